This design comes from an exercise in tuning for small area and few clock cycles on the open sky130 flow, not from production work. Only simulation tests tie the RTL to the original design; equivalence was not proved. Runs are listed by start time; runs that overlapped did not see each other's results, and the first one shown may already differ from the original design. Some runs may be left out. An edit can pass the tests and still lose a function that they never use.

==> design/flow/design.v <==
module crc8_byte (
    input  wire [7:0] crc_in,
    input  wire [7:0] data,
    input  wire [7:0] poly,
    output reg  [7:0] crc_out
);
    integer k;
    reg [7:0] x;
    always @* begin
        x = crc_in ^ data;
        for (k = 0; k < 8; k = k + 1)
            x = x[7] ? ({x[6:0], 1'b0} ^ poly) : {x[6:0], 1'b0};
        crc_out = x;
    end
endmodule
module macphy_codec (
    input  wire        clk,
    input  wire        rst,
    input  wire        req_valid,
    output wire        req_ready,
    input  wire [7:0]  req_op,
    input  wire [31:0] req_a,
    input  wire [31:0] req_b,
    input  wire [31:0] req_c,
    input  wire        req_null,
    input  wire        din_valid,
    output wire        din_ready,
    input  wire [7:0]  din_data,
    output wire        dout_valid,
    input  wire        dout_ready,
    output wire [7:0]  dout_data,
    output wire        bus_valid,
    input  wire        bus_ready,
    output wire [7:0]  bus_tx,
    output wire        bus_last,
    input  wire [7:0]  bus_rx,
    input  wire        bus_err,
    input  wire [7:0]  bus_err_code,
    output wire        rsp_valid,
    input  wire        rsp_ready,
    output wire [7:0]  rsp_status,
    output wire [7:0]  rsp_info,
    output wire [31:0] rsp_data,
    output wire [31:0] rsp_aux,
    output wire        rsp_flag,
    output wire        fault,
    output wire [1:0]  fault_code
);
    localparam [7:0] OP_INIT   = 8'h01, OP_DEINIT = 8'h02,
                     OP_CRC8   = 8'h10, OP_CRCCHK = 8'h11,
                     OP_REGWR  = 8'h20, OP_REGRD  = 8'h21,
                     OP_REGUPD = 8'h22, OP_WFDEC  = 8'h23,
                     OP_C22RD  = 8'h30, OP_C22WR  = 8'h31,
                     OP_C45RD  = 8'h32, OP_C45WR  = 8'h33,
                     OP_FIFOTX = 8'h40, OP_FIFORX = 8'h41;
    localparam [7:0] ST_OK = 8'd0, ST_WBLOCK = 8'd1, ST_INVARG = 8'd2,
                     ST_BUSERR = 8'd3, ST_TIMEOUT = 8'd4, ST_INVOP = 8'd5;
    localparam [7:0] INFO_NO_SPACE = 8'd1, INFO_FIFO_ERR = 8'd2;
    localparam [7:0] INFO_PORT = 8'd1, INFO_NULL = 8'd2, INFO_LEN = 8'd3,
                     INFO_TOO_LONG = 8'd4, INFO_CAPACITY = 8'd5, INFO_VARIANT = 8'd6;
    localparam [1:0] F_UNINIT = 2'd1, F_REINIT = 2'd2, F_RX_SHORT = 2'd3;
    localparam [12:0] MDIOACC0 = 13'h020, MDIOACC1 = 13'h021;
    localparam [2:0]  MAX_POLLS = 3'd4;
    localparam [12:0] TX_SPACE_ADDR = 13'h032, TX_FSIZE_ADDR = 13'h030, TX_DATA_ADDR = 13'h031,
                      STATUS_ADDR = 13'h008, FLUSH_ADDR = 13'h036,
                      RX_FSIZE0 = 13'h090, RX_DATA0 = 13'h091,
                      RX_FSIZE1 = 13'h0C0, RX_DATA1 = 13'h0C1;
    localparam        FIFO_ERR_BIT = 1;
    localparam [1:0] K_REG = 2'd0, K_FTX = 2'd1, K_FRX = 2'd2;
    localparam [2:0] S_IDLE = 3'd0, S_DATA = 3'd1, S_XFER = 3'd2,
                     S_NEXT = 3'd3, S_RSP = 3'd4, S_FAULT = 3'd5;
    reg [2:0]  st;
    reg        cfg_valid;
    reg [7:0]  cfg_poly;
    reg        cfg_crc_en;
    reg [1:0]  cfg_ports;
    reg [1:0]  fault_r;
    reg [7:0]  op;
    reg [31:0] ra, rb, rc;
    reg [15:0] cnt;
    reg [7:0]  crc_acc;
    reg [2:0]  wf_n;
    reg        wf_len_ok;
    reg [55:0] wf_buf;
    reg [1:0]  x_kind;
    reg        x_read;
    reg [47:0] x_buf;
    reg [10:0] x_idx;
    reg [10:0] x_len;
    reg [7:0]  x_crc;
    reg [31:0] x_rx;
    reg        x_err;
    reg [7:0]  x_code;
    reg [10:0] fl;           
    reg [10:0] tx_hi;        
    reg [10:0] rx_lo;        
    reg [10:0] rx_hi;        
    reg [10:0] rx_n;         
    reg        dout_full;
    reg [7:0]  dout_q;
    reg [2:0]  step;
    reg [2:0]  polls;
    reg [7:0]  r_status, r_info;
    reg [31:0] r_data, r_aux;
    reg        r_flag;
    wire [10:0] hlen    = cfg_crc_en ? 11'd3 : 11'd2;      
    wire [10:0] tx_lo   = cfg_crc_en ? 11'd5 : 11'd4;      
    wire        crc_pos = cfg_crc_en && !x_read && (x_idx == ((x_kind == K_FTX) ? 11'd4 : 11'd6));
    wire        in_din  = (x_kind == K_FTX) && (x_idx >= tx_lo) && (x_idx < tx_hi);
    wire        in_dout = (x_kind == K_FRX) && (x_idx >= rx_lo) && (x_idx < rx_hi);
    assign req_ready  = (st == S_IDLE);
    assign din_ready  = ((st == S_DATA) && (cnt != 16'd0)) ||
                        ((st == S_XFER) && in_din && bus_ready);
    assign bus_valid  = (st == S_XFER) && (!in_din || din_valid) &&
                        (!in_dout || !dout_full || dout_ready);
    assign bus_tx     = crc_pos ? x_crc : (in_din ? din_data : x_buf[47:40]);
    assign bus_last   = (x_idx == x_len - 11'd1);
    assign dout_valid = dout_full;
    assign dout_data  = dout_q;
    assign rsp_valid  = (st == S_RSP);
    assign rsp_status = r_status;
    assign rsp_info   = r_info;
    assign rsp_data   = r_data;
    assign rsp_aux    = r_aux;
    assign rsp_flag   = r_flag;
    assign fault      = (st == S_FAULT);
    assign fault_code = fault_r;
    wire [7:0] din_crc;
    crc8_byte u_din_crc (.crc_in(crc_acc), .data(din_data), .poly(cfg_poly), .crc_out(din_crc));
    wire [7:0] bus_crc;
    crc8_byte u_bus_crc (.crc_in(x_crc), .data(bus_tx), .poly(cfg_poly), .crc_out(bus_crc));
    wire [31:0] cw_c22   = (req_op == OP_C22RD)
                         ? {4'b0001, 2'b10, req_a[4:0], req_b[4:0], 16'h0000}
                         : {4'b0001, 2'b01, req_a[4:0], req_b[4:0], req_c[15:0]};
    wire [31:0] cw_c45_1 = {4'b0000, 2'b00, req_a[4:0], req_b[4:0], req_c[15:0]};
    wire [31:0] cw_c45_2 = (op == OP_C45RD)
                         ? {4'b0000, 2'b11, ra[4:0], rb[4:0], 16'h0000}
                         : {4'b0000, 2'b01, ra[4:0], rb[4:0], rc[31:16]};
    wire [55:0] wf_frame = cfg_crc_en ? wf_buf : {wf_buf[47:0], 8'h00};
    wire [15:0] wf_hdr   = wf_frame[55:40];
    wire [31:0] wf_value = wf_frame[39:8];
    wire [7:0]  wf_crc   = wf_frame[7:0];
    wire        wf_cd    = wf_hdr[15];
    wire        wf_rw    = wf_hdr[13];
    wire [15:0] wf_rsvd  = wf_hdr & 16'h4000;
    wire        port_ok  = {6'h0, req_a[7:0]} < {12'h0, cfg_ports};
    wire        lens_ok  = (req_b[7:0] == 8'd6) && (req_b[15:8] == 8'd6) && (req_b[23:16] == 8'd2);
    wire [16:0] tx_pl    = (req_c[15:0] < 16'd46) ? 17'd46 : {1'b0, req_c[15:0]};
    wire [16:0] tx_fl    = {6'h0, hlen} + 17'd14 + tx_pl;
    wire [16:0] tx_al    = (tx_fl + 17'd3) & ~17'd3;
    wire        tx_long  = tx_al > 17'd1534;
    wire        no_space = (x_rx < 32'd2) || ({22'h0, fl} > ({x_rx, 1'b0} - 33'd4));
    wire [31:0] fs       = x_rx;
    wire [31:0] rx_n32   = fs - {21'h0, hlen} - 32'd14;
    wire        c45      = op[1];
    wire        is_rd    = !op[0];
    task start_xfer;
        input        rd;
        input [12:0] addr;
        input [31:0] value;
        begin
            x_kind <= K_REG;
            x_buf  <= {1'b1, 1'b0, !rd, addr, rd ? 32'h0 : value};
            x_read <= rd;
            x_len  <= (rd || cfg_crc_en) ? 11'd7 : 11'd6;
            x_idx  <= 11'd0;
            x_crc  <= 8'h00;
            st     <= S_XFER;
        end
    endtask
    task respond;
        input [7:0]  status;
        input [7:0]  info;
        input [31:0] data;
        input [31:0] aux;
        input        flag;
        begin
            r_status <= status;
            r_info   <= info;
            r_data   <= data;
            r_aux    <= aux;
            r_flag   <= flag;
            st       <= S_RSP;
        end
    endtask
    always @(posedge clk) begin
        if (rst) begin
            st        <= S_IDLE;
            cfg_valid <= 1'b0;
            fault_r   <= 2'd0;
            dout_full <= 1'b0;
        end else begin
            if (dout_full && dout_ready)
                dout_full <= 1'b0;
            case (st)
            S_IDLE: if (req_valid) begin
                op <= req_op;
                ra <= req_a;
                rb <= req_b;
                rc <= req_c;
                step  <= 3'd0;
                polls <= 3'd0;
                if (!cfg_valid && req_op != OP_INIT) begin
                    fault_r <= F_UNINIT;
                    st      <= S_FAULT;
                end else if (cfg_valid && req_op == OP_INIT) begin
                    fault_r <= F_REINIT;
                    st      <= S_FAULT;
                end else begin
                    case (req_op)
                    OP_INIT:
                        if (req_c[7:0] != 8'd1 && req_c[7:0] != 8'd2)
                            respond(ST_INVARG, INFO_VARIANT, 32'h0, 32'h0, 1'b0);
                        else begin
                            cfg_poly   <= req_a[7:0];
                            cfg_crc_en <= req_b[0];
                            cfg_ports  <= req_c[1:0];
                            cfg_valid  <= 1'b1;
                            respond(ST_OK, 8'h00, 32'h0, 32'h0, 1'b0);
                        end
                    OP_DEINIT: begin
                        cfg_valid <= 1'b0;
                        respond(ST_OK, 8'h00, 32'h0, 32'h0, 1'b0);
                    end
                    OP_CRC8, OP_CRCCHK, OP_WFDEC:
                        if (req_null)
                            respond(ST_INVARG, INFO_NULL, 32'h0, 32'h0, 1'b0);
                        else begin
                            cnt       <= req_a[15:0];
                            crc_acc   <= (req_op != OP_WFDEC && req_b[8]) ? req_b[7:0] : 8'h00;
                            wf_n      <= 3'd0;
                            wf_len_ok <= (req_a[15:0] == (cfg_crc_en ? 16'd7 : 16'd6));
                            st        <= S_DATA;
                        end
                    OP_REGWR:
                        start_xfer(1'b0, req_a[12:0], req_b);
                    OP_REGRD, OP_REGUPD:
                        start_xfer(1'b1, req_a[12:0], 32'h0);
                    OP_C22RD, OP_C22WR:
                        start_xfer(1'b0, MDIOACC0, cw_c22);
                    OP_C45RD, OP_C45WR:
                        start_xfer(1'b0, MDIOACC0, cw_c45_1);
                    OP_FIFOTX:
                        if (!port_ok)
                            respond(ST_INVARG, INFO_PORT, 32'h0, 32'h0, 1'b0);
                        else if (req_null)
                            respond(ST_INVARG, INFO_NULL, 32'h0, 32'h0, 1'b0);
                        else if (!lens_ok)
                            respond(ST_INVARG, INFO_LEN, 32'h0, 32'h0, 1'b0);
                        else if (tx_long)
                            respond(ST_INVARG, INFO_TOO_LONG, 32'h0, 32'h0, 1'b0);
                        else begin
                            fl    <= tx_fl[10:0];
                            tx_hi <= tx_lo + 11'd14 + req_c[10:0];
                            start_xfer(1'b1, TX_SPACE_ADDR, 32'h0);
                        end
                    OP_FIFORX:
                        if (!port_ok)
                            respond(ST_INVARG, INFO_PORT, 32'h0, 32'h0, 1'b0);
                        else if (req_null)
                            respond(ST_INVARG, INFO_NULL, 32'h0, 32'h0, 1'b0);
                        else
                            start_xfer(1'b1, req_a[0] ? RX_FSIZE1 : RX_FSIZE0, 32'h0);
                    default:
                        respond(ST_INVOP, req_op, 32'h0, 32'h0, 1'b0);
                    endcase
                end
            end
            S_DATA:
                if (cnt == 16'd0) begin
                    case (op)
                    OP_CRC8:
                        respond(ST_OK, 8'h00, {24'h0, crc_acc}, 32'h0, 1'b0);
                    OP_CRCCHK:
                        respond(ST_OK, 8'h00, {24'h0, crc_acc}, 32'h0, crc_acc == rc[7:0]);
                    default:  
                        if (!wf_len_ok)
                            respond(ST_INVARG, INFO_LEN, 32'h0, 32'h0, 1'b0);
                        else
                            respond(ST_OK, 8'h00, wf_value,
                                    {wf_cd & wf_rw, wf_rw, wf_cd, wf_hdr[12:0], wf_rsvd},
                                    cfg_crc_en ? (wf_crc == crc_acc) : 1'b1);
                    endcase
                end else if (din_valid) begin
                    cnt    <= cnt - 16'd1;
                    wf_buf <= {wf_buf[47:0], din_data};
                    if (op != OP_WFDEC || wf_n < 3'd6)
                        crc_acc <= din_crc;
                    if (wf_n != 3'd7)
                        wf_n <= wf_n + 3'd1;
                end
            S_XFER:
                if (bus_valid && bus_ready) begin
                    x_idx <= x_idx + 11'd1;
                    x_buf <= {x_buf[39:0], 8'h00};
                    x_crc <= bus_crc;
                    if (x_idx >= 11'd3)
                        x_rx <= {x_rx[23:0], bus_rx};
                    if (in_dout) begin
                        dout_full <= 1'b1;
                        dout_q    <= bus_rx;
                    end
                    if (bus_last) begin
                        x_err  <= bus_err;
                        x_code <= bus_err_code;
                        st     <= S_NEXT;
                    end
                end
            S_NEXT:
                if (dout_full)
                    ;  
                else if (x_err)
                    respond(ST_BUSERR, x_code, 32'h0, 32'h0, 1'b0);
                else begin
                    case (op)
                    OP_REGWR:
                        respond(ST_OK, 8'h00, 32'h0, 32'h0, 1'b0);
                    OP_REGRD:
                        respond(ST_OK, 8'h00, x_rx, 32'h0, 1'b0);
                    OP_REGUPD:
                        if (step == 3'd0) begin
                            step <= 3'd1;
                            start_xfer(1'b0, ra[12:0], (x_rx & ~rb) | (rc & rb));
                        end else
                            respond(ST_OK, 8'h00, 32'h0, 32'h0, 1'b0);
                    OP_FIFOTX:
                        case (step)
                        3'd0:  
                            if (no_space)
                                respond(ST_WBLOCK, INFO_NO_SPACE, 32'h0, 32'h0, 1'b0);
                            else begin
                                step <= 3'd1;
                                start_xfer(1'b0, TX_FSIZE_ADDR, {21'h0, fl});
                            end
                        3'd1: begin  
                            step   <= 3'd2;
                            x_kind <= K_FTX;
                            x_buf  <= {3'b101, TX_DATA_ADDR, 8'h00, ra[7:0], 16'h0000};
                            x_read <= 1'b0;
                            x_len  <= 11'd2 + ((fl + 11'd3) & ~11'd3);
                            x_idx  <= 11'd0;
                            x_crc  <= 8'h00;
                            st     <= S_XFER;
                        end
                        3'd2: begin  
                            step <= 3'd3;
                            start_xfer(1'b1, STATUS_ADDR, 32'h0);
                        end
                        3'd3:  
                            if (x_rx[FIFO_ERR_BIT]) begin
                                step <= 3'd4;
                                start_xfer(1'b0, FLUSH_ADDR, 32'h0000_0002);
                            end else
                                respond(ST_OK, 8'h00, 32'h0, 32'h0, 1'b0);
                        3'd4: begin
                            step <= 3'd5;
                            start_xfer(1'b0, FLUSH_ADDR, 32'h0000_0000);
                        end
                        default:
                            respond(ST_WBLOCK, INFO_FIFO_ERR, 32'h0, 32'h0, 1'b0);
                        endcase
                    OP_FIFORX:
                        if (step == 3'd0) begin
                            if (fs < {21'h0, hlen} + 32'd4)
                                respond(ST_OK, 8'h00, 32'h0, 32'h0, 1'b0);
                            else if (fs < {21'h0, hlen} + 32'd14) begin
                                fault_r <= F_RX_SHORT;
                                st      <= S_FAULT;
                            end else if (fs > 32'd1532)
                                respond(ST_INVARG, INFO_TOO_LONG, 32'h0, 32'h0, 1'b0);
                            else if (rx_n32 > rb)
                                respond(ST_INVARG, INFO_CAPACITY, 32'h0, 32'h0, 1'b0);
                            else begin
                                step   <= 3'd1;
                                rx_n   <= rx_n32[10:0];
                                rx_lo  <= 11'd3 + hlen;
                                rx_hi  <= 11'd3 + fs[10:0];
                                x_kind <= K_FRX;
                                x_buf  <= {3'b100, ra[0] ? RX_DATA1 : RX_DATA0, 32'h0};
                                x_read <= 1'b1;
                                x_len  <= 11'd3 + ((fs[10:0] + 11'd3) & ~11'd3);
                                x_idx  <= 11'd0;
                                x_crc  <= 8'h00;
                                st     <= S_XFER;
                            end
                        end else
                            respond(ST_OK, 8'h00, {21'h0, rx_n}, 32'h0, 1'b1);
                    default:  
                        if (!step[0]) begin
                            step  <= step + 3'd1;
                            polls <= 3'd1;
                            start_xfer(1'b1, step[1] ? MDIOACC1 : MDIOACC0, 32'h0);
                        end else if (x_rx[31]) begin
                            if (c45 && step == 3'd1) begin
                                step <= 3'd2;
                                start_xfer(1'b0, MDIOACC1, cw_c45_2);
                            end else
                                respond(ST_OK, 8'h00, is_rd ? {16'h0, x_rx[15:0]} : 32'h0,
                                        32'h0, 1'b0);
                        end else if (polls == MAX_POLLS)
                            respond(ST_TIMEOUT, {7'h0, step[1]}, 32'h0, 32'h0, 1'b0);
                        else begin
                            polls <= polls + 3'd1;
                            start_xfer(1'b1, step[1] ? MDIOACC1 : MDIOACC0, 32'h0);
                        end
                    endcase
                end
            S_RSP:
                if (rsp_ready)
                    st <= S_IDLE;
            default: ;  
            endcase
        end
    end
endmodule
==> design/flow/run.sh <==
#!/bin/bash
# synth_recipe.tcl (not shown) runs the flow's synth.tcl, then flattens the netlist and writes it again
# the make line also repeats each setting of config.mk as NAME=value (left out here)
make -C /OpenROAD-flow-scripts/flow DESIGN_CONFIG=/design/flow/config.mk WORK_HOME=/design/flow/orfs CLKGATE_MAP_FILE= SYNTH_SCRIPT=/design/flow/synth_recipe.tcl finish
==> design/flow/config.mk <==
export PLATFORM = sky130hd
export DESIGN_NAME = macphy_codec
export DESIGN_NICKNAME = macphy_codec
export VERILOG_FILES = /design/flow/design.v
export SDC_FILE = /design/flow/constraint.sdc
export NUM_CORES = 4
export LEC_CHECK = 0
export CAP_MARGIN = 20
export CORE_MARGIN = 2
export CORE_UTILIZATION = 40
export SLEW_MARGIN = 20
==> design/flow/constraint.sdc <==
create_clock -name core_clock -period 7.0 [get_ports {clk}]
set_input_delay 1.4000 -clock core_clock [delete_from_list [all_inputs] [get_ports {clk}]]
set_output_delay 1.4000 -clock core_clock [all_outputs]
set_load 0.01 [all_outputs]
==> flow_metrics.py, run 1 <==
metrics = {
    "drt": {
        "drtIter0Drc": 2777,
        "drcViolationCount": 0,
        "viasPerCell": 6.038,
        "wirelength_um": 96970,
        "detail-route-antenna-nets": 0,
        "vias": 21980,
        "dr.pass1.iters": 8,
        "wl_per_cell_um": 26.64,
    },
    "sta": {
        "finalMaxSlewViolations": 0,
        "fin_crit_sh_pct": 90.22,
        "finClkSkew_ps": 48.02,
        "setup_viol": 0,
        "hold_viol": 0,
        "rsz0062_at_grt": "no",
        "clock.fmax_ghz": 0.1584,
        "finalSetupTns_ps": 0,
        "relSlewSlack_pct": 25.11,
        "worst_pin_slew_ps": 1119,
        "finalCriticalPeriod_ps": 6315,
    },
    "die": {
        "start_util_pct": 40.30,
        "die_h_um": 260.9,
        "core-area_um2": 65510,
        "row_count": 94,
        "ios": 243,
        "fp.dieW_um": 260.9,
        "die_area_um2": 68070,
    },
    "layout": {
        "area_growth_syn_to_layout_pct": 19.09,
        "finalNetCount": 2967,
        "layout-drive-gt1-share_pct": 6.775,
    },
    "critical_path": {
        "cp_max_fo": 17,
        "cp_cell_sequence": "ha_1, a21oi_1, o21ai_0, a21oi_1, o211ai_1, a211oi_2, or2_1, o41ai_1, or3b_1, a2111oi_1, or4_4, nand2_1, a311o_1, nand2_1, xor2_1, nand2_1, xnor3_1, nor2_1",
        "crit_path_end_kind": "register",
        "cp.required_ps": 7310,
        "crit_buf_inv": 0,
        "path_delay_family": "compound AO/OA/AOI/OAI gates",
        "reg2reg_depth": 18,
        "cpMaxStageDelayCell": "edfxtp_1",
        "slowest_delay_ps": 550,
        "path_class": "reg2reg",
        "r2r_slack_ps": 680,
        "crit_path_start_kind": "register",
        "path_common_cell": "nand2_1",
        "worst-path-stages": 18,
        "crit_arrival_ps": 6620,
    },
    "clocking": {
        "cts.path.max_buffers": 3,
        "cts.sinks": 449,
        "h-tree-depth": 2,
        "hold_buffers": 0,
        "post_cts_buffers": 0,
        "root_buffer": "clkbuf_16",
        "clkSlewWorstSetupHoldPaths_ps": 60,
        "numCtsBuffers": 51,
        "cts-resized-gates": 0,
        "clk_latency_ps": 640,
        "cts_tree": "done",
    },
    "placement": {
        "dp_hpwl_um": 72620,
        "gp_congestion": 0.9621,
        "io_buffers": 226,
    },
    "logic_synthesis": {
        "yosys.area.top_type": "edfxtp_1",
        "syn_area_um2": 26400,
        "yosysSeqAreaShare_pct": 50.80,
        "ys_seq_elements": 449,
        "ys.flop_type": "edfxtp_1",
        "yosys_warnings": 2,
        "postSynthCellCount": 2539,
        "ys_async_sr_fraction_pct": 0,
        "synth_top_area_share_pct": 50.27,
        "syn_area_per_cell_um2": 10.40,
        "synthTopCellsByArea": "edfxtp_1, xnor2_1, ha_1",
        "synth_cell_types": 82,
        "synth_edf_count": 442,
    },
    "global_routing": {
        "overflow": 0,
        "grt_max_degree": 63,
        "antenna_found_initial": 3,
        "grt_pass1_wl_um": 141000,
        "track_usage_pct": 28.14,
        "grt_pass1_vias": 20960,
    },
    "run": {
        "cap_violations": 0,
    },
    "min_path": {
        "hold_path_class": "reg2reg",
        "whs_path_depth": 0,
    },
    "run_status": {
        "status": "complete, no violations",
    },
}
## cells in the mapped netlist, types with 47 or more instances
master    instances
edfxtp_1        442
nand2_1         264
nor2_1          230
a21oi_1         184
o21ai_0         152
xnor2_1         146
clkbuf_1        133
inv_1           106
ha_1             93
mux2i_1          76
xor2_1           74
nor3_1           50
nand3_1          47
## final cells by class
| class | instances | area, um^2 |
|---|---|---|
| clock inverters | 32 | 397.9 |
| repair buffers | 291 | 2775 |
| inverters | 106 | 397.9 |
| multi-input cells | 1837 | 12070 |
| diodes | 1 | 2.502 |
| clock buffers | 60 | 1310 |
| fillers | 6048 | 34070 |
| flip-flops and latches | 449 | 13410 |
| well taps | 864 | 1081 |
## metrics by stage
| stage | util [%] | hold WS (ps) | cells | area (um^2) | setup slack (ps) |
|---|---|---|---|---|---|
| global placement | 45.38 | 449.8 | 3547 | 29730 | 679.4 |
| finish | 48.00 | 483.4 | 3640 | 31440 | 684.9 |
| global route | 47.99 | 496.4 | 3639 | 31440 | 184.6 |
| detailed placement | 45.38 | 463.0 | 3547 | 29730 | 576.5 |
| CTS | 47.99 | 480.3 | 3639 | 31440 | 752.0 |
| floorplan | - | 424.4 | 2539 | 26400 | 197.4 |
## cell usage in the layout, fill, tap and decap left out, types with 12 or more instances in the layout
cell               n
o31ai_1           14
a31oi_1           19
and2_1            18
nand2_1          264
nor4_1            20
a22oi_1           40
a222oi_1          18
a221oi_1          13
clkbuf_16         51
mux2_2            16
and3_1            42
mux2i_1           76
inv_1            106
clkdlybuf4s50_1  226
a21oi_1          183
buf_4             63
nand3_1           47
nor3_1            49
a221o_1           26
edfxtp_1         442
o21ai_0          152
nor2b_1           19
nor2_1           222
ha_1              93
a211oi_1          14
nand4_1           26
xor2_1            74
xnor2_1          146
a21o_1            12
o21a_1            13
nand2b_1          24
or3_1             16
## cells by family after synthesis
family / share of synthesized area, %
compound gates: 14.82
xor+xnor: 8.075
fa+ha+maj: 4.483
buf+inv: 3.692
flops: 50.80
mux: 3.564
simple gates: 14.56
## per-layer routing
metal	up-vias	global-route usage, %	part of all wire [%]	wire length (um)
met2	1203	42.78	44	42480
met5	-	0	0	0
met1	10770	39.25	43	41310
met3	239	4.915	8.6	8350
li1	9764	-	-	-
met4	0	12.78	5.0	4827
## sequential cells by signal, indices dropped and copies added, names as in the netlist, 13 cells and up
signal,cells
wf_buf,56
x_buf,48
r_aux,32
r_data,32
rb,32
rc,32
x_rx,32
cnt,16
ra,13
## path summary, 6_finish.rpt
kind	from	endpoint
worst min register to register	wf_buf[30]$_DFFE_PP_	wf_buf[38]$_DFFE_PP_
worst min-delay path	wf_buf[30]$_DFFE_PP_	wf_buf[38]$_DFFE_PP_
worst max-delay path	x_idx[4]$_SDFFCE_PN0P_	x_crc[3]$_SDFFCE_PN0P_
worst max register to register	x_idx[4]$_SDFFCE_PN0P_	x_crc[3]$_SDFFCE_PN0P_
Testbench counts, summed over its fixed seeds: cycles 124,163.
Power of run 1 is not shown: the default activity estimate is doubtful for this run.
==> run 2: changes to the inputs <==
==> design/flow/design.v (replaced) <==
module crc8_byte (
    input  wire [7:0] crc_in,
    input  wire [7:0] data,
    input  wire [7:0] poly,
    output reg  [7:0] crc_out
);
    integer k;
    reg [7:0] x;
    always @* begin
        x = crc_in ^ data;
        for (k = 0; k < 8; k = k + 1)
            x = x[7] ? ({x[6:0], 1'b0} ^ poly) : {x[6:0], 1'b0};
        crc_out = x;
    end
endmodule
module macphy_codec (
    input  wire        clk,
    input  wire        rst,
    input  wire        req_valid,
    output wire        req_ready,
    input  wire [7:0]  req_op,
    input  wire [31:0] req_a,
    input  wire [31:0] req_b,
    input  wire [31:0] req_c,
    input  wire        req_null,
    input  wire        din_valid,
    output wire        din_ready,
    input  wire [7:0]  din_data,
    output wire        dout_valid,
    input  wire        dout_ready,
    output wire [7:0]  dout_data,
    output wire        bus_valid,
    input  wire        bus_ready,
    output wire [7:0]  bus_tx,
    output wire        bus_last,
    input  wire [7:0]  bus_rx,
    input  wire        bus_err,
    input  wire [7:0]  bus_err_code,
    output wire        rsp_valid,
    input  wire        rsp_ready,
    output wire [7:0]  rsp_status,
    output wire [7:0]  rsp_info,
    output wire [31:0] rsp_data,
    output wire [31:0] rsp_aux,
    output wire        rsp_flag,
    output wire        fault,
    output wire [1:0]  fault_code
);
    localparam [7:0] OP_INIT   = 8'h01, OP_DEINIT = 8'h02,
                     OP_CRC8   = 8'h10, OP_CRCCHK = 8'h11,
                     OP_REGWR  = 8'h20, OP_REGRD  = 8'h21,
                     OP_REGUPD = 8'h22, OP_WFDEC  = 8'h23,
                     OP_C22RD  = 8'h30, OP_C22WR  = 8'h31,
                     OP_C45RD  = 8'h32, OP_C45WR  = 8'h33,
                     OP_FIFOTX = 8'h40, OP_FIFORX = 8'h41;
    localparam [2:0] ST_OK = 3'd0, ST_WBLOCK = 3'd1, ST_INVARG = 3'd2,
                     ST_BUSERR = 3'd3, ST_TIMEOUT = 3'd4, ST_INVOP = 3'd5;
    localparam [7:0] INFO_NO_SPACE = 8'd1, INFO_FIFO_ERR = 8'd2;
    localparam [7:0] INFO_PORT = 8'd1, INFO_NULL = 8'd2, INFO_LEN = 8'd3,
                     INFO_TOO_LONG = 8'd4, INFO_CAPACITY = 8'd5, INFO_VARIANT = 8'd6;
    localparam [1:0] F_UNINIT = 2'd1, F_REINIT = 2'd2, F_RX_SHORT = 2'd3;
    localparam [3:0] C_REGWR = 4'd0, C_REGRD = 4'd1, C_REGUPD = 4'd2, C_WFDEC = 4'd3,
                     C_C22RD = 4'd4, C_C22WR = 4'd5, C_C45RD = 4'd6, C_C45WR = 4'd7,
                     C_FTX   = 4'd8, C_FRX   = 4'd9, C_CRC8  = 4'd10, C_CRCCHK = 4'd11;
    localparam [1:0] K_R = 2'd0, K_W = 2'd1, K_TX = 2'd2, K_RX = 2'd3;
    localparam [1:0] S_IDLE = 2'd0, S_DATA = 2'd1, S_XFER = 2'd2, S_RSP = 2'd3;
    localparam [1:0] D_ZERO = 2'd0, D_P16 = 2'd1, D_P32 = 2'd2, D_C8 = 2'd3;
    reg [1:0]  st;
    reg [1:0]  fcode;            
    reg        cfg_valid;
    reg [7:0]  cfg_poly;
    reg        cfg_crc_en;
    reg        cfg_two;          
    reg [3:0]  cls;
    reg [2:0]  step;
    reg [1:0]  polls;            
    reg [1:0]  xk;               
    reg [3:0]  j;                
    reg [31:0] p;
    reg [31:0] q;
    reg [15:0] n;
    reg [7:0]  c;                
    reg        dout_full;
    reg [2:0]  r_st;
    reg [7:0]  r_info;
    reg [1:0]  r_dsel;
    reg        r_aux;
    reg        r_flag;
    wire busy_fault = (fcode != 2'd0);
    wire [3:0] hlen = cfg_crc_en ? 4'd3 : 4'd2;
    wire is_reg  = (cls == C_REGWR) || (cls == C_REGRD) || (cls == C_REGUPD);
    wire is_mdio = (cls[3:2] == 2'b01);
    wire is_ftx  = (cls == C_FTX);
    wire x_wr    = (xk == K_W) || (xk == K_TX);
    reg [12:0] x_addr;
    always @* begin
        if (is_reg)
            x_addr = n[12:0];
        else if (is_mdio)
            x_addr = {12'h010, step[1]};
        else if (is_ftx)
            case (step)
            3'd0:    x_addr = 13'h032;
            3'd1:    x_addr = 13'h030;
            3'd2:    x_addr = 13'h031;
            3'd3:    x_addr = 13'h008;
            default: x_addr = 13'h036;
            endcase
        else  
            x_addr = {5'h0, 1'b1, q[31], q[31] ? 2'b00 : 2'b01, 3'b000, step[0]};
    end
    wire in_din  = (xk == K_TX) && (j >= 4'd5 || (j == 4'd4 && !cfg_crc_en)) && (n != 16'd0);
    wire in_dout = (xk == K_RX) && (j >= 4'd3 + hlen) && (n != 16'd0);
    reg [7:0] tx_b;
    always @* begin
        tx_b = 8'h00;
        if (j == 4'd0)
            tx_b = {2'b10, x_wr, x_addr[12:8]};
        else if (j == 4'd1)
            tx_b = x_addr[7:0];
        else if (xk == K_W)
            tx_b = (j == 4'd6) ? c : p[31:24];
        else if (xk == K_TX) begin
            if (j == 4'd3)
                tx_b = {7'h0, q[31]};
            else if (j == 4'd4 && cfg_crc_en)
                tx_b = c;
            else if (in_din)
                tx_b = din_data;
        end
    end
    wire [10:0] q_rem = q[10:0];
    wire x_last = (xk == K_W) ? (j == (cfg_crc_en ? 4'd6 : 4'd5)) :
                  (xk == K_R) ? (j == 4'd6) : (q_rem == 11'd0);
    assign req_ready  = (st == S_IDLE) && !busy_fault;
    assign din_ready  = !busy_fault && (((st == S_DATA) && (n != 16'd0)) ||
                        ((st == S_XFER) && in_din && bus_ready));
    assign bus_valid  = !busy_fault && (st == S_XFER) && (!in_din || din_valid) &&
                        (!in_dout || !dout_full || dout_ready);
    assign bus_tx     = tx_b;
    assign bus_last   = x_last;
    assign dout_valid = dout_full;
    assign dout_data  = c;
    assign rsp_valid  = !busy_fault && (st == S_RSP) && !dout_full;
    assign rsp_status = {5'h0, r_st};
    assign rsp_info   = r_info;
    assign rsp_data   = (r_dsel == D_P32) ? p :
                        (r_dsel == D_P16) ? {16'h0, p[15:0]} :
                        (r_dsel == D_C8)  ? {24'h0, c} : 32'h0;
    assign rsp_aux    = r_aux ? {q[15] & q[13], q[13], q[15], q[12:0], 1'b0, q[14], 14'h0} : 32'h0;
    assign rsp_flag   = r_flag;
    assign fault      = busy_fault;
    assign fault_code = fcode;
    wire [7:0] crc_nx;
    crc8_byte u_crc (.crc_in(c), .data((st == S_DATA) ? din_data : tx_b), .poly(cfg_poly),
                     .crc_out(crc_nx));
    wire bus_hs = bus_valid && bus_ready;
    wire din_hs = din_valid && din_ready;
    wire       upd_rd  = (cls == C_REGUPD) && (step == 3'd0);
    wire [7:0] rx_in   = upd_rd ? ((bus_rx & ~p[31:24]) | q[31:24]) : bus_rx;
    wire [31:0] p_sh   = {p[23:0], rx_in};
    wire        port_ok = (req_a[7:1] == 7'h0) && (!req_a[0] || cfg_two);
    wire        lens_ok = (req_b[23:0] == 24'h02_06_06);
    wire [10:0] tx_pl   = (req_c[15:0] < 16'd46) ? 11'd46 : req_c[10:0];
    wire [10:0] tx_fl   = {7'h0, hlen} + 11'd14 + tx_pl;
    wire        tx_long = req_c[15:0] > (cfg_crc_en ? 16'd1515 : 16'd1516);
    wire [10:0] fl       = q[10:0];
    wire        no_space = (p_sh[31:11] == 21'h0) && ({p_sh[10:0], 1'b0} < {1'b0, fl} + 12'd4);
    wire [10:0] tx_al1   = {((fl[10:2] + {8'h0, fl[1:0] != 2'b00})), 2'b01};    
    wire [31:0] fs       = p_sh;
    wire        fs_big   = (fs[31:11] != 21'h0);
    wire        fs_lt4   = !fs_big && (fs[10:0] < {7'h0, hlen} + 11'd4);
    wire        fs_lt14  = !fs_big && (fs[10:0] < {7'h0, hlen} + 11'd14);
    wire        fs_long  = fs_big || (fs[10:0] > 11'd1532);
    wire [10:0] rx_n     = fs[10:0] - {7'h0, hlen} - 11'd14;
    wire        cap_bad  = !q[11] && (rx_n > q[10:0]);
    wire [31:0] cw_c22   = req_op[0]
                         ? {4'b0001, 2'b01, req_a[4:0], req_b[4:0], req_c[15:0]}
                         : {4'b0001, 2'b10, req_a[4:0], req_b[4:0], 16'h0000};
    wire [31:0] cw_c45_1 = {4'b0000, 2'b00, req_a[4:0], req_b[4:0], req_c[15:0]};
    wire [31:0] cw_c45_2 = req_op[0]
                         ? {4'b0000, 2'b01, req_a[4:0], req_b[4:0], req_c[31:16]}
                         : {4'b0000, 2'b11, req_a[4:0], req_b[4:0], 16'h0000};
    task respond;
        input [2:0] status;
        input [7:0] info;
        input [1:0] dsel;
        input       aux;
        input       flag;
        begin
            r_st   <= status;
            r_info <= info;
            r_dsel <= dsel;
            r_aux  <= aux;
            r_flag <= flag;
            st     <= S_RSP;
        end
    endtask
    task start_x;
        input [1:0] kind;
        begin
            xk <= kind;
            j  <= 4'd0;
            c  <= 8'h00;
            st <= S_XFER;
        end
    endtask
    wire [7:0] c_fin  = din_hs ? crc_nx : c;
    wire       wf_ok  = (j == (cfg_crc_en ? 4'd6 : 4'd5));       
    always @(posedge clk) begin
        if (rst) begin
            st        <= S_IDLE;
            cfg_valid <= 1'b0;
            fcode     <= 2'd0;
            dout_full <= 1'b0;
        end else begin
            if (dout_full && dout_ready)
                dout_full <= 1'b0;
            if (!busy_fault)
            case (st)
            S_IDLE: if (req_valid) begin
                step  <= 3'd0;
                polls <= 2'd0;
                j     <= 4'd0;
                n     <= req_a[15:0];
                c     <= 8'h00;
                if (!cfg_valid && req_op != OP_INIT)
                    fcode <= F_UNINIT;
                else if (cfg_valid && req_op == OP_INIT)
                    fcode <= F_REINIT;
                else begin
                    case (req_op)
                    OP_INIT:
                        if (req_c[7:0] != 8'd1 && req_c[7:0] != 8'd2)
                            respond(ST_INVARG, INFO_VARIANT, D_ZERO, 1'b0, 1'b0);
                        else begin
                            cfg_poly   <= req_a[7:0];
                            cfg_crc_en <= req_b[0];
                            cfg_two    <= req_c[1];
                            cfg_valid  <= 1'b1;
                            respond(ST_OK, 8'h00, D_ZERO, 1'b0, 1'b0);
                        end
                    OP_DEINIT: begin
                        cfg_valid <= 1'b0;
                        respond(ST_OK, 8'h00, D_ZERO, 1'b0, 1'b0);
                    end
                    OP_CRC8, OP_CRCCHK, OP_WFDEC: begin
                        cls <= (req_op == OP_WFDEC) ? C_WFDEC : req_op[0] ? C_CRCCHK : C_CRC8;
                        q   <= {24'h0, req_c[7:0]};
                        c   <= (req_op != OP_WFDEC && req_b[8]) ? req_b[7:0] : 8'h00;
                        if (req_null)
                            respond(ST_INVARG, INFO_NULL, D_ZERO, 1'b0, 1'b0);
                        else
                            st <= S_DATA;
                    end
                    OP_REGWR: begin
                        cls <= C_REGWR;
                        p   <= req_b;
                        start_x(K_W);
                    end
                    OP_REGRD: begin
                        cls <= C_REGRD;
                        start_x(K_R);
                    end
                    OP_REGUPD: begin
                        cls <= C_REGUPD;
                        p   <= req_b;
                        q   <= req_c & req_b;
                        start_x(K_R);
                    end
                    OP_C22RD, OP_C22WR: begin
                        cls <= req_op[0] ? C_C22WR : C_C22RD;
                        p   <= cw_c22;
                        start_x(K_W);
                    end
                    OP_C45RD, OP_C45WR: begin
                        cls <= req_op[0] ? C_C45WR : C_C45RD;
                        p   <= cw_c45_1;
                        q   <= cw_c45_2;
                        start_x(K_W);
                    end
                    OP_FIFOTX: begin
                        cls <= C_FTX;
                        q   <= {req_a[0], 9'h0, req_c[10:0], tx_fl};
                        if (!port_ok)
                            respond(ST_INVARG, INFO_PORT, D_ZERO, 1'b0, 1'b0);
                        else if (req_null)
                            respond(ST_INVARG, INFO_NULL, D_ZERO, 1'b0, 1'b0);
                        else if (!lens_ok)
                            respond(ST_INVARG, INFO_LEN, D_ZERO, 1'b0, 1'b0);
                        else if (tx_long)
                            respond(ST_INVARG, INFO_TOO_LONG, D_ZERO, 1'b0, 1'b0);
                        else
                            start_x(K_R);
                    end
                    OP_FIFORX: begin
                        cls <= C_FRX;
                        q   <= {req_a[0], 19'h0, req_b[31:11] != 21'h0, req_b[10:0]};
                        if (!port_ok)
                            respond(ST_INVARG, INFO_PORT, D_ZERO, 1'b0, 1'b0);
                        else if (req_null)
                            respond(ST_INVARG, INFO_NULL, D_ZERO, 1'b0, 1'b0);
                        else
                            start_x(K_R);
                    end
                    default:
                        respond(ST_INVOP, req_op, D_ZERO, 1'b0, 1'b0);
                    endcase
                end
            end
            S_DATA: begin
                if (n == 16'd0 || (din_hs && n == 16'd1)) begin
                    if (cls == C_WFDEC) begin
                        if (din_hs && wf_ok)
                            respond(ST_OK, 8'h00, D_P32, 1'b1,
                                    !cfg_crc_en || (din_data == c));
                        else
                            respond(ST_INVARG, INFO_LEN, D_ZERO, 1'b0, 1'b0);
                    end else
                        respond(ST_OK, 8'h00, D_C8, 1'b0,
                                (cls == C_CRCCHK) && (c_fin == q[7:0]));
                end
                if (din_hs) begin
                    n <= n - 16'd1;
                    if (j != 4'd8)
                        j <= j + 4'd1;
                    if (cls != C_WFDEC || j < 4'd6) begin
                        c <= crc_nx;
                        if (cls == C_WFDEC) begin
                            p <= {p[23:0], din_data};
                            q <= {q[23:0], p[31:24]};
                        end
                    end
                end
            end
            S_XFER:
                if (bus_hs) begin
                    if (j != 4'd8)
                        j <= j + 4'd1;
                    if (xk == K_RX) begin
                        if (in_dout) begin
                            dout_full <= 1'b1;
                            c         <= bus_rx;
                            n         <= n - 16'd1;
                        end
                    end else
                        c <= crc_nx;
                    if (in_din)
                        n <= n - 16'd1;
                    if (xk[1])
                        q[10:0] <= q_rem - 11'd1;
                    if ((xk == K_W && j >= 4'd2) || (xk == K_R && j >= 4'd3))
                        p <= p_sh;
                    if (upd_rd && j >= 4'd3)
                        q <= {q[23:0], 8'h00};
                    if (x_last) begin
                        if (bus_err)
                            respond(ST_BUSERR, bus_err_code, D_ZERO, 1'b0, 1'b0);
                        else case (cls)
                        C_REGWR:
                            respond(ST_OK, 8'h00, D_ZERO, 1'b0, 1'b0);
                        C_REGRD:
                            respond(ST_OK, 8'h00, D_P32, 1'b0, 1'b0);
                        C_REGUPD:
                            if (step == 3'd0) begin
                                step <= 3'd1;
                                start_x(K_W);
                            end else
                                respond(ST_OK, 8'h00, D_ZERO, 1'b0, 1'b0);
                        C_FTX:
                            case (step)
                            3'd0:  
                                if (no_space)
                                    respond(ST_WBLOCK, INFO_NO_SPACE, D_ZERO, 1'b0, 1'b0);
                                else begin
                                    step <= 3'd1;
                                    p    <= {21'h0, fl};
                                    start_x(K_W);
                                end
                            3'd1: begin  
                                step    <= 3'd2;
                                n       <= {5'h0, q[21:11]} + 16'd14;
                                q[10:0] <= tx_al1;
                                start_x(K_TX);
                            end
                            3'd2: begin  
                                step <= 3'd3;
                                start_x(K_R);
                            end
                            3'd3:  
                                if (bus_rx[1]) begin
                                    step <= 3'd4;
                                    p    <= 32'h0000_0002;
                                    start_x(K_W);
                                end else
                                    respond(ST_OK, 8'h00, D_ZERO, 1'b0, 1'b0);
                            3'd4: begin
                                step <= 3'd5;
                                p    <= 32'h0000_0000;
                                start_x(K_W);
                            end
                            default:
                                respond(ST_WBLOCK, INFO_FIFO_ERR, D_ZERO, 1'b0, 1'b0);
                            endcase
                        C_FRX:
                            if (step == 3'd0) begin
                                if (fs_lt4)
                                    respond(ST_OK, 8'h00, D_ZERO, 1'b0, 1'b0);
                                else if (fs_lt14)
                                    fcode <= F_RX_SHORT;
                                else if (fs_long)
                                    respond(ST_INVARG, INFO_TOO_LONG, D_ZERO, 1'b0, 1'b0);
                                else if (cap_bad)
                                    respond(ST_INVARG, INFO_CAPACITY, D_ZERO, 1'b0, 1'b0);
                                else begin
                                    step    <= 3'd1;
                                    p       <= {21'h0, rx_n};
                                    n       <= {5'h0, fs[10:0]} - {12'h0, hlen};
                                    q[10:0] <= {fs[10:2] + {8'h0, fs[1:0] != 2'b00}, 2'b10};
                                    start_x(K_RX);
                                end
                            end else
                                respond(ST_OK, 8'h00, D_P32, 1'b0, 1'b1);
                        default:  
                            if (xk == K_W) begin
                                polls <= 2'd0;
                                start_x(K_R);
                            end else if (p[23]) begin
                                if (cls[1] && !step[1]) begin
                                    step[1] <= 1'b1;
                                    p       <= q;
                                    start_x(K_W);
                                end else
                                    respond(ST_OK, 8'h00, cls[0] ? D_ZERO : D_P16, 1'b0, 1'b0);
                            end else if (polls == 2'd3)
                                respond(ST_TIMEOUT, {7'h0, step[1]}, D_ZERO, 1'b0, 1'b0);
                            else begin
                                polls <= polls + 2'd1;
                                start_x(K_R);
                            end
                        endcase
                    end
                end
            S_RSP:
                if (rsp_valid && rsp_ready)
                    st <= S_IDLE;
            endcase
        end
    end
endmodule
==> flow_metrics.py, run 2 <==
metrics = {
    "sta": {
        "fin_crit_sh_pct": 95.74,
        "finalMaxSlewViolations": 0,
        "finalSetupTns_ps": 0,
        "relSlewSlack_pct": 17.87,
        "setup_ws_ps": 298.3,
        "rsz0062_at_grt": "no",
        "hold_viol": 0,
        "finalCriticalPeriod_ps": 6702,
        "setup_viol": 0,
        "clock.fmax_ghz": 0.1492,
        "worst_pin_slew_ps": 1216,
        "finClkSkew_ps": 13.34,
    },
    "logic_synthesis": {
        "synth_top_area_share_pct": 21.94,
        "ys_async_sr_fraction_pct": 0,
        "synth_edf_count": 128,
        "yosysSeqAreaShare_pct": 22.63,
        "ys_top_cells_by_count": "nand2_1, nor2_1, clkbuf_1",
        "syn_area_per_cell_um2": 7.706,
        "ys_seq_elements": 134,
        "yosys_warnings": 2,
        "syn_area_um2": 17520,
        "ys.flop_type": "edfxtp_1",
        "yosys.area.top_type": "edfxtp_1",
        "yosysMostFrequentCell": "nand2_1",
        "synthTopCellsByArea": "edfxtp_1, nand2_1, xnor2_1",
        "postSynthCellCount": 2273,
        "synth_cell_types": 112,
    },
    "drt": {
        "drcViolationCount": 0,
        "vias": 20880,
        "drtIter0Drc": 3215,
        "detail-route-antenna-nets": 0,
        "dr.pass1.iters": 8,
        "viasPerCell": 6.691,
        "wirelength_um": 97980,
        "wl_per_cell_um": 31.39,
    },
    "clocking": {
        "root_buffer": "clkbuf_16",
        "cts.sinks": 134,
        "clk_latency_ps": 480,
        "h-tree-depth": 4,
        "clkSlewWorstSetupHoldPaths_ps": 70,
        "numCtsBuffers": 17,
        "cts_tree": "done",
        "cts.path.max_buffers": 2,
        "hold_buffers": 0,
    },
    "placement": {
        "io_buffers": 206,
        "dp_slack_ps": -343.3,
        "place_area_um2": 21140,
        "dp_hpwl_um": 76760,
        "gp_congestion": 1.044,
    },
    "min_path": {
        "whs_path_depth": 2,
        "worstHoldStart": "fcode[0]$_SDFFE_PP0P_",
        "min_to": "fcode[0]$_SDFFE_PP0P_",
        "hold_path_class": "reg2reg",
    },
    "critical_path": {
        "crit_path_end_kind": "register",
        "crit_arrival_ps": 6880,
        "cp_max_fo": 24,
        "reg2reg_depth": 21,
        "r2r_slack_ps": 400,
        "path_class": "in2reg",
        "reg2reg_from": "n[1]$_DFFE_PP_",
        "rr_endpoint": "r_flag$_DFFE_PP_",
        "cp.required_ps": 7180,
        "crit_path_start_kind": "primary input",
    },
    "global_routing": {
        "use_met3_pct": 9.546,
        "track_usage_pct": 42.77,
        "grtUsageMet1_pct": 55.46,
        "antenna_found_initial": 9,
        "grt_pass1_wl_um": 138500,
        "grt_pass1_vias": 19350,
        "grt_max_degree": 63,
        "met2_usage_pct": 64.14,
        "overflow": 0,
        "top_usage_layer": "met2",
    },
    "layout": {
        "fillers": 4259,
        "area_growth_syn_to_layout_pct": 24.74,
        "layout-drive-gt1-share_pct": 13.29,
        "postLayoutCellArea_um2": 21850,
        "finalNetCount": 2723,
        "layout_common_cells": "nand2_1, clkdlybuf4s50_1, buf_4",
        "final_common_cell": "nand2_1",
        "utilization_pct": 50.61,
        "top_regs": "p x32, q x32, n x16",
    },
    "die": {
        "die_area_um2": 45480,
        "core-area_um2": 43170,
        "start_util_pct": 40.57,
        "row_count": 76,
        "fp.dieW_um": 213.3,
        "die_h_um": 213.3,
        "ios": 243,
    },
    "run": {
        "cap_violations": 0,
    },
    "run_status": {
        "status": "complete, no violations",
    },
}
-- run 2: worst max-delay path by stage --
stage                  endpoint  depth (start not counted)             start  slack (ps)
2_1_floorplan   r_aux$_DFFE_PP_                         26  cls[2]$_DFFE_PP_         380
3_3_place_gp   r_flag$_DFFE_PP_                         20       din_data[6]        -240
3_5_place_dp   r_flag$_DFFE_PP_                         20       din_data[6]        -340
4_1_cts        r_flag$_DFFE_PP_                         22    n[1]$_DFFE_PP_         100
5_1_grt         n[10]$_DFFE_PP_                         28         bus_rx[0]          60
6_report        p[23]$_DFFE_PP_                         27         bus_rx[0]         300
-- run 2: cell families after synthesis --
kind of cell | count (synthesis) | synth area share (%)
and+or+nand+nor | 831 | 23.52
DFF | 134 | 22.63
buffers and inverters | 279 | 6.793
adders and majority gates | 70 | 5.043
xor gates and xnor gates | 152 | 8.558
AOI/OAI and AO/OA | 735 | 29.10
other | 1 | 0.02141
muxes | 71 | 4.336
-- run 2: metrics by stage --
| stage | instances | hold slack (ps) |
|---|---|---|
| final | 3121 | 476.0 |
| after detailed placement | 3082 | 467.2 |
| after floorplan | 2292 | 481.6 |
| after global placement | 3082 | 451.7 |
| after CTS | 3114 | 477.4 |
| after global routing | 3114 | 505.9 |
-- run 2: layer usage --
| metal | routed length, um | vias to the layer above |
|---|---|---|
| li1 | - | 9010 |
| met1 | 38360 | 10000 |
| met2 | 41850 | 1553 |
| met3 | 10900 | 311 |
| met4 | 6833 | 6 |
| met5 | 36 | - |
-- run 2: layout make-up --
type | count | area (um^2) | share of cell area (%)
inverters | 71 | 266.5 | 1.220
multi-input cells | 1879 | 12600 | 57.67
repair buffers | 413 | 3654 | 16.72
clock inverters | 15 | 190.2 | 0.8705
clock buffers | 17 | 425.4 | 1.947
diodes | 7 | 17.52 | 0.08017
well taps | 585 | 732.0 | 3.350
flip-flops and latches | 134 | 3964 | 18.14
-- run 2: what timing repair did --
item | in CTS | in global routing
setup endpoints to repair | 0 | 2
gates resized for setup | 0 | 12
setup buffers | 0 | 0
endpoints found under the hold margin | 0 | 0
-- run 2: worst max-delay path: stages --
cell,delay (ps)
clkdlybuf4s50_1,580
a22oi_1,160
ha_1,250
inv_1,100
ha_1,190
inv_1,70
fa_1,530
inv_1,60
ha_1,290
o21a_1,120
o21a_1,170
o21a_1,170
o21a_1,160
o21a_1,160
o21a_1,160
o21a_1,160
o21a_1,150
o21ai_0,140
a21oi_1,150
buf_4,180
o41ai_1,370
a21oi_1,150
nor3_2,250
buf_12,220
o22ai_1,110
a221oi_1,280
a31oi_1,120
Testbench counts for the RTL of run 2, summed over its fixed seeds: cycles 118,527.
Power of run 2 is not shown: the default activity estimate is doubtful for this run.
==> run 3: changes to the inputs <==
--- a/design/flow/design.v
+++ b/design/flow/design.v
@@ -67,2 +67,39 @@
     localparam [1:0] D_ZERO = 2'd0, D_P16 = 2'd1, D_P32 = 2'd2, D_C8 = 2'd3;
+    function [15:0] dec16;               
+        input [15:0] x;
+        integer i;
+        reg b;
+        begin
+            b = 1'b1;
+            for (i = 0; i < 16; i = i + 1) begin
+                dec16[i] = x[i] ^ b;
+                b = b & ~x[i];
+            end
+        end
+    endfunction
+    function [15:0] add16;               
+        input [15:0] x;
+        input [15:0] y;
+        integer i;
+        reg cy;
+        begin
+            cy = 1'b0;
+            for (i = 0; i < 16; i = i + 1) begin
+                add16[i] = x[i] ^ y[i] ^ cy;
+                cy = (x[i] & y[i]) | (cy & (x[i] ^ y[i]));
+            end
+        end
+    endfunction
+    function lt16;                       
+        input [15:0] x;
+        input [15:0] y;
+        integer i;
+        reg l;
+        begin
+            l = 1'b0;
+            for (i = 0; i < 16; i = i + 1)
+                l = (~x[i] & y[i]) | (~(x[i] ^ y[i]) & l);
+            lt16 = l;
+        end
+    endfunction
     reg [1:0]  st;
@@ -80,3 +117,3 @@
     reg [31:0] q;
-    reg [15:0] n;
+    reg [15:0] a;
     reg [7:0]  c;                
@@ -90,2 +127,20 @@
     wire [3:0] hlen = cfg_crc_en ? 4'd3 : 4'd2;
+    wire [15:0] L        = req_c[15:0];
+    wire        port_ok  = (req_a[7:1] == 7'h0) && (!req_a[0] || cfg_two);
+    wire        lens_ok  = (req_b[23:0] == 24'h02_06_06);
+    wire        tx_short = lt16(L, 16'd46);
+    wire        tx_long  = lt16(cfg_crc_en ? 16'd1515 : 16'd1516, L);
+    wire [10:0] tx_fl    = tx_short ? (cfg_crc_en ? 11'd63 : 11'd62)
+                                    : add16({5'h0, L[10:0]}, cfg_crc_en ? 16'd17 : 16'd16);
+    wire [8:0]  tx_al4   = add16({7'h0, tx_fl[10:2]}, {15'h0, tx_fl[1:0] != 2'b00});
+    wire [5:0]  tx_pad6  = add16({10'h0, ~L[5:0]}, cfg_crc_en ? 16'd48 : 16'd49);   
+    wire [5:0]  tx_pad   = tx_short ? tx_pad6 : {4'h0, tx_pad6[1:0]};
+    wire acc_reg   = (req_op[7:2] == 6'b001000) && (req_op[1:0] != 2'b11);
+    wire acc_mdio  = (req_op[7:2] == 6'b001100);
+    wire acc_ftx   = (req_op == OP_FIFOTX) && port_ok && !req_null && lens_ok && !tx_long;
+    wire acc_frx   = (req_op == OP_FIFORX) && port_ok && !req_null;
+    wire acc_start = cfg_valid && (acc_reg || acc_mdio || acc_ftx || acc_frx);
+    wire acc_w     = acc_mdio || (acc_reg && req_op[1:0] == 2'b00);
+    wire [7:0] acc_b0 = {2'b10, acc_w, acc_reg ? req_a[12:8] : 5'h00};
+    wire idle_bus  = (st == S_IDLE) && req_valid && acc_start;
     wire is_reg  = (cls == C_REGWR) || (cls == C_REGRD) || (cls == C_REGUPD);
@@ -97,3 +152,3 @@
         if (is_reg)
-            x_addr = n[12:0];
+            x_addr = a[12:0];
         else if (is_mdio)
@@ -111,4 +166,6 @@
     end
-    wire in_din  = (xk == K_TX) && (j >= 4'd5 || (j == 4'd4 && !cfg_crc_en)) && (n != 16'd0);
-    wire in_dout = (xk == K_RX) && (j >= 4'd3 + hlen) && (n != 16'd0);
+    wire [10:0] q_rem   = q[10:0];
+    wire        rem_ge  = (q_rem[10:6] != 5'h0) || !lt16({10'h0, q_rem[5:0]}, {10'h0, q[30:25]});
+    wire        in_din  = (xk == K_TX) && (j >= 4'd5 || (j == 4'd4 && !cfg_crc_en)) && rem_ge;
+    wire        in_dout = (xk == K_RX) && (j >= 4'd3 + hlen) && rem_ge;
     reg [7:0] tx_b;
@@ -131,3 +188,2 @@
     end
-    wire [10:0] q_rem = q[10:0];
     wire x_last = (xk == K_W) ? (j == (cfg_crc_en ? 4'd6 : 4'd5)) :
@@ -135,8 +191,8 @@
     assign req_ready  = (st == S_IDLE) && !busy_fault;
-    assign din_ready  = !busy_fault && (((st == S_DATA) && (n != 16'd0)) ||
+    assign din_ready  = !busy_fault && (((st == S_DATA) && (q[15:0] != 16'd0)) ||
                         ((st == S_XFER) && in_din && bus_ready));
-    assign bus_valid  = !busy_fault && (st == S_XFER) && (!in_din || din_valid) &&
-                        (!in_dout || !dout_full || dout_ready);
-    assign bus_tx     = tx_b;
-    assign bus_last   = x_last;
+    assign bus_valid  = !busy_fault && (idle_bus || ((st == S_XFER) && (!in_din || din_valid) &&
+                        (!in_dout || !dout_full || dout_ready)));
+    assign bus_tx     = (st == S_IDLE) ? acc_b0 : tx_b;
+    assign bus_last   = (st == S_XFER) && x_last;
     assign dout_valid = dout_full;
@@ -149,3 +205,3 @@
                         (r_dsel == D_C8)  ? {24'h0, c} : 32'h0;
-    assign rsp_aux    = r_aux ? {q[15] & q[13], q[13], q[15], q[12:0], 1'b0, q[14], 14'h0} : 32'h0;
+    assign rsp_aux    = r_aux ? {a[15] & a[13], a[13], a[15], a[12:0], 1'b0, a[14], 14'h0} : 32'h0;
     assign rsp_flag   = r_flag;
@@ -154,3 +210,3 @@
     wire [7:0] crc_nx;
-    crc8_byte u_crc (.crc_in(c), .data((st == S_DATA) ? din_data : tx_b), .poly(cfg_poly),
+    crc8_byte u_crc (.crc_in(c), .data((st == S_DATA) ? din_data : bus_tx), .poly(cfg_poly),
                      .crc_out(crc_nx));
@@ -158,20 +214,18 @@
     wire din_hs = din_valid && din_ready;
-    wire       upd_rd  = (cls == C_REGUPD) && (step == 3'd0);
-    wire [7:0] rx_in   = upd_rd ? ((bus_rx & ~p[31:24]) | q[31:24]) : bus_rx;
+    wire [15:0] q_dec = dec16(q[15:0]);
+    wire [3:0]  j_inc = (j == 4'd8) ? j : add16({12'h0, j}, 16'd1);
+    wire        upd_rd = (cls == C_REGUPD) && (step == 3'd0);
+    wire [7:0]  rx_in  = upd_rd ? ((bus_rx & ~p[31:24]) | q[31:24]) : bus_rx;
     wire [31:0] p_sh   = {p[23:0], rx_in};
-    wire        port_ok = (req_a[7:1] == 7'h0) && (!req_a[0] || cfg_two);
-    wire        lens_ok = (req_b[23:0] == 24'h02_06_06);
-    wire [10:0] tx_pl   = (req_c[15:0] < 16'd46) ? 11'd46 : req_c[10:0];
-    wire [10:0] tx_fl   = {7'h0, hlen} + 11'd14 + tx_pl;
-    wire        tx_long = req_c[15:0] > (cfg_crc_en ? 16'd1515 : 16'd1516);
-    wire [10:0] fl       = q[10:0];
-    wire        no_space = (p_sh[31:11] == 21'h0) && ({p_sh[10:0], 1'b0} < {1'b0, fl} + 12'd4);
-    wire [10:0] tx_al1   = {((fl[10:2] + {8'h0, fl[1:0] != 2'b00})), 2'b01};    
+    wire [10:0] fl       = q[21:11];
+    wire [11:0] fl4      = {add16({7'h0, fl[10:2]}, 16'd1), fl[1:0]};
+    wire        no_space = (p_sh[31:11] == 21'h0) && lt16({4'h0, p_sh[10:0], 1'b0}, {4'h0, fl4});
     wire [31:0] fs       = p_sh;
     wire        fs_big   = (fs[31:11] != 21'h0);
-    wire        fs_lt4   = !fs_big && (fs[10:0] < {7'h0, hlen} + 11'd4);
-    wire        fs_lt14  = !fs_big && (fs[10:0] < {7'h0, hlen} + 11'd14);
-    wire        fs_long  = fs_big || (fs[10:0] > 11'd1532);
-    wire [10:0] rx_n     = fs[10:0] - {7'h0, hlen} - 11'd14;
-    wire        cap_bad  = !q[11] && (rx_n > q[10:0]);
+    wire        fs_lt4   = !fs_big && lt16({5'h0, fs[10:0]}, cfg_crc_en ? 16'd7 : 16'd6);
+    wire        fs_lt14  = !fs_big && lt16({5'h0, fs[10:0]}, cfg_crc_en ? 16'd17 : 16'd16);
+    wire        fs_long  = fs_big || lt16(16'd1532, {5'h0, fs[10:0]});
+    wire [10:0] rx_n     = add16({5'h0, fs[10:0]}, cfg_crc_en ? 16'hFFEF : 16'hFFF0);   
+    wire        cap_bad  = !q[11] && lt16({5'h0, q[10:0]}, {5'h0, rx_n});
+    wire [8:0]  rx_al4   = add16({7'h0, fs[10:2]}, {15'h0, fs[1:0] != 2'b00});
     wire [31:0] cw_c22   = req_op[0]
@@ -207,4 +261,13 @@
     endtask
-    wire [7:0] c_fin  = din_hs ? crc_nx : c;
-    wire       wf_ok  = (j == (cfg_crc_en ? 4'd6 : 4'd5));       
+    task start_x0;
+        input [1:0] kind;
+        begin
+            xk <= kind;
+            j  <= {3'd0, bus_ready};
+            c  <= bus_ready ? crc_nx : 8'h00;
+            st <= S_XFER;
+        end
+    endtask
+    wire [7:0] c_fin = din_hs ? crc_nx : c;
+    wire       wf_ok = (j == (cfg_crc_en ? 4'd6 : 4'd5));       
     always @(posedge clk) begin
@@ -215,2 +278,3 @@
             dout_full <= 1'b0;
+            c         <= 8'h00;
         end else begin
@@ -224,4 +288,3 @@
                 j     <= 4'd0;
-                n     <= req_a[15:0];
-                c     <= 8'h00;
+                a     <= req_a[15:0];
                 if (!cfg_valid && req_op != OP_INIT)
@@ -248,3 +311,3 @@
                         cls <= (req_op == OP_WFDEC) ? C_WFDEC : req_op[0] ? C_CRCCHK : C_CRC8;
-                        q   <= {24'h0, req_c[7:0]};
+                        q   <= {8'h0, req_c[7:0], req_a[15:0]};
                         c   <= (req_op != OP_WFDEC && req_b[8]) ? req_b[7:0] : 8'h00;
@@ -258,3 +321,3 @@
                         p   <= req_b;
-                        start_x(K_W);
+                        start_x0(K_W);
                     end
@@ -262,3 +325,3 @@
                         cls <= C_REGRD;
-                        start_x(K_R);
+                        start_x0(K_R);
                     end
@@ -268,3 +331,3 @@
                         q   <= req_c & req_b;
-                        start_x(K_R);
+                        start_x0(K_R);
                     end
@@ -273,3 +336,3 @@
                         p   <= cw_c22;
-                        start_x(K_W);
+                        start_x0(K_W);
                     end
@@ -279,3 +342,3 @@
                         q   <= cw_c45_2;
-                        start_x(K_W);
+                        start_x0(K_W);
                     end
@@ -283,3 +346,3 @@
                         cls <= C_FTX;
-                        q   <= {req_a[0], 9'h0, req_c[10:0], tx_fl};
+                        q   <= {req_a[0], tx_pad, 3'h0, tx_fl, tx_al4, 2'b01};
                         if (!port_ok)
@@ -293,3 +356,3 @@
                         else
-                            start_x(K_R);
+                            start_x0(K_R);
                     end
@@ -303,3 +366,3 @@
                         else
-                            start_x(K_R);
+                            start_x0(K_R);
                     end
@@ -311,3 +374,3 @@
             S_DATA: begin
-                if (n == 16'd0 || (din_hs && n == 16'd1)) begin
+                if (q[15:0] == 16'd0 || (din_hs && q[15:0] == 16'd1)) begin
                     if (cls == C_WFDEC) begin
@@ -320,8 +383,7 @@
                         respond(ST_OK, 8'h00, D_C8, 1'b0,
-                                (cls == C_CRCCHK) && (c_fin == q[7:0]));
+                                (cls == C_CRCCHK) && (c_fin == q[23:16]));
                 end
                 if (din_hs) begin
-                    n <= n - 16'd1;
-                    if (j != 4'd8)
-                        j <= j + 4'd1;
+                    q[15:0] <= q_dec;
+                    j       <= j_inc;
                     if (cls != C_WFDEC || j < 4'd6) begin
@@ -330,3 +392,3 @@
                             p <= {p[23:0], din_data};
-                            q <= {q[23:0], p[31:24]};
+                            a <= {a[7:0], p[31:24]};
                         end
@@ -337,4 +399,3 @@
                 if (bus_hs) begin
-                    if (j != 4'd8)
-                        j <= j + 4'd1;
+                    j <= j_inc;
                     if (xk == K_RX) begin
@@ -343,3 +404,2 @@
                             c         <= bus_rx;
-                            n         <= n - 16'd1;
                         end
@@ -347,6 +407,4 @@
                         c <= crc_nx;
-                    if (in_din)
-                        n <= n - 16'd1;
                     if (xk[1])
-                        q[10:0] <= q_rem - 11'd1;
+                        q[15:0] <= q_dec;
                     if ((xk == K_W && j >= 4'd2) || (xk == K_R && j >= 4'd3))
@@ -380,5 +438,4 @@
                             3'd1: begin  
-                                step    <= 3'd2;
-                                n       <= {5'h0, q[21:11]} + 16'd14;
-                                q[10:0] <= tx_al1;
+                                step     <= 3'd2;
+                                q[15:11] <= 5'h0;
                                 start_x(K_TX);
@@ -415,6 +472,6 @@
                                 else begin
-                                    step    <= 3'd1;
-                                    p       <= {21'h0, rx_n};
-                                    n       <= {5'h0, fs[10:0]} - {12'h0, hlen};
-                                    q[10:0] <= {fs[10:2] + {8'h0, fs[1:0] != 2'b00}, 2'b10};
+                                    step       <= 3'd1;
+                                    p          <= {21'h0, rx_n};
+                                    q[30:25]   <= {4'h0, -fs[1:0]};
+                                    q[15:0]    <= {5'h0, rx_al4, 2'b10};
                                     start_x(K_RX);
@@ -444,4 +501,6 @@
             S_RSP:
-                if (rsp_valid && rsp_ready)
+                if (rsp_valid && rsp_ready) begin
                     st <= S_IDLE;
+                    c  <= 8'h00;     
+                end
             endcase
==> flow_metrics.py, run 3 <==
metrics = {
    "logic_synthesis": {
        "synthAdderAreaFrac_pct": 8.859,
        "synth_comb_area_leader": "compound AO/OA/AOI/OAI gates",
        "yosysMostFrequentCell": "nand2_1",
        "synth-simple-area-share_pct": 22.24,
        "yosys.area.top_type": "edfxtp_1",
        "synthTopCellsByArea": "edfxtp_1, ha_1, nand2_1",
        "ys_top_cells_by_count": "nand2_1, nor2_1, o21ai_0",
        "yosysSeqAreaShare_pct": 23.83,
        "synth_cell_types": 103,
        "synth_edf_count": 120,
        "yosys_warnings": 2,
        "syn_area_per_cell_um2": 7.939,
        "muxShareOfSynthArea_pct": 4.076,
        "synth_top_area_share_pct": 22.11,
        "postSynthCellCount": 2053,
        "ys.flop_type": "edfxtp_1",
        "synth_xor_area_share_pct": 5.174,
        "ys_async_sr_fraction_pct": 0,
        "syn_area_um2": 16300,
        "ys_seq_elements": 134,
        "synth_compound_gate_area_share_pct": 28.99,
    },
    "clocking": {
        "cts.path.max_buffers": 2,
        "clk_latency_ps": 460,
        "h-tree-depth": 4,
        "clkSlewWorstSetupHoldPaths_ps": 70,
        "hold_buffers": 0,
        "numCtsBuffers": 17,
        "cts.sinks": 134,
        "cts_tree": "done",
        "root_buffer": "clkbuf_16",
    },
    "die": {
        "start_util_pct": 40.74,
        "fp.dieW_um": 205.9,
        "row_count": 73,
        "core-area_um2": 40010,
        "die_h_um": 205.9,
        "die_area_um2": 42380,
        "ios": 243,
    },
    "critical_path": {
        "crit_arrival_ps": 7140,
        "slowest_delay_ps": 530,
        "worst-path-stages": 19,
        "cp.required_ps": 7310,
        "crit_buf_inv": 2,
        "cpMaxStageDelayCell": "clkdlybuf4s50_1",
        "crit_path_end_kind": "register",
        "reg2reg_depth": 23,
        "path_delay_family": "compound AO/OA/AOI/OAI gates",
        "cp_max_fo": 5,
        "path_common_cell": "xnor2_1",
        "path_class": "in2reg",
        "cp_cell_sequence": "clkdlybuf4s50_1, or3b_4, a2111oi_4, a32o_2, a2111oi_0, a221oi_1, xnor2_1, inv_2, and4_2, o311a_4, o311a_1, or3_1, xnor2_1, xor2_1, xnor3_1, or4_1, a21boi_0, or4b_1, o21ai_1",
        "crit_path_start_kind": "primary input",
    },
    "sta": {
        "fin_crit_sh_pct": 97.57,
        "finalMaxSlewViolations": 0,
        "setup_viol": 0,
        "worst_pin_slew_ps": 1058,
        "hold_viol": 0,
        "clock.fmax_ghz": 0.1464,
        "hold_slack_ps": 470.5,
        "finClkSkew_ps": 15.24,
        "relSlewSlack_pct": 29.07,
        "setup_ws_ps": 169.8,
        "finalCriticalPeriod_ps": 6830,
    },
    "drt": {
        "drtIter0Drc": 2587,
        "viasPerCell": 6.678,
        "drcViolationCount": 0,
        "vias": 19260,
        "detail-route-antenna-nets": 0,
        "dr.pass1.iters": 12,
        "wl_per_cell_um": 31.26,
        "wirelength_um": 90170,
    },
    "layout": {
        "area_growth_syn_to_layout_pct": 28.54,
        "final_cell_count_no_fill": 2884,
        "antenna_cells": 0,
        "layout_common_cells": "nand2_1, buf_4, clkdlybuf4s50_1",
        "layout-drive-gt1-share_pct": 15.68,
        "finalNetCount": 2596,
        "final_common_cell": "nand2_1",
        "top_regs": "p x32, q x32, a x16",
    },
    "run": {
        "cap_violations": 0,
    },
    "global_routing": {
        "grt_pass1_wl_um": 127300,
        "antenna_found_initial": 4,
        "overflow": 0,
        "track_usage_pct": 41.91,
        "grt_max_degree": 77,
        "grt_pass1_vias": 18270,
    },
    "placement": {
        "dp_hpwl_um": 71100,
        "io_buffers": 206,
        "dp_slack_ps": -626.1,
        "gp_congestion": 1.053,
        "dp.cells": 2846,
    },
    "run_status": {
        "status": "complete, no violations",
    },
    "min_path": {
        "whs_path_depth": 2,
        "hold_path_class": "reg2reg",
    },
}
run 3: cell types whose count changed after synthesis, moves of 15 or more:
cell and change:
o22ai_1 -17, nand3_1 -16, a21oi_1 -24, xnor2_1 -64, ha_1 +40, o221ai_1 -15, inv_1 +20, clkbuf_1 -33
a32oi_1 +15, xor2_1 -15, nor2_1 -41
run 3: path summary, 6_finish.rpt:
| path | start | end | slack [ps] |
|---|---|---|---|
| worst min-delay path | fcode[0]$_SDFFE_PP0P_ | fcode[0]$_SDFFE_PP0P_ | 470 |
| worst max-delay path | req_op[5] | r_flag$_DFFE_PP_ | 170 |
| worst max register to register | q[1]$_DFFE_PP_ | r_flag$_DFFE_PP_ | 230 |
| worst min register to register | fcode[0]$_SDFFE_PP0P_ | fcode[0]$_SDFFE_PP0P_ | 470 |
run 3: tightest hold or removal path, delay by kind of cell (launching register included):
family | cells | cell delay (ps)
AOI/OAI and AO/OA | 1 | 50
buffers and inverters | 1 | 50
DFF | 1 | 330
run 3: per-layer routing:
| metal | GRT usage (%) | routed length, um | vias up |
|---|---|---|---|
| met1 | 53.56 | 34620 | 9279 |
| met3 | 11.54 | 10690 | 276 |
| li1 | - | - | 8356 |
| met4 | 24.87 | 6335 | 2 |
| met2 | 63.08 | 38510 | 1345 |
| met5 | 0 | 13 | - |
run 3: stage by stage:
| step | util, % | instance area [um^2] | setup TNS, ps |
|---|---|---|---|
| 4_1_cts | 51.74 | 20700 | 0 |
| 5_1_grt | 52.37 | 20950 | -41.79 |
| 6_report | 52.37 | 20950 | 0 |
| 2_1_floorplan | - | 16380 | 0 |
| 3_3_place_gp | 50.15 | 20060 | -24200 |
| 3_5_place_dp | 50.16 | 20070 | -26450 |
run 3: repair_timing:
item                                   4_1_cts  5_1_grt
resized for setup                            4       43
setup endpoints to repair                   24       58
setup buffers                                0        6
endpoints found under the hold margin        0        0
pin swaps                                    3       15
run 3: logic make-up after synthesis:
logic type      count (synthesis)
fa+ha+maj                     113
buf+inv                       266
simple gates                  727
xor+xnor                       74
mux                            63
other cells                     1
compound gates                675
flops                         134
run 3: final cells by class:
class                      instances  area [um^2]
multi-input combinational       1672        11640
sequential                       134         3884
timing repair buffer             433         3825
fill                            3885        19050
tap                              525        656.9
clock buffer                      17        425.4
clock inverter                    15        186.4
inverter                          88        330.3
Testbench counts for the RTL of run 3, summed over its fixed seeds: cycles 116,376.
Power of run 3 is not shown: the default activity estimate is doubtful for this run.
==> run 4: changes to the inputs <==
--- a/design/flow/design.v
+++ b/design/flow/design.v
@@ -121,3 +121,3 @@
     reg [2:0]  r_st;
-    reg [7:0]  r_info;
+    reg [2:0]  r_info;           
     reg [1:0]  r_dsel;
@@ -128,2 +128,3 @@
     wire [15:0] L        = req_c[15:0];
+    wire [11:0] rx_cap   = add16({5'h0, req_b[10:0]}, cfg_crc_en ? 16'd17 : 16'd16);
     wire        port_ok  = (req_a[7:1] == 7'h0) && (!req_a[0] || cfg_two);
@@ -166,3 +167,3 @@
     end
-    wire [10:0] q_rem   = q[10:0];
+    wire [10:0] q_rem   = a[10:0];
     wire        rem_ge  = (q_rem[10:6] != 5'h0) || !lt16({10'h0, q_rem[5:0]}, {10'h0, q[30:25]});
@@ -191,3 +192,3 @@
     assign req_ready  = (st == S_IDLE) && !busy_fault;
-    assign din_ready  = !busy_fault && (((st == S_DATA) && (q[15:0] != 16'd0)) ||
+    assign din_ready  = !busy_fault && (((st == S_DATA) && (a != 16'd0)) ||
                         ((st == S_XFER) && in_din && bus_ready));
@@ -201,3 +202,4 @@
     assign rsp_status = {5'h0, r_st};
-    assign rsp_info   = r_info;
+    wire   info_p     = (r_st == ST_BUSERR) || (r_st == ST_INVOP);
+    assign rsp_info   = info_p ? p[7:0] : {5'h0, r_info};
     assign rsp_data   = (r_dsel == D_P32) ? p :
@@ -205,4 +207,4 @@
                         (r_dsel == D_C8)  ? {24'h0, c} : 32'h0;
-    assign rsp_aux    = r_aux ? {a[15] & a[13], a[13], a[15], a[12:0], 1'b0, a[14], 14'h0} : 32'h0;
-    assign rsp_flag   = r_flag;
+    assign rsp_aux    = r_aux ? {q[15] & q[13], q[13], q[15], q[12:0], 1'b0, q[14], 14'h0} : 32'h0;
+    assign rsp_flag   = r_flag | ((r_dsel == D_C8) && cls[0] && (c == q[7:0]));
     assign fault      = busy_fault;
@@ -214,3 +216,3 @@
     wire din_hs = din_valid && din_ready;
-    wire [15:0] q_dec = dec16(q[15:0]);
+    wire [15:0] a_dec = dec16(a);
     wire [3:0]  j_inc = (j == 4'd8) ? j : add16({12'h0, j}, 16'd1);
@@ -228,3 +230,3 @@
     wire [10:0] rx_n     = add16({5'h0, fs[10:0]}, cfg_crc_en ? 16'hFFEF : 16'hFFF0);   
-    wire        cap_bad  = !q[11] && lt16({5'h0, q[10:0]}, {5'h0, rx_n});
+    wire        cap_bad  = !q[12] && lt16({4'h0, q[11:0]}, {4'h0, fs[11:0]});
     wire [8:0]  rx_al4   = add16({7'h0, fs[10:2]}, {15'h0, fs[1:0] != 2'b00});
@@ -245,3 +247,3 @@
             r_st   <= status;
-            r_info <= info;
+            r_info <= info[2:0];
             r_dsel <= dsel;
@@ -270,3 +272,2 @@
     endtask
-    wire [7:0] c_fin = din_hs ? crc_nx : c;
     wire       wf_ok = (j == (cfg_crc_en ? 4'd6 : 4'd5));       
@@ -311,3 +312,3 @@
                         cls <= (req_op == OP_WFDEC) ? C_WFDEC : req_op[0] ? C_CRCCHK : C_CRC8;
-                        q   <= {8'h0, req_c[7:0], req_a[15:0]};
+                        q   <= {24'h0, req_c[7:0]};
                         c   <= (req_op != OP_WFDEC && req_b[8]) ? req_b[7:0] : 8'h00;
@@ -360,3 +361,3 @@
                         cls <= C_FRX;
-                        q   <= {req_a[0], 19'h0, req_b[31:11] != 21'h0, req_b[10:0]};
+                        q   <= {req_a[0], 18'h0, req_b[31:11] != 21'h0, rx_cap};
                         if (!port_ok)
@@ -369,3 +370,6 @@
                     default:
-                        respond(ST_INVOP, req_op, D_ZERO, 1'b0, 1'b0);
+                    begin
+                        p[7:0] <= req_op;
+                        respond(ST_INVOP, 8'h00, D_ZERO, 1'b0, 1'b0);
+                    end
                     endcase
@@ -374,3 +378,3 @@
             S_DATA: begin
-                if (q[15:0] == 16'd0 || (din_hs && q[15:0] == 16'd1)) begin
+                if (a == 16'd0 || (din_hs && a == 16'd1)) begin
                     if (cls == C_WFDEC) begin
@@ -382,8 +386,7 @@
                     end else
-                        respond(ST_OK, 8'h00, D_C8, 1'b0,
-                                (cls == C_CRCCHK) && (c_fin == q[23:16]));
+                        respond(ST_OK, 8'h00, D_C8, 1'b0, 1'b0);
                 end
                 if (din_hs) begin
-                    q[15:0] <= q_dec;
-                    j       <= j_inc;
+                    a <= a_dec;
+                    j <= j_inc;
                     if (cls != C_WFDEC || j < 4'd6) begin
@@ -391,4 +394,4 @@
                         if (cls == C_WFDEC) begin
-                            p <= {p[23:0], din_data};
-                            a <= {a[7:0], p[31:24]};
+                            p       <= {p[23:0], din_data};
+                            q[15:0] <= {q[7:0], p[31:24]};
                         end
@@ -408,3 +411,3 @@
                     if (xk[1])
-                        q[15:0] <= q_dec;
+                        a <= a_dec;
                     if ((xk == K_W && j >= 4'd2) || (xk == K_R && j >= 4'd3))
@@ -414,4 +417,6 @@
                     if (x_last) begin
-                        if (bus_err)
-                            respond(ST_BUSERR, bus_err_code, D_ZERO, 1'b0, 1'b0);
+                        if (bus_err) begin
+                            p[7:0] <= bus_err_code;
+                            respond(ST_BUSERR, 8'h00, D_ZERO, 1'b0, 1'b0);
+                        end
                         else case (cls)
@@ -438,4 +443,4 @@
                             3'd1: begin  
-                                step     <= 3'd2;
-                                q[15:11] <= 5'h0;
+                                step <= 3'd2;
+                                a    <= {5'h0, q[10:0]};
                                 start_x(K_TX);
@@ -475,3 +480,3 @@
                                     q[30:25]   <= {4'h0, -fs[1:0]};
-                                    q[15:0]    <= {5'h0, rx_al4, 2'b10};
+                                    a          <= {5'h0, rx_al4, 2'b10};
                                     start_x(K_RX);
==> design/flow/flow/run.sh (new file) <==
#!/bin/bash
set -euo pipefail
W=$(cd "$(dirname "$0")/.." && pwd)
cd "$W"
rm -rf "$W/scripts_area"
cp -r "$FLOW_HOME/scripts" "$W/scripts_area"
cp "$W/flow/abc_area.script" "$W/scripts_area/abc_area.script"
export BUFFER_PORTS_ARGS="-buffer_cell sky130_fd_sc_hd__buf_1"
bash "$W/standard.sh" SCRIPTS_DIR="$W/scripts_area" ABC_AREA=1 ADDER_MAP_FILE= finish > "$W/make.log" 2>&1
==> design/flow/flow/abc_area.script (new file) <==
strash
&get -n
&fraig -x
&put
scorr
dc2
strash
&get -n
&dch -f
&nf
&put
==> design/flow/standard.sh (new file) <==
#!/bin/bash
# synth_recipe.tcl (not shown) runs the flow's synth.tcl, then flattens the netlist and writes it again
# the make line also repeats each setting of config.mk as NAME=value (left out here)
make -C /OpenROAD-flow-scripts/flow DESIGN_CONFIG=/design/flow/config.mk WORK_HOME=/design/flow/orfs CLKGATE_MAP_FILE= SYNTH_SCRIPT=/design/flow/synth_recipe.tcl "${@:-finish}"
removed: design/flow/run.sh
==> flow_metrics.py, run 4 <==
metrics = {
    "run_status": {
        "status": "complete, no violations",
    },
    "die": {
        "row_count": 68,
        "core-area_um2": 34370,
        "die_area_um2": 36320,
        "start_util_pct": 40.51,
        "die_h_um": 190.6,
        "ios": 243,
        "fp.dieW_um": 190.6,
    },
    "drt": {
        "wl_per_cell_um": 31.62,
        "drtIter0Drc": 3037,
        "drcViolationCount": 0,
        "viasPerCell": 7.119,
        "vias": 19070,
        "dr.pass1.iters": 6,
        "detail-route-antenna-nets": 0,
        "wirelength_um": 84680,
    },
    "critical_path": {
        "rr_endpoint": "c[3]$_SDFFE_PP0P_",
        "path_class": "reg2reg",
        "cp_max_fo": 11,
        "cp.required_ps": 7360,
        "slowest_delay_ps": 450,
        "crit_arrival_ps": 6950,
        "path_delay_family": "compound AO/OA/AOI/OAI gates",
        "reg2reg_depth": 23,
        "path_common_cell": "buf_4",
        "reg2reg_from": "q[26]$_DFFE_PP_",
        "cp_cell_sequence": "clkinv_1, maj3_1, o221ai_1, a21oi_1, o21ai_1, a2bb2oi_1, o221ai_1, a32oi_1, xnor2_1, nor4_1, buf_4, o21ai_0, xor2_1, or3_1, buf_4, a32o_2, a311oi_2, buf_4, o221a_2, a311oi_2, o311a_1, or3_1, a311oi_1",
        "crit_buf_inv": 4,
        "crit_path_start_kind": "register",
        "crit_path_end_kind": "register",
        "r2r_slack_ps": 400,
        "cpMaxStageDelayCell": "a311oi_2",
    },
    "global_routing": {
        "met2_usage_pct": 69.59,
        "grt_pass1_wl_um": 118700,
        "antenna_found_initial": 5,
        "use_met3_pct": 10.88,
        "overflow": 0,
        "grtUsageMet1_pct": 56.78,
        "grt_pass1_vias": 17080,
        "top_usage_layer": "met2",
        "grt_max_degree": 43,
        "track_usage_pct": 45.38,
    },
    "logic_synthesis": {
        "ys_top_cells_by_count": "nor2_1, o21ai_0, nand2_1",
        "synthTopCellsByArea": "edfxtp_1, o21ai_0, a21oi_1",
        "synth_edf_count": 115,
        "yosysSeqAreaShare_pct": 26.81,
        "postSynthCellCount": 1864,
        "ys.flop_type": "edfxtp_1",
        "syn_area_per_cell_um2": 7.471,
        "syn_area_um2": 13930,
        "yosys.area.top_type": "edfxtp_1",
        "ys_seq_elements": 129,
        "yosys_warnings": 2,
        "ys_async_sr_fraction_pct": 0,
        "synth_cell_types": 67,
        "synth_top_area_share_pct": 24.80,
    },
    "sta": {
        "finClkSkew_ps": 15.60,
        "finalCriticalPeriod_ps": 6595,
        "worst_pin_slew_ps": 1267,
        "fin_crit_sh_pct": 94.21,
        "rsz0062_at_grt": "no",
        "relSlewSlack_pct": 14.76,
        "finalMaxSlewViolations": 0,
        "hold_viol": 0,
        "hold_slack_ps": 506.8,
        "setup_viol": 0,
        "clock.fmax_ghz": 0.1516,
    },
    "clocking": {
        "clkSlewWorstSetupHoldPaths_ps": 70,
        "cts.sinks": 129,
        "cts.path.max_buffers": 2,
        "root_buffer": "clkbuf_16",
        "numCtsBuffers": 17,
        "h-tree-depth": 4,
        "cts_tree": "done",
        "clk_latency_ps": 460,
        "hold_buffers": 0,
    },
    "layout": {
        "final_common_cell": "o21ai_0",
        "layout_common_cells": "o21ai_0, nor2_1, buf_1",
        "area_growth_syn_to_layout_pct": 21.10,
        "finalNetCount": 2340,
        "top_regs": "p x32, q x32, a x16",
        "layout-drive-gt1-share_pct": 7.762,
    },
    "min_path": {
        "min_to": "fcode[1]$_SDFFE_PP0P_",
        "whs_path_depth": 2,
        "hold_path_class": "reg2reg",
        "worstHoldStart": "fcode[1]$_SDFFE_PP0P_",
    },
    "placement": {
        "gp_congestion": 1.068,
        "dp_hpwl_um": 64550,
        "io_buffers": 206,
    },
    "run": {
        "cap_violations": 0,
    },
}
## run 4: cell types whose count changed in the layout (fill, tap and decap cells not counted), sizes merged, moves of 22 or more
cell | before | now
inv | 91 | 4
nand3 | 50 | 72
buf | 227 | 321
a21oi | 131 | 170
clkdlybuf4s50 | 204 | 0
nor3 | 39 | 76
o21ai | 142 | 216
nand2 | 241 | 202
a221oi | 41 | 16
clkinv | 8 | 41
ha | 109 | 0
nor2 | 156 | 216
## run 4: worst max path at each step
stage	from	endpoint	slack, ps	cells after the start
4_1_cts	q[26]$_DFFE_PP_	c[5]$_SDFFE_PP0P_	220	21
3_5_place_dp	din_data[6]	c[5]$_SDFFE_PP0P_	210	18
5_1_grt	q[26]$_DFFE_PP_	c[6]$_SDFFE_PP0P_	40	24
2_1_floorplan	a[0]$_DFFE_PP_	c[5]$_SDFFE_PP0P_	-4	20
6_report	q[26]$_DFFE_PP_	c[3]$_SDFFE_PP0P_	400	23
3_3_place_gp	din_data[6]	c[5]$_SDFFE_PP0P_	310	18
## run 4: worst min-delay path: stages (launching register included)
cell	delay (ps)
dfxtp_1	350
a21oi_1	50
nor2_1	70
## run 4: stage by stage
stage	std cells	TNS, ps	utilization [%]	setup slack [ps]	cell area, um^2
2_1_floorplan	1883	-4.281	-	-4.281	14040
3_3_place_gp	2635	0	46.91	308.9	16120
3_5_place_dp	2635	0	46.91	209.3	16120
4_1_cts	2667	0	48.75	215.4	16760
5_1_grt	2671	0	49.01	36.49	16850
6_report	2678	0	49.06	405.0	16860
## run 4: layer usage
metal	vias to the layer above	part of all wire, %
li1	8054	-
met1	9117	38
met2	1568	43
met3	327	12
met4	0	7.6
met5	-	0
## run 4: kinds of logic (layout without fill, tap and decap cells)
logic type,after synthesis,count (layout),synth area share (%)
compound gates,776,777,36.74
xor+xnor,78,78,4.906
fa+ha+maj,5,5,0.3594
buf+inv,57,389,2.075
flops,129,129,26.81
mux,32,32,2.363
other cells,1,27,0.02693
simple gates,786,786,26.72
## run 4: cell type report
| class | count | area (um^2) |
|---|---|---|
| inverter | 36 | 135.1 |
| fill | 3573 | 17510 |
| tap | 455 | 569.3 |
| clock inverter | 15 | 207.7 |
| timing repair buffer | 321 | 1640 |
| clock buffer | 17 | 425.4 |
| sequential | 129 | 3734 |
| multi-input combinational | 1698 | 10130 |
| antenna | 7 | 17.52 |
## run 4: what timing repair did
item,4_1_cts,5_1_grt
resized for setup,0,13
setup buffers,0,2
setup endpoints to repair,0,8
Testbench counts for the RTL of run 4, summed over its fixed seeds: cycles 116,376.
Power of run 4 is not shown: the default activity estimate is doubtful for this run.
==> run 5: changes to the inputs <==
--- a/design/flow/design.v
+++ b/design/flow/design.v
@@ -114,3 +114,3 @@
     reg [1:0]  xk;               
-    reg [3:0]  j;                
+    reg [2:0]  j;                
     reg [31:0] p;
@@ -169,24 +169,23 @@
     wire        rem_ge  = (q_rem[10:6] != 5'h0) || !lt16({10'h0, q_rem[5:0]}, {10'h0, q[30:25]});
-    wire        in_din  = (xk == K_TX) && (j >= 4'd5 || (j == 4'd4 && !cfg_crc_en)) && rem_ge;
-    wire        in_dout = (xk == K_RX) && (j >= 4'd3 + hlen) && rem_ge;
-    reg [7:0] tx_b;
+    wire        in_din  = (xk == K_TX) && (j >= 3'd5 || (j == 3'd4 && !cfg_crc_en)) && rem_ge;
+    wire        in_dout = (xk == K_RX) && ({1'b0, j} >= 4'd3 + hlen) && rem_ge;
+    reg [7:0] tx_h;
     always @* begin
-        tx_b = 8'h00;
-        if (j == 4'd0)
-            tx_b = {2'b10, x_wr, x_addr[12:8]};
-        else if (j == 4'd1)
-            tx_b = x_addr[7:0];
+        tx_h = 8'h00;
+        if (j == 3'd0)
+            tx_h = {2'b10, x_wr, x_addr[12:8]};
+        else if (j == 3'd1)
+            tx_h = x_addr[7:0];
         else if (xk == K_W)
-            tx_b = (j == 4'd6) ? c : p[31:24];
+            tx_h = (j == 3'd6) ? c : p[31:24];
         else if (xk == K_TX) begin
-            if (j == 4'd3)
-                tx_b = {7'h0, q[31]};
-            else if (j == 4'd4 && cfg_crc_en)
-                tx_b = c;
-            else if (in_din)
-                tx_b = din_data;
+            if (j == 3'd3)
+                tx_h = {7'h0, q[31]};
+            else if (j == 3'd4 && cfg_crc_en)
+                tx_h = c;
         end
     end
-    wire x_last = (xk == K_W) ? (j == (cfg_crc_en ? 4'd6 : 4'd5)) :
-                  (xk == K_R) ? (j == 4'd6) : (q_rem == 11'd0);
+    wire [7:0] tx_b = in_din ? din_data : tx_h;
+    wire x_last = (xk == K_W) ? (j == (cfg_crc_en ? 3'd6 : 3'd5)) :
+                  (xk == K_R) ? (j == 3'd6) : (q_rem == 11'd0);
     assign req_ready  = (st == S_IDLE) && !busy_fault;
@@ -212,3 +211,4 @@
     wire [7:0] crc_nx;
-    crc8_byte u_crc (.crc_in(c), .data((st == S_DATA) ? din_data : bus_tx), .poly(cfg_poly),
+    crc8_byte u_crc (.crc_in(c), .data((st == S_DATA) ? din_data : (st == S_IDLE) ? acc_b0 : tx_h),
+                     .poly(cfg_poly),
                      .crc_out(crc_nx));
@@ -217,3 +217,3 @@
     wire [15:0] a_dec = dec16(a);
-    wire [3:0]  j_inc = (j == 4'd8) ? j : add16({12'h0, j}, 16'd1);
+    wire [2:0]  j_inc = (j == 3'd7) ? j : add16({13'h0, j}, 16'd1);
     wire        upd_rd = (cls == C_REGUPD) && (step == 3'd0);
@@ -258,3 +258,3 @@
             xk <= kind;
-            j  <= 4'd0;
+            j  <= 3'd0;
             c  <= 8'h00;
@@ -267,3 +267,3 @@
             xk <= kind;
-            j  <= {3'd0, bus_ready};
+            j  <= {2'd0, bus_ready};
             c  <= bus_ready ? crc_nx : 8'h00;
@@ -272,3 +272,3 @@
     endtask
-    wire       wf_ok = (j == (cfg_crc_en ? 4'd6 : 4'd5));       
+    wire       wf_ok = (j == (cfg_crc_en ? 3'd6 : 3'd5));       
     always @(posedge clk) begin
@@ -288,3 +288,3 @@
                 polls <= 2'd0;
-                j     <= 4'd0;
+                j     <= 3'd0;
                 a     <= req_a[15:0];
@@ -391,3 +391,3 @@
                     j <= j_inc;
-                    if (cls != C_WFDEC || j < 4'd6) begin
+                    if (cls != C_WFDEC || j < 3'd6) begin
                         c <= crc_nx;
@@ -412,5 +412,5 @@
                         a <= a_dec;
-                    if ((xk == K_W && j >= 4'd2) || (xk == K_R && j >= 4'd3))
+                    if ((xk == K_W && j >= 3'd2) || (xk == K_R && j >= 3'd3))
                         p <= p_sh;
-                    if (upd_rd && j >= 4'd3)
+                    if (upd_rd && j >= 3'd3)
                         q <= {q[23:0], 8'h00};
==> design/flow/flow/abc_area.script (replaced) <==
strash
&get -n
&fraig -x
&put
scorr
dc2
dc2
strash
&get -n
&dch -f
&nf -R 1000
&put
strash
&get -n
&dch -f
&nf -R 1000
&put
==> flow_metrics.py, run 5 <==
metrics = {
    "run_status": {
        "status": "complete, no violations",
    },
    "die": {
        "ios": 243,
        "core-area_um2": 31640,
        "die_h_um": 183.3,
        "die_area_um2": 33610,
        "row_count": 65,
        "start_util_pct": 40.66,
        "fp.dieW_um": 183.3,
    },
    "clocking": {
        "clkSlewWorstSetupHoldPaths_ps": 60,
        "numCtsBuffers": 17,
        "cts.path.max_buffers": 2,
        "clk_latency_ps": 460,
        "cts_tree": "done",
        "cts.sinks": 128,
        "root_buffer": "clkbuf_16",
        "h-tree-depth": 4,
        "post_cts_buffers": 0,
    },
    "sta": {
        "clock.fmax_ghz": 0.1557,
        "finClkSkew_ps": 13.96,
        "finalSetupTns_ps": 0,
        "setup_ws_ps": 579.2,
        "setup_viol": 0,
        "finalCriticalPeriod_ps": 6421,
        "finalMaxSlewViolations": 0,
        "fin_crit_sh_pct": 91.73,
        "worst_pin_slew_ps": 1109,
        "rsz0062_at_grt": "no",
        "hold_viol": 0,
        "relSlewSlack_pct": 25.94,
    },
    "layout": {
        "final_common_cell": "nand2_1",
        "layout-drive-gt1-share_pct": 6.780,
        "area_growth_syn_to_layout_pct": 20.10,
        "finalNetCount": 2174,
        "top_regs": "p x32, q x32, a x16",
        "fillers": 3305,
        "multi_input_area_um2": 9060,
        "layout_common_cells": "nand2_1, buf_1, a21oi_1",
        "postLayoutCellArea_um2": 15450,
        "seq_area_um2": 3704,
    },
    "global_routing": {
        "antenna_found_initial": 6,
        "grt_max_degree": 59,
        "grt_pass1_vias": 15320,
        "track_usage_pct": 43.45,
        "overflow": 0,
        "grt_pass1_wl_um": 105600,
    },
    "drt": {
        "drtIter0Drc": 2842,
        "drcViolationCount": 0,
        "wirelength_um": 74490,
        "viasPerCell": 6.834,
        "vias": 16770,
        "detail-route-antenna-nets": 0,
        "dr.pass1.iters": 7,
        "wl_per_cell_um": 30.36,
    },
    "placement": {
        "place_area_um2": 14850,
        "io_buffers": 206,
        "dp_hpwl_um": 57260,
        "dp_slack_ps": 172.5,
        "gp_congestion": 1.045,
    },
    "critical_path": {
        "slowest_delay_ps": 620,
        "crit_path_start_kind": "register",
        "crit_arrival_ps": 6740,
        "path_common_cell": "o21ai_0",
        "path_class": "reg2reg",
        "r2r_slack_ps": 580,
        "cpMaxStageDelayCell": "or3_1",
        "cp_max_fo": 19,
        "cp.required_ps": 7320,
        "crit_path_end_kind": "register",
    },
    "logic_synthesis": {
        "ys_async_sr_fraction_pct": 0,
        "synthTopCellsByArea": "edfxtp_1, nand2_1, a21oi_1",
        "yosys_warnings": 2,
        "synth_top_area_share_pct": 26.61,
        "ys_top_cells_by_count": "nand2_1, a21oi_1, nor2_1",
        "ys.flop_type": "edfxtp_1",
        "synth_cell_types": 59,
        "yosysMostFrequentCell": "nand2_1",
        "synth_edf_count": 114,
        "yosysSeqAreaShare_pct": 28.79,
        "syn_area_um2": 12860,
        "postSynthCellCount": 1720,
        "ys_seq_elements": 128,
        "syn_area_per_cell_um2": 7.479,
        "yosys.area.top_type": "edfxtp_1",
    },
    "min_path": {
        "hold_path_class": "reg2reg",
    },
    "run": {
        "cap_violations": 0,
    },
}
## run 5: cell types whose count changed after synthesis, moves of 12 or more
cell       before  now
xnor2_1        52   93
a311oi_1       17    1
nor2_1        216  177
nand2_1       202  268
or3_1          21    6
a22oi_1        38   61
a31oi_1        45   19
o22ai_1        28   48
a221oi_1       16   32
a21oi_1       170  183
o21ai_0       216  153
nand3_1        72   53
o2111ai_1      15    3
a211oi_1       22    8
## run 5: worst max-delay path, delay by kind of cell (launching register included)
family,cells,cell delay (ps)
compound gates,13,1770
fa+ha+maj,3,1090
buf+inv,3,720
flops,1,520
simple gates,7,2150
## run 5: worst paths after layout
kind / start / endpoint / cells after the start
max: step[1]$_SDFFCE_PN0P_ / c[2]$_SDFFE_PP0P_ / 26
min: fcode[1]$_SDFFE_PP0P_ / fcode[1]$_SDFFE_PP0P_ / 2
max reg2reg: step[1]$_SDFFCE_PN0P_ / c[2]$_SDFFE_PP0P_ / 26
min reg2reg: fcode[1]$_SDFFE_PP0P_ / fcode[1]$_SDFFE_PP0P_ / 2
## run 5: per-layer routing
metal / part of all wire, % / up-vias / global-route usage [%]
met5: 0.032 / - / 0
met3: 15 / 261 / 13.19
met4: 5.5 / 4 / 21.60
met1: 39 / 7851 / 58.26
li1: - / 7205 / -
met2: 41 / 1449 / 63.26
## run 5: area by class of cell
class                   count  share of cell area, %
clock buffers              19                  2.802
repair buffers            300                  9.573
clock inverters            13                 0.9395
inverters                  32                 0.7775
multi-input cells        1558                  58.65
flip-flops and latches    128                  23.97
diodes                      2                0.03240
well taps                 402                  3.256
## run 5: kinds of logic (layout without fill, tap and decap cells)
family | Yosys count | count (layout) | synth area share, %
and+or+nand+nor | 741 | 741 | 26.38
AOI/OAI and AO/OA | 640 | 640 | 31.50
DFF | 128 | 128 | 28.79
xor gates and xnor gates | 117 | 117 | 7.966
buffers and inverters | 53 | 364 | 2.130
muxes | 34 | 34 | 2.733
adders and majority gates | 6 | 6 | 0.4669
other | 1 | 22 | 0.02915
## run 5: repair_timing
| item | 4_1_cts | 5_1_grt |
|---|---|---|
| setup endpoints to repair | 0 | 8 |
| hold buffers | 0 | 0 |
| resized for setup | 0 | 2 |
## run 5: metrics by stage
step	std cells	hold WS, ps	utilization [%]
global route	2453	474.3	48.82
finish	2454	464.2	48.83
detailed placement	2420	453.3	46.94
global placement	2420	445.8	46.94
floorplan	1739	468.9	-
CTS	2452	460.5	48.77
Testbench counts for the RTL of run 5, summed over its fixed seeds: cycles 116,376.
Power of run 5 is not shown: the default activity estimate is doubtful for this run.
==> run 6: changes to the inputs <==
--- a/design/flow/design.v
+++ b/design/flow/design.v
@@ -63,6 +63,6 @@
                      C_C22RD = 4'd4, C_C22WR = 4'd5, C_C45RD = 4'd6, C_C45WR = 4'd7,
-                     C_FTX   = 4'd8, C_FRX   = 4'd9, C_CRC8  = 4'd10, C_CRCCHK = 4'd11;
+                     C_FTX   = 4'd8, C_FRX   = 4'd9, C_CRC8  = 4'd10, C_CRCCHK = 4'd11,
+                     C_NONE  = 4'd12;
     localparam [1:0] K_R = 2'd0, K_W = 2'd1, K_TX = 2'd2, K_RX = 2'd3;
     localparam [1:0] S_IDLE = 2'd0, S_DATA = 2'd1, S_XFER = 2'd2, S_RSP = 2'd3;
-    localparam [1:0] D_ZERO = 2'd0, D_P16 = 2'd1, D_P32 = 2'd2, D_C8 = 2'd3;
     function [15:0] dec16;               
@@ -122,4 +122,2 @@
     reg [2:0]  r_info;           
-    reg [1:0]  r_dsel;
-    reg        r_aux;
     reg        r_flag;
@@ -203,7 +201,10 @@
     assign rsp_info   = info_p ? p[7:0] : {5'h0, r_info};
-    assign rsp_data   = (r_dsel == D_P32) ? p :
-                        (r_dsel == D_P16) ? {16'h0, p[15:0]} :
-                        (r_dsel == D_C8)  ? {24'h0, c} : 32'h0;
-    assign rsp_aux    = r_aux ? {q[15] & q[13], q[13], q[15], q[12:0], 1'b0, q[14], 14'h0} : 32'h0;
-    assign rsp_flag   = r_flag | ((r_dsel == D_C8) && cls[0] && (c == q[7:0]));
+    wire   r_ok       = (r_st == ST_OK);
+    wire   d_p32      = r_ok && ((cls == C_REGRD) || (cls == C_WFDEC) || ((cls == C_FRX) && r_flag));
+    wire   d_p16      = r_ok && ((cls == C_C22RD) || (cls == C_C45RD));
+    wire   d_c8       = r_ok && ((cls == C_CRC8) || (cls == C_CRCCHK));
+    assign rsp_data   = d_p32 ? p : d_p16 ? {16'h0, p[15:0]} : d_c8 ? {24'h0, c} : 32'h0;
+    assign rsp_aux    = (r_ok && (cls == C_WFDEC)) ?
+                        {q[15] & q[13], q[13], q[15], q[12:0], 1'b0, q[14], 14'h0} : 32'h0;
+    assign rsp_flag   = r_flag | (r_ok && (cls == C_CRCCHK) && (c == q[7:0]));
     assign fault      = busy_fault;
@@ -242,4 +243,2 @@
         input [7:0] info;
-        input [1:0] dsel;
-        input       aux;
         input       flag;
@@ -248,4 +247,2 @@
             r_info <= info[2:0];
-            r_dsel <= dsel;
-            r_aux  <= aux;
             r_flag <= flag;
@@ -289,2 +286,3 @@
                 j     <= 3'd0;
+                cls   <= C_NONE;
                 a     <= req_a[15:0];
@@ -298,3 +296,3 @@
                         if (req_c[7:0] != 8'd1 && req_c[7:0] != 8'd2)
-                            respond(ST_INVARG, INFO_VARIANT, D_ZERO, 1'b0, 1'b0);
+                            respond(ST_INVARG, INFO_VARIANT, 1'b0);
                         else begin
@@ -304,3 +302,3 @@
                             cfg_valid  <= 1'b1;
-                            respond(ST_OK, 8'h00, D_ZERO, 1'b0, 1'b0);
+                            respond(ST_OK, 8'h00, 1'b0);
                         end
@@ -308,3 +306,3 @@
                         cfg_valid <= 1'b0;
-                        respond(ST_OK, 8'h00, D_ZERO, 1'b0, 1'b0);
+                        respond(ST_OK, 8'h00, 1'b0);
                     end
@@ -315,3 +313,3 @@
                         if (req_null)
-                            respond(ST_INVARG, INFO_NULL, D_ZERO, 1'b0, 1'b0);
+                            respond(ST_INVARG, INFO_NULL, 1'b0);
                         else
@@ -349,9 +347,9 @@
                         if (!port_ok)
-                            respond(ST_INVARG, INFO_PORT, D_ZERO, 1'b0, 1'b0);
+                            respond(ST_INVARG, INFO_PORT, 1'b0);
                         else if (req_null)
-                            respond(ST_INVARG, INFO_NULL, D_ZERO, 1'b0, 1'b0);
+                            respond(ST_INVARG, INFO_NULL, 1'b0);
                         else if (!lens_ok)
-                            respond(ST_INVARG, INFO_LEN, D_ZERO, 1'b0, 1'b0);
+                            respond(ST_INVARG, INFO_LEN, 1'b0);
                         else if (tx_long)
-                            respond(ST_INVARG, INFO_TOO_LONG, D_ZERO, 1'b0, 1'b0);
+                            respond(ST_INVARG, INFO_TOO_LONG, 1'b0);
                         else
@@ -363,5 +361,5 @@
                         if (!port_ok)
-                            respond(ST_INVARG, INFO_PORT, D_ZERO, 1'b0, 1'b0);
+                            respond(ST_INVARG, INFO_PORT, 1'b0);
                         else if (req_null)
-                            respond(ST_INVARG, INFO_NULL, D_ZERO, 1'b0, 1'b0);
+                            respond(ST_INVARG, INFO_NULL, 1'b0);
                         else
@@ -372,3 +370,3 @@
                         p[7:0] <= req_op;
-                        respond(ST_INVOP, 8'h00, D_ZERO, 1'b0, 1'b0);
+                        respond(ST_INVOP, 8'h00, 1'b0);
                     end
@@ -381,8 +379,7 @@
                         if (din_hs && wf_ok)
-                            respond(ST_OK, 8'h00, D_P32, 1'b1,
-                                    !cfg_crc_en || (din_data == c));
+                            respond(ST_OK, 8'h00, !cfg_crc_en || (din_data == c));
                         else
-                            respond(ST_INVARG, INFO_LEN, D_ZERO, 1'b0, 1'b0);
+                            respond(ST_INVARG, INFO_LEN, 1'b0);
                     end else
-                        respond(ST_OK, 8'h00, D_C8, 1'b0, 1'b0);
+                        respond(ST_OK, 8'h00, 1'b0);
                 end
@@ -419,3 +416,3 @@
                             p[7:0] <= bus_err_code;
-                            respond(ST_BUSERR, 8'h00, D_ZERO, 1'b0, 1'b0);
+                            respond(ST_BUSERR, 8'h00, 1'b0);
                         end
@@ -423,5 +420,5 @@
                         C_REGWR:
-                            respond(ST_OK, 8'h00, D_ZERO, 1'b0, 1'b0);
+                            respond(ST_OK, 8'h00, 1'b0);
                         C_REGRD:
-                            respond(ST_OK, 8'h00, D_P32, 1'b0, 1'b0);
+                            respond(ST_OK, 8'h00, 1'b0);
                         C_REGUPD:
@@ -431,3 +428,3 @@
                             end else
-                                respond(ST_OK, 8'h00, D_ZERO, 1'b0, 1'b0);
+                                respond(ST_OK, 8'h00, 1'b0);
                         C_FTX:
@@ -436,3 +433,3 @@
                                 if (no_space)
-                                    respond(ST_WBLOCK, INFO_NO_SPACE, D_ZERO, 1'b0, 1'b0);
+                                    respond(ST_WBLOCK, INFO_NO_SPACE, 1'b0);
                                 else begin
@@ -457,3 +454,3 @@
                                 end else
-                                    respond(ST_OK, 8'h00, D_ZERO, 1'b0, 1'b0);
+                                    respond(ST_OK, 8'h00, 1'b0);
                             3'd4: begin
@@ -464,3 +461,3 @@
                             default:
-                                respond(ST_WBLOCK, INFO_FIFO_ERR, D_ZERO, 1'b0, 1'b0);
+                                respond(ST_WBLOCK, INFO_FIFO_ERR, 1'b0);
                             endcase
@@ -469,3 +466,3 @@
                                 if (fs_lt4)
-                                    respond(ST_OK, 8'h00, D_ZERO, 1'b0, 1'b0);
+                                    respond(ST_OK, 8'h00, 1'b0);
                                 else if (fs_lt14)
@@ -473,5 +470,5 @@
                                 else if (fs_long)
-                                    respond(ST_INVARG, INFO_TOO_LONG, D_ZERO, 1'b0, 1'b0);
+                                    respond(ST_INVARG, INFO_TOO_LONG, 1'b0);
                                 else if (cap_bad)
-                                    respond(ST_INVARG, INFO_CAPACITY, D_ZERO, 1'b0, 1'b0);
+                                    respond(ST_INVARG, INFO_CAPACITY, 1'b0);
                                 else begin
@@ -484,3 +481,3 @@
                             end else
-                                respond(ST_OK, 8'h00, D_P32, 1'b0, 1'b1);
+                                respond(ST_OK, 8'h00, 1'b1);
                         default:  
@@ -495,5 +492,5 @@
                                 end else
-                                    respond(ST_OK, 8'h00, cls[0] ? D_ZERO : D_P16, 1'b0, 1'b0);
+                                    respond(ST_OK, 8'h00, 1'b0);
                             end else if (polls == 2'd3)
-                                respond(ST_TIMEOUT, {7'h0, step[1]}, D_ZERO, 1'b0, 1'b0);
+                                respond(ST_TIMEOUT, {7'h0, step[1]}, 1'b0);
                             else begin
--- a/design/flow/flow/run.sh
+++ b/design/flow/flow/run.sh
@@ -8,2 +8,4 @@
 export BUFFER_PORTS_ARGS="-buffer_cell sky130_fd_sc_hd__buf_1"
-bash "$W/standard.sh" SCRIPTS_DIR="$W/scripts_area" ABC_AREA=1 ADDER_MAP_FILE= finish > "$W/make.log" 2>&1
+export GPL_KEEP_OVERFLOW=0
+bash "$W/standard.sh" SCRIPTS_DIR="$W/scripts_area" ABC_AREA=1 ADDER_MAP_FILE= \
+  "MIN_BUF_CELL_AND_PORTS=sky130_fd_sc_hd__buf_1 A X" finish > "$W/make.log" 2>&1
--- a/design/flow/config.mk
+++ b/design/flow/config.mk
@@ -7,5 +7,6 @@
 export LEC_CHECK = 0
-export CAP_MARGIN = 20
+export CAP_MARGIN = 10
 export CORE_MARGIN = 2
 export CORE_UTILIZATION = 40
-export SLEW_MARGIN = 20
+export CTS_BUF_LIST = sky130_fd_sc_hd__clkbuf_8
+export SLEW_MARGIN = 10
==> flow_metrics.py, run 6 <==
metrics = {
    "run_status": {
        "status": "complete, no violations",
    },
    "sta": {
        "relSlewSlack_pct": 14.39,
        "hold_viol": 0,
        "clock.fmax_ghz": 0.1494,
        "fin_crit_sh_pct": 95.64,
        "finalCriticalPeriod_ps": 6695,
        "finClkSkew_ps": 21.23,
        "finalSetupTns_ps": 0,
        "worst_pin_slew_ps": 1284,
        "setup_ws_ps": 305.2,
        "hold_slack_ps": 495.9,
        "setup_viol": 0,
        "rsz0062_at_grt": "no",
        "finalMaxSlewViolations": 0,
    },
    "clocking": {
        "cts.sinks": 125,
        "h-tree-depth": 4,
        "cts_tree": "done",
        "root_buffer": "clkbuf_8",
        "hold_buffers": 0,
        "numCtsBuffers": 17,
        "clk_latency_ps": 520,
        "clkSlewWorstSetupHoldPaths_ps": 80,
        "cts.path.max_buffers": 2,
    },
    "min_path": {
        "min_to": "fcode[1]$_SDFFE_PP0P_",
        "hold_path_class": "reg2reg",
        "whs_path_depth": 2,
        "worstHoldStart": "fcode[1]$_SDFFE_PP0P_",
    },
    "logic_synthesis": {
        "synthAdderAreaFrac_pct": 0.3135,
        "yosys_warnings": 2,
        "yosysSeqAreaShare_pct": 28.29,
        "synth_edf_count": 111,
        "syn_area_um2": 12770,
        "synth_comb_area_leader": "compound AO/OA/AOI/OAI gates",
        "synth_top_area_share_pct": 26.10,
        "postSynthCellCount": 1750,
        "ys.flop_type": "edfxtp_1",
        "ys_async_sr_fraction_pct": 0,
        "syn_area_per_cell_um2": 7.298,
        "yosys.area.top_type": "edfxtp_1",
        "synth_compound_gate_area_share_pct": 32.39,
        "yosysMostFrequentCell": "nand2_1",
        "synthTopCellsByArea": "edfxtp_1, nand2_1, o21ai_0",
        "ys_top_cells_by_count": "nand2_1, nor2_1, o21ai_0",
        "ys_seq_elements": 125,
        "synth_cell_types": 60,
        "synth_xor_area_share_pct": 7.406,
        "muxShareOfSynthArea_pct": 2.380,
        "synth-simple-area-share_pct": 27.66,
    },
    "layout": {
        "layout_common_cells": "nand2_1, buf_1, o21ai_0, a21oi_1, nor2_1",
        "final_cell_count_no_fill": 2440,
        "area_growth_syn_to_layout_pct": 20.94,
        "top_regs": "p x32, q x32, a x16",
        "finalNetCount": 2161,
        "final_common_cell": "nand2_1",
        "layout-drive-gt1-share_pct": 7.560,
    },
    "global_routing": {
        "grt_pass1_vias": 14630,
        "overflow": 0,
        "antenna_found_initial": 3,
        "track_usage_pct": 43.33,
        "grt_pass1_wl_um": 104500,
        "grt_max_degree": 43,
    },
    "drt": {
        "drtIter0Drc": 2697,
        "dr.pass1.iters": 8,
        "drcViolationCount": 0,
        "viasPerCell": 6.943,
        "detail-route-antenna-nets": 0,
        "wirelength_um": 74310,
        "wl_per_cell_um": 30.46,
        "vias": 16940,
    },
    "die": {
        "die_area_um2": 33380,
        "fp.dieW_um": 182.7,
        "start_util_pct": 40.58,
        "row_count": 65,
        "die_h_um": 182.7,
        "ios": 243,
        "core-area_um2": 31470,
    },
    "critical_path": {
        "reg2reg_from": "cls[2]$_SDFFCE_PP1P_",
        "rr_endpoint": "p[5]$_DFFE_PP_",
        "crit_path_start_kind": "primary input",
        "r2r_slack_ps": 380,
        "crit_path_end_kind": "register",
        "cp.required_ps": 7220,
        "crit_arrival_ps": 6910,
        "reg2reg_depth": 26,
        "path_class": "in2reg",
        "cp_max_fo": 20,
    },
    "placement": {
        "io_buffers": 206,
        "dp.cells": 2380,
        "dp_slack_ps": -2852,
        "gp_congestion": 1.013,
        "dp_hpwl_um": 56400,
    },
    "run": {
        "cap_violations": 0,
    },
}
==> run 6: worst max-delay path by stage <==
stage | from | end | slack, ps | depth (start not counted)
floorplan | xk[1]$_SDFFCE_PN0P_ | c[3]$_SDFFE_PP0P_ | 10 | 26
global placement | st[1]$_SDFFE_PP0P_ | c[2]$_SDFFE_PP0P_ | -2850 | 25
detailed placement | xk[1]$_SDFFCE_PN0P_ | c[1]$_SDFFE_PP0P_ | -2850 | 26
CTS | j[0]$_DFFE_PP_ | c[2]$_SDFFE_PP0P_ | 7 | 28
global route | cls[2]$_SDFFCE_PP1P_ | c[2]$_SDFFE_PP0P_ | 10 | 28
finish | req_b[14] | q[14]$_DFFE_PP_ | 310 | 18
==> run 6: cells by family (layout without fill, tap and decap cells) <==
kind of cell             after synthesis  after routing
AO/OA/AOI/OAI                        651            651
XOR/XNOR                             108            108
adder cells (fa/ha/maj)                4              4
buffers and inverters                 52            319
flip-flops                           125            125
multiplexers                          30             30
other                                  1             21
AND/OR/NAND/NOR                      779            780
==> run 6: routing by layer <==
| layer | up-vias | track usage (%) | part of all wire [%] | wire [um] |
|---|---|---|---|---|
| li1 | 7254 | - | - | - |
| met1 | 8033 | 58.92 | 39 | 28680 |
| met2 | 1411 | 63.32 | 41 | 30750 |
| met3 | 242 | 12.25 | 14 | 10640 |
| met4 | 2 | 20.29 | 5.7 | 4225 |
| met5 | - | 0 | 0.024 | 18 |
==> run 6: what timing repair did <==
item                                    4_1_cts  5_1_grt
gates resized for setup                      39       28
gates cloned                                  1        0
setup buffers                                11       15
hold endpoints to repair                      0        0
endpoints found under the setup margin       31       28
pin swaps                                     3        8
==> run 6: layout make-up <==
cell class              instances  area [um^2]
diodes                          1        2.502
multi-input cells            1593         9542
clock buffers                  17        234.0
inverters                      32        120.1
well taps                     402        503.0
repair buffers                255         1308
flip-flops and latches        125         3613
clock inverters                15        125.1
fillers                      3260        16030
==> run 6: critical path: stages <==
cell and delay (ps):
buf_1 110, or4_1 520, nor3_1 150, nand3_1 200, or4_1 710, nor2_1 190, o21ai_0 90, o31ai_1 600
nand4_1 210, a21oi_1 270, nand2_1 100, nand2_1 100, o21ai_0 260, a21o_1 310, nor2_4 630, nand2_1 370
nor2_2 440, buf_8 230
==> run 6: through the flow <==
step,instance area (um^2),utilization [%]
after floorplan,12860,-
after global placement,14070,44.69
after detailed placement,14520,46.13
after CTS,15190,48.27
after global routing,15440,49.07
final,15450,49.08
Testbench counts for the RTL of run 6, summed over its fixed seeds: cycles 116,376.
Power of run 6 is not shown: the default activity estimate is doubtful for this run.
==> run 7: changes to the inputs <==
--- a/design/flow/flow/run.sh
+++ b/design/flow/flow/run.sh
@@ -8,3 +8,2 @@
 export BUFFER_PORTS_ARGS="-buffer_cell sky130_fd_sc_hd__buf_1"
-export GPL_KEEP_OVERFLOW=0
 bash "$W/standard.sh" SCRIPTS_DIR="$W/scripts_area" ABC_AREA=1 ADDER_MAP_FILE= \
==> flow_metrics.py, run 7 <==
metrics = {
    "die": {
        "core-area_um2": 31470,
        "fp.dieW_um": 182.7,
        "row_count": 65,
        "start_util_pct": 40.58,
        "die_h_um": 182.7,
        "die_area_um2": 33380,
        "ios": 243,
    },
    "drt": {
        "dr.pass1.iters": 8,
        "drtIter0Drc": 2466,
        "wl_per_cell_um": 30.23,
        "detail-route-antenna-nets": 0,
        "vias": 17110,
        "wirelength_um": 75200,
        "viasPerCell": 6.877,
        "drcViolationCount": 0,
    },
    "clocking": {
        "clk_latency_ps": 510,
        "numCtsBuffers": 17,
        "cts-resized-gates": 0,
        "cts.sinks": 125,
        "cts.path.max_buffers": 2,
        "root_buffer": "clkbuf_8",
        "clkSlewWorstSetupHoldPaths_ps": 90,
        "h-tree-depth": 4,
        "cts_tree": "done",
        "hold_buffers": 0,
        "post_cts_buffers": 0,
    },
    "logic_synthesis": {
        "ys.flop_type": "edfxtp_1",
        "yosysSeqAreaShare_pct": 28.29,
        "postSynthCellCount": 1750,
        "synthTopCellsByArea": "edfxtp_1, nand2_1, o21ai_0",
        "ys_async_sr_fraction_pct": 0,
        "synth_top_area_share_pct": 26.10,
        "ys_seq_elements": 125,
        "yosysMostFrequentCell": "nand2_1",
        "yosys.area.top_type": "edfxtp_1",
        "synth_cell_types": 60,
        "syn_area_um2": 12770,
        "yosys_warnings": 2,
        "synth_edf_count": 111,
        "syn_area_per_cell_um2": 7.298,
        "ys_top_cells_by_count": "nand2_1, nor2_1, o21ai_0",
    },
    "sta": {
        "finalSetupTns_ps": 0,
        "setup_viol": 0,
        "clock.fmax_ghz": 0.1551,
        "fin_crit_sh_pct": 92.12,
        "finalCriticalPeriod_ps": 6448,
        "hold_viol": 0,
        "rsz0062_at_grt": "no",
        "finClkSkew_ps": 27.95,
        "finalMaxSlewViolations": 0,
        "relSlewSlack_pct": 18.73,
        "worst_pin_slew_ps": 1215,
    },
    "global_routing": {
        "antenna_found_initial": 3,
        "grt_pass1_vias": 15090,
        "overflow": 0,
        "track_usage_pct": 44.18,
        "grt_pass1_wl_um": 106700,
        "grt_max_degree": 48,
    },
    "layout": {
        "layout_common_cells": "nand2_1, buf_1, nor2_1",
        "layout-drive-gt1-share_pct": 6.807,
        "area_growth_syn_to_layout_pct": 19.30,
        "finalNetCount": 2210,
        "final_common_cell": "nand2_1",
        "top_regs": "p x32, q x32, a x16",
        "antenna_cells": 0,
    },
    "min_path": {
        "hold_path_class": "reg2reg",
        "worstHoldStart": "fcode[0]$_SDFFE_PP0P_",
    },
    "critical_path": {
        "cp.required_ps": 7240,
        "path_class": "reg2reg",
        "reg2reg_from": "step[1]$_SDFFCE_PN0P_",
        "crit_path_start_kind": "register",
        "crit_path_end_kind": "register",
        "cp_max_fo": 19,
        "critPathLaunch": "step[1]$_SDFFCE_PN0P_",
        "crit_arrival_ps": 6680,
    },
    "run_status": {
        "status": "complete, no violations",
    },
    "run": {
        "cap_violations": 0,
    },
    "placement": {
        "io_buffers": 206,
        "dp_hpwl_um": 58320,
        "gp_congestion": 1.035,
    },
}
## run 7: cell counts after synthesis
No cell type changed its count.
## run 7: through the flow
step	util (%)	instances	hold slack, ps	cell area, um^2	worst slack [ps]
after floorplan	-	1769	513.5	12860	12.73
after global routing	48.41	2488	529.4	15240	187.9
final	48.41	2488	504.7	15240	551.5
after CTS	48.39	2488	506.4	15230	605.8
after global placement	47.22	2456	472.3	14860	242.3
after detailed placement	47.22	2456	487.7	14860	121.9
## run 7: area by class of cell
class	count	area, um^2
clock inverter	14	118.9
inverter	32	120.1
fill	3351	16240
tap	402	503.0
sequential	125	3613
timing repair buffer	305	1516
clock buffer	18	247.7
multi-input combinational	1592	9117
## run 7: final timing paths
kind / end / slack (ps) / cells after the start
hold / removal: fcode[0]$_SDFFE_PP0P_ / 500 / 2
hold reg to reg: fcode[0]$_SDFFE_PP0P_ / 500 / 2
setup reg to reg: p[5]$_DFFE_PP_ / 550 / 27
setup / recovery: p[5]$_DFFE_PP_ / 550 / 27
## run 7: per-layer routing
layer	track usage, %	vias to the layer above	wire [um]
met5	0	-	8
li1	-	7349	-
met2	63.70	1406	30660
met3	13.25	241	10900
met4	22.68	2	4470
met1	59.52	8111	29170
## run 7: cell families after synthesis
family	count (synthesis)	share of synthesized area (%)
and+or+nand+nor	779	27.66
AOI/OAI and AO/OA	651	32.39
DFF	125	28.29
xor gates and xnor gates	108	7.406
buffers and inverters	52	1.528
muxes	30	2.380
adders and majority gates	4	0.3135
other	1	0.02936
## run 7: worst max-delay path: stages (launching register included)
cell and delay (ps):
edfxtp_1 380, buf_4 190, or3_1 530, nor2_1 330, buf_4 280, a22oi_1 190, a21oi_1 150, nor2_1 60
maj3_1 350, maj3_1 360, maj3_1 340, a21oi_1 160, o21ai_0 110, o21ai_0 70, o21ai_0 90, a21oi_1 140
a221oi_1 60, o21ai_0 230, buf_4 180, or2_0 140, o21ai_0 120, nor4_1 390, o21a_1 370, clkinv_1 140
a222oi_1 360, a22oi_1 200, mux2i_1 160, o21ai_0 90
Power of run 7 is not shown: the default activity estimate is doubtful for this run.
==> run 8: changes to the inputs <==
--- a/design/flow/config.mk
+++ b/design/flow/config.mk
@@ -9,3 +9,3 @@
 export CORE_MARGIN = 2
-export CORE_UTILIZATION = 40
+export CORE_UTILIZATION = 50
 export CTS_BUF_LIST = sky130_fd_sc_hd__clkbuf_8
==> flow_metrics.py, run 8 <==
metrics = {
    "layout": {
        "layout_common_cells": "nand2_1, buf_1, nor2_1",
        "multi_input_area_um2": 9112,
        "final_cell_count_no_fill": 2404,
        "fillers": 2445,
        "layout-drive-gt1-share_pct": 6.178,
        "area_growth_syn_to_layout_pct": 18.32,
        "postLayoutCellArea_um2": 15110,
        "top_regs": "p x32, q x32, a x16",
        "seq_area_um2": 3613,
        "finalNetCount": 2196,
        "final_common_cell": "nand2_1",
    },
    "drt": {
        "detail-route-antenna-nets": 0,
        "drtIter0Drc": 3549,
        "drcViolationCount": 0,
        "wirelength_um": 69530,
        "vias": 17440,
        "dr.pass1.iters": 10,
        "viasPerCell": 7.253,
        "wl_per_cell_um": 28.92,
    },
    "logic_synthesis": {
        "ys_top_cells_by_count": "nand2_1, nor2_1, o21ai_0",
        "ys_seq_elements": 125,
        "yosysSeqAreaShare_pct": 28.29,
        "synthAdderAreaFrac_pct": 0.3135,
        "synth-simple-area-share_pct": 27.66,
        "syn_area_um2": 12770,
        "synth_compound_gate_area_share_pct": 32.39,
        "synth_cell_types": 60,
        "synth_top_area_share_pct": 26.10,
        "synth_xor_area_share_pct": 7.406,
        "postSynthCellCount": 1750,
        "ys.flop_type": "edfxtp_1",
        "yosys_warnings": 2,
        "synthTopCellsByArea": "edfxtp_1, nand2_1, o21ai_0",
        "syn_area_per_cell_um2": 7.298,
        "ys_async_sr_fraction_pct": 0,
        "yosysMostFrequentCell": "nand2_1",
        "synth_comb_area_leader": "compound AO/OA/AOI/OAI gates",
        "synth_edf_count": 111,
        "yosys.area.top_type": "edfxtp_1",
        "muxShareOfSynthArea_pct": 2.380,
    },
    "sta": {
        "finalMaxSlewViolations": 0,
        "setup_viol": 0,
        "relSlewSlack_pct": 3.010,
        "finClkSkew_ps": 24.63,
        "clock.fmax_ghz": 0.1533,
        "rsz0062_at_grt": "no",
        "setup_ws_ps": 476.4,
        "hold_viol": 0,
        "worst_pin_slew_ps": 1437,
        "finalSetupTns_ps": 0,
        "finalCriticalPeriod_ps": 6524,
        "fin_crit_sh_pct": 93.19,
    },
    "die": {
        "die_area_um2": 26840,
        "die_h_um": 163.8,
        "ios": 243,
        "fp.dieW_um": 163.8,
        "row_count": 58,
        "start_util_pct": 50.87,
        "core-area_um2": 25110,
    },
    "clocking": {
        "post_cts_buffers": 0,
        "hold_buffers": 0,
        "clk_latency_ps": 490,
        "root_buffer": "clkbuf_8",
        "cts.path.max_buffers": 2,
        "clkSlewWorstSetupHoldPaths_ps": 100,
        "cts.sinks": 125,
        "cts_tree": "done",
        "h-tree-depth": 4,
        "numCtsBuffers": 17,
    },
    "global_routing": {
        "track_usage_pct": 50.74,
        "grt_max_degree": 47,
        "overflow": 0,
        "antenna_found_initial": 2,
        "grt_pass1_vias": 15570,
        "grt_pass1_wl_um": 99630,
    },
    "critical_path": {
        "path_class": "reg2reg",
        "cp.required_ps": 7410,
        "path_common_cell": "xnor2_1",
        "crit_arrival_ps": 6930,
        "slowest_delay_ps": 590,
        "cpMaxStageDelayCell": "nor2_1",
        "cp_max_fo": 8,
        "crit_path_end_kind": "register",
        "crit_path_start_kind": "register",
    },
    "run_status": {
        "status": "complete, no violations",
    },
    "placement": {
        "dp.cells": 2370,
        "io_buffers": 206,
        "gp_congestion": 1.060,
        "dp_hpwl_um": 53030,
        "place_area_um2": 14660,
        "dp_slack_ps": 85.90,
    },
    "min_path": {
        "hold_path_class": "reg2reg",
    },
    "run": {
        "cap_violations": 0,
    },
}
## run 8: cell types whose count changed in the layout (fill, tap and decap cells not counted), sizes merged
cell / previous run / this run
clkinv: 36 / 37
bufinv: 1 / 3
buf: 305 / 291
diode: 0 / 2
clkinvlp: 2 / 0
clkbuf: 18 / 17
## run 8: worst max-delay path, delay by kind of cell (launching register included)
kind | cells | cell delay, ps
AND/OR/NAND/NOR | 13 | 2420
XOR/XNOR | 9 | 2360
AO/OA/AOI/OAI | 6 | 970
flip-flops | 1 | 510
buffers and inverters | 1 | 180
## run 8: through the flow
| stage | utilization (%) | hold WS, ps |
|---|---|---|
| 2_1_floorplan | - | 513.5 |
| 3_3_place_gp | 58.40 | 470.8 |
| 3_5_place_dp | 58.40 | 488.2 |
| 4_1_cts | 60.14 | 513.2 |
| 5_1_grt | 60.17 | 552.4 |
| 6_report | 60.19 | 513.0 |
## run 8: timing repair
item,in CTS,in global routing
endpoints found under the hold margin,0,0
endpoints found under the setup margin,0,1
resized for setup,0,1
## run 8: logic make-up (layout without fill, tap and decap cells)
group,Yosys count,after routing
AND/OR/NAND/NOR,779,779
AO/OA/AOI/OAI,651,651
flip-flops,125,125
XOR/XNOR,108,108
buffers and inverters,52,355
multiplexers,30,30
adder cells (fa/ha/maj),4,4
other,1,22
## run 8: final cells by class
class                           count  area share, %
Multi-Input combinational cell   1592          60.30
Inverter                           32         0.7948
Timing Repair Buffer              291          9.339
Clock buffer                       17          1.548
Sequential cell                   125          23.91
Antenna cell                        2        0.03312
Tap cell                          330          2.732
Clock inverter                     15          1.341
## run 8: path summary, 6_finish.rpt
path	start	endpoint	slack, ps	depth (start not counted)
max	cls[1]$_SDFFCE_PP0P_	c[2]$_SDFFE_PP0P_	480	29
min	fcode[1]$_SDFFE_PP0P_	fcode[1]$_SDFFE_PP0P_	510	2
max reg2reg	cls[1]$_SDFFCE_PP0P_	c[2]$_SDFFE_PP0P_	480	29
min reg2reg	fcode[1]$_SDFFE_PP0P_	fcode[1]$_SDFFE_PP0P_	510	2
## run 8: metal layers
layer  track usage (%)  routed length [um]  vias up
li1                  -                   -     7320
met1             64.35               24060     7949
met2             72.88               27930     1761
met3             20.20               12210      404
met4             29.19                5317        2
met5                 0                  12        -
Power of run 8 is not shown: the default activity estimate is doubtful for this run.
==> run 9: changes to the inputs <==
--- a/design/flow/design.v
+++ b/design/flow/design.v
@@ -140,4 +140,5 @@
     wire acc_frx   = (req_op == OP_FIFORX) && port_ok && !req_null;
-    wire acc_start = cfg_valid && (acc_reg || acc_mdio || acc_ftx || acc_frx);
     wire acc_w     = acc_mdio || (acc_reg && req_op[1:0] == 2'b00);
+    wire acc_start = cfg_valid && (acc_reg || acc_mdio || acc_ftx || acc_frx) &&
+                     !(acc_w && cfg_crc_en);
     wire [7:0] acc_b0 = {2'b10, acc_w, acc_reg ? req_a[12:8] : 5'h00};
@@ -212,3 +213,3 @@
     wire [7:0] crc_nx;
-    crc8_byte u_crc (.crc_in(c), .data((st == S_DATA) ? din_data : (st == S_IDLE) ? acc_b0 : tx_h),
+    crc8_byte u_crc (.crc_in(c), .data((st == S_DATA) ? din_data : tx_h),
                      .poly(cfg_poly),
@@ -264,4 +265,4 @@
             xk <= kind;
-            j  <= {2'd0, bus_ready};
-            c  <= bus_ready ? crc_nx : 8'h00;
+            j  <= {2'd0, idle_bus && bus_ready};
+            c  <= 8'h00;
             st <= S_XFER;
@@ -276,3 +277,2 @@
             dout_full <= 1'b0;
-            c         <= 8'h00;
         end else begin
@@ -503,6 +503,4 @@
             S_RSP:
-                if (rsp_valid && rsp_ready) begin
+                if (rsp_valid && rsp_ready)
                     st <= S_IDLE;
-                    c  <= 8'h00;     
-                end
             endcase
--- a/design/flow/config.mk
+++ b/design/flow/config.mk
@@ -9,3 +9,3 @@
 export CORE_MARGIN = 2
-export CORE_UTILIZATION = 50
+export CORE_UTILIZATION = 40
 export CTS_BUF_LIST = sky130_fd_sc_hd__clkbuf_8
==> flow_metrics.py, run 9 <==
metrics = {
    "drt": {
        "wl_per_cell_um": 30.82,
        "dr.pass1.iters": 9,
        "viasPerCell": 6.965,
        "detail-route-antenna-nets": 0,
        "drtIter0Drc": 2576,
        "drcViolationCount": 0,
        "wirelength_um": 74460,
        "vias": 16830,
    },
    "placement": {
        "io_buffers": 206,
        "dp_slack_ps": 535.5,
        "gp_congestion": 1.085,
        "place_area_um2": 14620,
        "dp.cells": 2380,
        "dp_hpwl_um": 56760,
    },
    "logic_synthesis": {
        "ys.flop_type": "edfxtp_1",
        "yosys.area.top_type": "edfxtp_1",
        "synth_cell_types": 62,
        "yosysSeqAreaShare_pct": 29.23,
        "syn_area_per_cell_um2": 7.481,
        "yosysMostFrequentCell": "nand2_1",
        "yosys_warnings": 2,
        "ys_seq_elements": 125,
        "synth_top_area_share_pct": 28.28,
        "synth_edf_count": 119,
        "synthTopCellsByArea": "edfxtp_1, nand2_1, a21oi_1",
        "syn_area_um2": 12640,
        "ys_top_cells_by_count": "nand2_1, nor2_1, a21oi_1",
        "ys_async_sr_fraction_pct": 0,
        "postSynthCellCount": 1689,
    },
    "layout": {
        "fillers": 3267,
        "area_growth_syn_to_layout_pct": 18.88,
        "finalNetCount": 2134,
        "layout-drive-gt1-share_pct": 6.169,
        "top_regs": "p x32, q x32, a x16",
        "layout_common_cells": "nand2_1, buf_1, nor2_1",
        "final_cell_count_no_fill": 2416,
        "final_common_cell": "nand2_1",
        "postLayoutCellArea_um2": 15020,
    },
    "die": {
        "die_h_um": 181.7,
        "ios": 243,
        "row_count": 65,
        "die_area_um2": 33030,
        "core-area_um2": 31310,
        "fp.dieW_um": 181.7,
        "start_util_pct": 40.36,
    },
    "run_status": {
        "status": "complete, no violations",
    },
    "min_path": {
        "hold_path_class": "reg2reg",
        "min_to": "fcode[0]$_SDFFE_PP0P_",
        "whs_path_depth": 2,
        "worstHoldStart": "fcode[0]$_SDFFE_PP0P_",
    },
    "critical_path": {
        "path_delay_family": "XOR/XNOR gates",
        "cp_max_fo": 9,
        "crit_path_start_kind": "register",
        "r2r_slack_ps": 490,
        "cpMaxStageDelayCell": "xnor2_1",
        "crit_buf_inv": 1,
        "crit_path_end_kind": "register",
        "reg2reg_depth": 29,
        "cp.required_ps": 7240,
        "path_common_cell": "nand2_1",
        "rr_endpoint": "c[3]$_DFFE_PP_",
        "crit_arrival_ps": 6750,
        "slowest_delay_ps": 560,
        "reg2reg_from": "cls[3]$_SDFFCE_PP1P_",
        "path_class": "reg2reg",
    },
    "clocking": {
        "clkSlewWorstSetupHoldPaths_ps": 90,
        "hold_buffers": 0,
        "h-tree-depth": 4,
        "cts.sinks": 125,
        "cts_tree": "done",
        "numCtsBuffers": 17,
        "cts.path.max_buffers": 2,
        "clk_latency_ps": 500,
        "post_cts_buffers": 0,
        "root_buffer": "clkbuf_8",
    },
    "sta": {
        "worst_pin_slew_ps": 1218,
        "setup_ws_ps": 485.8,
        "setup_viol": 0,
        "finClkSkew_ps": 21.60,
        "fin_crit_sh_pct": 93.06,
        "rsz0062_at_grt": "no",
        "hold_viol": 0,
        "clock.fmax_ghz": 0.1535,
        "finalSetupTns_ps": 0,
        "relSlewSlack_pct": 18.53,
        "finalCriticalPeriod_ps": 6514,
        "finalMaxSlewViolations": 0,
    },
    "global_routing": {
        "use_met3_pct": 13.20,
        "grt_pass1_wl_um": 104800,
        "antenna_found_initial": 5,
        "grt_pass1_vias": 15090,
        "track_usage_pct": 43.86,
        "grtUsageMet1_pct": 57.74,
        "grt_max_degree": 61,
        "top_usage_layer": "met2",
        "met2_usage_pct": 63.05,
        "overflow": 0,
    },
    "run": {
        "cap_violations": 0,
    },
}
run 9: cell families (layout without fill, tap and decap cells):
group,Yosys count,after routing,share of synthesized area [%]
DFF,125,125,29.23
other,1,24,0.02968
adders and majority gates,3,3,0.2377
buffers and inverters,45,347,1.337
muxes,30,30,2.396
and+or+nand+nor,734,734,26.56
AOI/OAI and AO/OA,633,633,32.03
xor gates and xnor gates,118,118,8.179
run 9: worst reg2reg max path, delay by kind of cell, from the launching register on:
kind | cells | cell delay [ps]
XOR/XNOR | 9 | 2450
AND/OR/NAND/NOR | 14 | 2090
flip-flops | 1 | 480
buffers and inverters | 1 | 180
AO/OA/AOI/OAI | 5 | 1060
run 9: area by class of cell:
type	count	area (um^2)	share of cell area, %
multi-input combinational	1538	8929	59.44
sequential	125	3694	24.59
timing repair buffer	290	1404	9.345
tap	402	503.0	3.348
clock buffer	17	234.0	1.558
clock inverter	15	155.1	1.033
inverter	25	93.84	0.6247
antenna	4	10.01	0.06663
run 9: worst max-delay path by stage:
stage,from,to,slack (ps),cells after the start
finish,cls[3]$_SDFFCE_PP1P_,c[3]$_DFFE_PP_,490,29
detailed placement,cls[3]$_SDFFCE_PP1P_,c[3]$_DFFE_PP_,540,29
global route,cls[3]$_SDFFCE_PP1P_,c[3]$_DFFE_PP_,90,29
floorplan,xk[1]$_SDFFCE_PN0P_,c[3]$_DFFE_PP_,30,27
CTS,cls[3]$_SDFFCE_PP1P_,c[3]$_DFFE_PP_,450,29
global placement,req_op[1],xk[1]$_SDFFCE_PN0P_,700,16
run 9: routing by layer:
| metal | up-vias | share of wire [%] |
|---|---|---|
| met5 | - | 0.066 |
| met4 | 8 | 6.8 |
| met3 | 312 | 14 |
| met2 | 1509 | 41 |
| met1 | 7890 | 38 |
| li1 | 7108 | - |
run 9: metrics by stage:
stage / utilization [%] / hold WS, ps
final: 47.98 / 495.1
after global routing: 47.94 / 535.6
after CTS: 47.92 / 495.8
after detailed placement: 46.68 / 477.6
after global placement: 46.68 / 468.1
after floorplan: - / 513.5
run 9: timing repair:
action | 4_1_cts | 5_1_grt
hold endpoints to repair | 0 | 0
endpoints found under the setup margin | 0 | 1
gates resized for setup | 0 | 1
Testbench counts for the RTL of run 9, summed over its fixed seeds: cycles 116,923.
Power of run 9 is not shown: the default activity estimate is doubtful for this run.

-- separate check: timing with driven ports --
How much do the figures lean on ideal ports? The routed layouts below were timed once more, with nothing changed but the port constraints.
Step 1 sets driving cells, clkbuf_16 on the clock port and buf_2 on the other inputs (assumed; they add their load-dependent delay and slew).
Step 2 times the ports against the registers' clock, not the clock port: input delays grow and output delays shrink by t, the midpoint of the rising clock arrivals with the driver on.
Slacks: ideal ports / drivers / drivers and shift; pairs: ideal ports / drivers.
run	shift t [ns]	slack for setup (ns)	hold slack, ns
run 1	0.671	0.685 / 0.685 / 0.388	0.483 / 0.483 / 0.483
run 2	0.531	0.298 / 0.324 / -0.207	0.476 / 0.476 / 0.476
run 3	0.510	0.170 / 0.201 / -0.309	0.471 / 0.471 / 0.471
run 4	0.506	0.405 / 0.405 / 0.212	0.507 / 0.507 / 0.507
run 5	0.504	0.579 / 0.579 / 0.319	0.464 / 0.464 / 0.464
run 6	0.556	0.305 / 0.333 / -0.223	0.496 / 0.496 / 0.496
run 7	0.537	0.552 / 0.552 / 0.102	0.505 / 0.505 / 0.505
run 8	0.528	0.476 / 0.476 / 0.012	0.513 / 0.513 / 0.513
run 9	0.545	0.486 / 0.486 / 0.368	0.495 / 0.495 / 0.495
With both steps, setup timing fails in run 2, run 3 and run 6, where it was met with ideal ports. The setup slack of run 6, which loses most, moves by +0.028 ns with the drivers and by -0.528 ns with both steps.
